What follows belongs to an exercise in optimizing a design on an open flow for small area, a short achievable clock period and few clock cycles; a production flow would make more cautious choices. Where RTL was checked, it was by simulation tests only, not by an equivalence proof against the original. Runs are listed by start time; runs that overlapped did not see each other's results, and the first one shown may already differ from the original design. The series may have gaps, and a smaller design here may also do less where the tests do not look. Only the layout flow was run in run 2; the RTL was not checked for function there. Power and IR drop assume default switching activity.

File: design/flow/run.sh
#!/bin/bash
# synth_recipe.tcl (not shown) runs the flow's synth.tcl, then flattens the netlist and writes it again
# the make line also repeats each setting of config.mk as NAME=value (left out here)
make -C /OpenROAD-flow-scripts/flow DESIGN_CONFIG=/design/flow/config.mk WORK_HOME=/design/flow/orfs CLKGATE_MAP_FILE= SYNTH_SCRIPT=/design/flow/synth_recipe.tcl finish
File: design/flow/config.mk
export PLATFORM = sky130hd
export DESIGN_NAME = bps_engine
export DESIGN_NICKNAME = bps_engine
export VERILOG_FILES = /design/flow/design.v
export SDC_FILE = /design/flow/constraint.sdc
export NUM_CORES = 4
export LEC_CHECK = 0
export CAP_MARGIN = 30
export CORE_MARGIN = 2
export CORE_UTILIZATION = 30
export SLEW_MARGIN = 30
File: design/flow/constraint.sdc
create_clock -name core_clock -period 15.0 [get_ports {clk}]
set_input_delay 3.0000 -clock core_clock [delete_from_list [all_inputs] [get_ports {clk}]]
set_output_delay 3.0000 -clock core_clock [all_outputs]
set_load 0.01 [all_outputs]
File: design/flow/design.v
module bps_engine (
    input  wire        clk,
    input  wire        rst,           
    input  wire        host_we,
    input  wire [7:0]  host_addr,
    input  wire [63:0] host_wdata,
    output reg  [63:0] host_rdata,
    output wire        src_re,
    output wire [15:0] src_addr,
    input  wire [7:0]  src_rdata,
    output wire        patch_re,
    output wire [15:0] patch_addr,
    input  wire [7:0]  patch_rdata,
    output wire        out_re,
    output wire [15:0] out_raddr,
    input  wire [7:0]  out_rdata,
    output wire        out_we,
    output wire [15:0] out_waddr,
    output wire [7:0]  out_wdata
);
    localparam [2:0] E_FORMAT      = 3'd1;
    localparam [2:0] E_INTEGRITY   = 3'd2;
    localparam [2:0] E_BOUNDS      = 3'd3;
    localparam [2:0] E_CONSISTENCY = 3'd5;
    localparam [2:0] E_OVERFLOW    = 3'd6;
    localparam [2:0] E_CAPACITY    = 3'd7;
    localparam [3:0] S_MAG0  = 4'd0;    
    localparam [3:0] S_MAG   = 4'd1;    
    localparam [3:0] S_VAR   = 4'd2;    
    localparam [3:0] S_SCHK  = 4'd3;    
    localparam [3:0] S_TCHK  = 4'd4;    
    localparam [3:0] S_MCHK  = 4'd5;    
    localparam [3:0] S_FOOT0 = 4'd6;    
    localparam [3:0] S_FOOT  = 4'd7;    
    localparam [3:0] S_JMP   = 4'd8;    
    localparam [3:0] S_ICHK  = 4'd9;    
    localparam [3:0] S_COPY  = 4'd10;   
    localparam [3:0] S_TRCP  = 4'd11;   
    localparam [3:0] S_WAIT  = 4'd12;   
    localparam [2:0] V_SRC  = 3'd0;
    localparam [2:0] V_TGT  = 3'd1;
    localparam [2:0] V_META = 3'd2;
    localparam [2:0] V_CMD  = 3'd3;
    localparam [2:0] V_DEL  = 3'd4;
    reg        run;             
    reg        fin;             
    reg        flt;             
    reg [2:0]  err;
    reg [63:0] src_len;
    reg [63:0] patch_len;
    reg [15:0] patch_pos;
    reg [16:0] in_read_pos;
    reg [15:0] out_read_pos;
    reg [16:0] out_write_pos;
    reg [63:0] source_size;
    reg [16:0] target_size;
    reg [15:0] metadata_len;
    reg [31:0] crc_expected;
    reg [31:0] crc;             
    reg [15:0] err_pos;         
    reg [3:0]  ms;
    reg [2:0]  vp;
    reg [15:0] pa;              
    reg [3:0]  vi;              
    reg [1:0]  vc;              
    reg [17:0] acc;             
    reg        vbig;            
    reg [1:0]  op;
    reg [15:0] cnt;             
    reg        lbig;            
    reg [15:0] rd_ptr;          
    reg        wv;              
    reg        s5;              
    reg [16:0] ca;              
    reg        crc_v;           
    reg [2:0]  starve;          
    wire [16:0] slen = src_len[16:0];
    wire [16:0] plen = patch_len[16:0];
    function [31:0] crc_byte;
        input [31:0] c;
        input [7:0]  d;
        integer k;
        reg [31:0] x;
        begin
            x = c ^ {24'd0, d};
            for (k = 0; k < 8; k = k + 1)
                x = x[0] ? ((x >> 1) ^ 32'hEDB88320) : (x >> 1);
            crc_byte = x;
        end
    endfunction
    wire hw       = host_we & ~run;
    wire start    = hw & (host_addr == 8'h00) & host_wdata[0];
    wire wr_slen  = hw & (host_addr == 8'h02);
    wire wr_plen  = hw & (host_addr == 8'h03);
    wire cap_over = (|src_len[63:17]) | (src_len[16] & |src_len[15:0]) |
                    (|patch_len[63:17]) | (patch_len[16] & |patch_len[15:0]);
    wire [3:0] state_code = {fin, 2'b00, run | (fin & flt)};
    always @(*) begin
        case (host_addr)
            8'h01:   host_rdata = {56'd0, 1'b0, err, state_code};
            8'h02:   host_rdata = src_len;
            8'h03:   host_rdata = patch_len;
            8'h04:   host_rdata = {48'd0, patch_pos};
            8'h05:   host_rdata = {47'd0, in_read_pos};
            8'h06:   host_rdata = {48'd0, out_read_pos};
            8'h07:   host_rdata = {47'd0, out_write_pos};
            8'h08:   host_rdata = source_size;
            8'h09:   host_rdata = {47'd0, target_size};
            8'h0A:   host_rdata = {48'd0, metadata_len};
            8'h0B:   host_rdata = {32'd0, crc_expected};
            8'h0C:   host_rdata = {32'd0, crc};
            8'h0D:   host_rdata = {48'd0, err_pos};
            default: host_rdata = 64'd0;
        endcase
    end
    wire exec_wants = run & (ms == S_COPY) & ~op[0];
    wire crc_wants  = run & (ca != slen);
    wire grant_exec = exec_wants & ~(crc_wants & (starve == 3'd7));
    wire crc_issue  = crc_wants & ~grant_exec;
    wire crc_done   = (ca == slen) & ~crc_v;
    wire integ      = run & s5 & crc_done & (crc != crc_expected);
    wire copy_issue = (ms == S_COPY) & (op[0] | grant_exec);
    assign src_re     = 1'b1;
    assign src_addr   = grant_exec ? rd_ptr : ca[15:0];
    assign patch_re   = 1'b1;
    assign patch_addr = pa;
    assign out_re     = 1'b1;
    assign out_raddr  = rd_ptr;
    assign out_we     = run & (wv | (ms == S_TRCP));
    assign out_waddr  = out_write_pos[15:0];
    assign out_wdata  = (op == 2'd1) ? patch_rdata :
                        (op == 2'd3) ? out_rdata : src_rdata;
    wire [7:0] b    = patch_rdata;
    wire       term = b[7];
    wire [8:0] s    = {7'd0, vc} + {1'b0, b ^ 8'h80};
    wire       vovf = ((vi == 4'd8) & s[8]) | ((vi == 4'd9) & (|s[8:1]));
    wire       vpast = ({1'b0, pa} + 17'd11) >= plen;
    reg [17:0] acc_n;
    reg        big_n;
    always @(*) begin
        case (vi)
            4'd0:    begin acc_n = {9'd0, s};                big_n = 1'b0; end
            4'd1:    begin acc_n = {2'd0, s, acc[6:0]};      big_n = vbig; end
            4'd2:    begin acc_n = {s[3:0], acc[13:0]};      big_n = vbig | (|s[8:4]); end
            default: begin acc_n = acc;                      big_n = vbig | (|s); end
        endcase
    end
    reg [63:0] ss_n;
    integer g;
    always @(*) begin
        ss_n = source_size;
        for (g = 0; g < 10; g = g + 1)
            if (vi == g)
                ss_n = (source_size & ~(64'h1FF << (7 * g))) | ({55'd0, s} << (7 * g));
    end
    wire        tcap   = vbig | acc[17] | (acc[16] & (|acc[15:0]));
    wire [18:0] msum   = {3'd0, pa} + {1'b0, acc};
    wire        moob   = vbig | ((msum + 19'd12) > {2'd0, plen});
    wire        at_fs  = ({1'b0, patch_pos} + 17'd12) == plen;
    wire [16:0] base   = op[0] ? {1'b0, out_read_pos} : in_read_pos;
    wire [16:0] mag    = acc[17:1];
    wire [17:0] r18    = acc[0] ? ({1'b0, base} - {1'b0, mag}) : ({1'b0, base} + {1'b0, mag});
    wire [17:0] r_end  = {1'b0, r18[16:0]} + {2'd0, cnt} + 18'd1;
    wire [17:0] wp_end = {1'b0, out_write_pos} + {2'd0, cnt} + 18'd1;
    wire [17:0] l_end  = {2'd0, pa} + {2'd0, cnt} + 18'd1;
    wire        r_bad  = vbig | r18[17];
    wire        o_oob  = lbig | (wp_end > {1'b0, target_size});
    reg         rd_oob;
    always @(*) begin
        case (op)
            2'd0:    rd_oob = wp_end > {1'b0, slen};
            2'd1:    rd_oob = (l_end + 18'd12) > {1'b0, plen};
            2'd2:    rd_oob = r_bad | (r_end > {1'b0, slen});
            default: rd_oob = r_bad | (r18[16:0] >= out_write_pos);
        endcase
    end
    wire [7:0] magic_byte = (vi[1:0] == 2'd0) ? 8'h42 :
                            (vi[1:0] == 2'd1) ? 8'h50 :
                            (vi[1:0] == 2'd2) ? 8'h53 : 8'h31;
    task hdr_fault;
        input [2:0] code;
        begin
            run     <= 1'b0;
            fin     <= 1'b1;
            flt     <= 1'b1;
            err     <= code;
            err_pos <= patch_pos;
            crc     <= 32'd0;
        end
    endtask
    task x_fault;
        input [2:0] code;
        begin
            err <= code;
            ms  <= S_WAIT;
        end
    endtask
    task next_insn;
        begin
            if (at_fs)
                ms <= S_WAIT;
            else begin
                ms <= S_VAR;
                vp <= V_CMD;
                pa <= pa + 16'd1;
            end
        end
    endtask
    always @(posedge clk) begin
        if (run) begin
            if (crc_v)
                crc <= ~crc_byte(~crc, src_rdata);
            crc_v <= crc_issue;
            if (crc_issue)
                ca <= ca + 17'd1;
            if (crc_wants & ~crc_issue)
                starve <= starve + 3'd1;
            else
                starve <= 3'd0;
            wv <= copy_issue;
            if (out_we)
                out_write_pos <= out_write_pos + 17'd1;
            case (ms)
                S_MAG0: begin
                    if (plen < 17'd4)
                        hdr_fault(E_BOUNDS);
                    else begin
                        pa <= pa + 16'd1;
                        ms <= S_MAG;
                    end
                end
                S_MAG: begin
                    if (b != magic_byte)
                        hdr_fault(E_FORMAT);
                    else begin
                        pa <= pa + 16'd1;
                        if (vi[1:0] == 2'd3) begin
                            patch_pos <= 16'd4;
                            vi <= 4'd0;
                            vp <= V_SRC;
                            ms <= S_VAR;
                        end else
                            vi <= vi + 4'd1;
                    end
                end
                S_VAR: begin
                    if (vpast | vovf) begin
                        if (vp == V_CMD || vp == V_DEL)
                            x_fault(vpast ? E_BOUNDS : E_OVERFLOW);
                        else begin
                            hdr_fault(vpast ? E_BOUNDS : E_OVERFLOW);
                            if (vp == V_SRC)
                                source_size <= 64'd0;
                        end
                    end else begin
                        acc  <= acc_n;
                        vbig <= big_n;
                        if (vp == V_SRC)
                            source_size <= ss_n;
                        if (!term) begin
                            vi <= vi + 4'd1;
                            vc <= s[8:7];
                            pa <= pa + 16'd1;
                        end else begin
                            vi <= 4'd0;
                            vc <= 2'd0;
                            case (vp)
                                V_SRC:  ms <= S_SCHK;
                                V_TGT:  ms <= S_TCHK;
                                V_META: ms <= S_MCHK;
                                V_CMD: begin
                                    op   <= acc_n[1:0];
                                    cnt  <= acc_n[17:2];
                                    lbig <= big_n;
                                    if (acc_n[1]) begin
                                        vp <= V_DEL;
                                        pa <= pa + 16'd1;
                                    end else
                                        ms <= S_ICHK;
                                end
                                default: ms <= S_ICHK;
                            endcase
                        end
                    end
                end
                S_SCHK: begin
                    if (source_size != src_len)
                        hdr_fault(E_FORMAT);
                    else begin
                        patch_pos <= pa;
                        vp <= V_TGT;
                        ms <= S_VAR;
                        pa <= pa + 16'd1;
                    end
                end
                S_TCHK: begin
                    if (tcap)
                        hdr_fault(E_CAPACITY);
                    else begin
                        target_size <= acc[16:0];
                        patch_pos <= pa;
                        vp <= V_META;
                        ms <= S_VAR;
                        pa <= pa + 16'd1;
                    end
                end
                S_MCHK: begin
                    if (moob)
                        hdr_fault(E_BOUNDS);
                    else begin
                        metadata_len <= acc[15:0];
                        patch_pos <= msum[15:0];
                        err_pos <= msum[15:0];
                        pa <= plen[15:0] - 16'd12;
                        ms <= S_FOOT0;
                    end
                end
                S_FOOT0: begin
                    pa <= pa + 16'd1;
                    ms <= S_FOOT;
                end
                S_FOOT: begin
                    crc_expected <= {b, crc_expected[31:8]};
                    if (vi[1:0] == 2'd3) begin
                        vi <= 4'd0;
                        s5 <= 1'b1;
                        pa <= patch_pos;
                        ms <= S_JMP;
                    end else begin
                        vi <= vi + 4'd1;
                        pa <= pa + 16'd1;
                    end
                end
                S_JMP: next_insn;
                S_ICHK: begin
                    if (o_oob | rd_oob)
                        x_fault(E_BOUNDS);
                    else begin
                        case (op)
                            2'd0: begin
                                rd_ptr <= out_write_pos[15:0];
                                patch_pos <= pa;
                                ms <= S_COPY;
                            end
                            2'd1: begin
                                patch_pos <= l_end[15:0];
                                pa <= pa + 16'd1;
                                ms <= S_TRCP;
                            end
                            2'd2: begin
                                rd_ptr <= r18[15:0];
                                in_read_pos <= r_end[16:0];
                                patch_pos <= pa;
                                ms <= S_COPY;
                            end
                            default: begin
                                rd_ptr <= r18[15:0];
                                out_read_pos <= r_end[15:0];
                                patch_pos <= pa;
                                ms <= S_COPY;
                            end
                        endcase
                    end
                end
                S_COPY: begin
                    if (copy_issue) begin
                        rd_ptr <= rd_ptr + 16'd1;
                        cnt <= cnt - 16'd1;
                        if (cnt == 16'd0)
                            next_insn;
                    end
                end
                S_TRCP: begin
                    cnt <= cnt - 16'd1;
                    if (cnt == 16'd0)
                        next_insn;
                    else
                        pa <= pa + 16'd1;
                end
                default: begin  
                    if (!wv && crc_done) begin
                        run <= 1'b0;
                        fin <= 1'b1;
                        if (err != 3'd0) begin
                            flt <= 1'b1;
                            err_pos <= patch_pos;
                        end else if (out_write_pos != target_size) begin
                            flt <= 1'b1;
                            err <= E_CONSISTENCY;
                            err_pos <= patch_pos;
                        end else begin
                            flt <= 1'b0;
                            err_pos <= 16'd0;
                        end
                    end
                end
            endcase
            if (integ) begin
                run <= 1'b0;
                fin <= 1'b1;
                flt <= 1'b1;
                err <= E_INTEGRITY;
                patch_pos <= err_pos;
                err_pos <= err_pos;
                in_read_pos <= 17'd0;
                out_read_pos <= 16'd0;
                out_write_pos <= 17'd0;
            end
        end else begin
            if (wr_slen)
                src_len <= host_wdata;
            if (wr_plen)
                patch_len <= host_wdata;
            if (start) begin
                patch_pos     <= 16'd0;
                in_read_pos   <= 17'd0;
                out_read_pos  <= 16'd0;
                out_write_pos <= 17'd0;
                source_size   <= 64'd0;
                target_size   <= 17'd0;
                metadata_len  <= 16'd0;
                crc_expected  <= 32'd0;
                crc           <= 32'd0;
                err_pos       <= 16'd0;
                ms     <= S_MAG0;
                pa     <= 16'd0;
                vi     <= 4'd0;
                vc     <= 2'd0;
                ca     <= 17'd0;
                crc_v  <= 1'b0;
                wv     <= 1'b0;
                s5     <= 1'b0;
                starve <= 3'd0;
                if (cap_over) begin
                    fin <= 1'b1;
                    flt <= 1'b1;
                    err <= E_CAPACITY;
                end else begin
                    run <= 1'b1;
                    fin <= 1'b0;
                    flt <= 1'b0;
                    err <= 3'd0;
                end
            end
        end
        if (rst) begin
            run           <= 1'b0;
            fin           <= 1'b0;
            flt           <= 1'b0;
            err           <= 3'd0;
            src_len       <= 64'd0;
            patch_len     <= 64'd0;
            patch_pos     <= 16'd0;
            in_read_pos   <= 17'd0;
            out_read_pos  <= 16'd0;
            out_write_pos <= 17'd0;
            source_size   <= 64'd0;
            target_size   <= 17'd0;
            metadata_len  <= 16'd0;
            crc_expected  <= 32'd0;
            crc           <= 32'd0;
            err_pos       <= 16'd0;
        end
    end
endmodule
==> impl_metrics.tcl, run 1 <==
set metrics [dict create \
    post_cts_resized 0 \
    worst-slew-pin-transition_ns 1.04 \
    post_synth_num_cell_types 113 \
    synth_area_per_cell_um2 7.98 \
    timing.slew.headroom_pct 30.0 \
    grt_use_met1_pct 36.2 \
    detail_route.iter0.violations 5414 \
    maximum_number_of_pins_on_one_net_before_global_route_repair 93 \
    via_count 37100 \
    gr-usage-met3_pct 6.83 \
    synth_seq_cells 483 \
    timing_hold_violations_final 0 \
    first_global_vias 33700 \
    timing.reg2reg.setup_slack_ns 6.39 \
    instances_no_fill 6255 \
    fin_area_um2 42000 \
    p_leak_nw 15.4 \
    cpMaxStageDelayCell "buf_4" \
    ioPinCount 239 \
    synth_top_cell_by_area "dfxtp_1" \
    cts_made_buffers 60 \
    cell_at_the_root_of_the_clock_tree "clkbuf_16" \
    buffer_ports.inserted 235 \
    ctsLongestPathBuffers 3 \
    areaGrowthSynthToFinish_pct 16.6 \
    rsz_0062_raised_after_global_routing "false" \
    max_stage_delay_ns 0.72 \
    power-per-cell-area_nw_per_um2 72.6 \
    first_pass_drt_iterations 9 \
    timing.hold.worst.start "metadata_len[15]$_SDFFE_PP0P_" \
    post-cts-setup-buffer-count 0 \
    totalNegativeSetupSlack_ns 0 \
    detailed_place_hpwl_um 133000 \
    die_height_um 351 \
    worstSetupPathType "in -> out" \
    gp_routability_congestion 0.996 \
    post_synth_inst_count 4517 \
    dieArea_um2 123000 \
    start_kind "input pin" \
    outcome "no timing/DRC/antenna violations" \
    post_synth_most_frequent_cells "587 x nand2_1, 397 x a21oi_1, 377 x dfxtp_1" \
    synth_warnings 1 \
    detail_route.drc_violations 0 \
    timing.critical_path.to "host_rdata[15]" \
    total_standard_cell_area_after_synthesis_um2 36000 \
    ir_worst_vdd_v 0.0000889 \
    rows 127 \
    slew_violations 0 \
    cp_common_cell "clkdlybuf4s50_1" \
    tritoncts_num_sinks 483 \
    clkSlewWorstSetupHoldPaths_ns 0.06 \
    synth-edff-count 106 \
    r2r-start "acc[1]$_DFFE_PP_" \
    synthMostInstantiatedCell "nand2_1" \
    finalWorstPathRequiredPeriod_ns 9.75 \
    top_usage_layer "met2" \
    placement.cell_area_um2 39800 \
    finalClockSkew_ns 0.0688 \
    grt_first_pass_wirelength_um 245000 \
    startpoint "host_addr[5]" \
    h-tree-depth 2 \
    n_fill_cell 12500 \
    worstHoldPathType "reg -> reg" \
    floorplan.initialDensity_pct 30.2 \
    layout_cell_share_with_drive_strength_beyond_1_pct 6.59 \
    cp-end-kind "output pin" \
    synth_top_area_share_pct 20.9 \
    postCtsHoldBufs 0 \
    drv_cap 0 \
    routed_wirelength_um 173000 \
    worst_ep_arrival_time_ns 6.75 \
    async_set_or_reset_flop_fraction_in_the_synthesized_netlist_pct 0 \
    placedCellCount 6144 \
    sequential_to_total_area_share_from_yosys_stat_pct 29.8 \
    layout_worst_path_cycle_share_pct 65.0 \
    coreArea_um2 119000 \
    clock_latency_ns 0.70 \
    num-nets-final 4922 \
    fmax_ghz 0.103 \
    crit_fanout 60 \
    synthFlopType "dfxtp_1" \
    synth.top_cells.by_area "dfxtp_1 21%, edfxtp_1 8.8%, ha_1 7.7%" \
    reg2regPathDepth 33 \
    r2r-end "rd_ptr[2]$_DFFE_PP_" \
    via_count_normalized_by_instance_count 5.93 \
    global_route.usage.met2_pct 38.9 \
    post_drt_wl_per_cell_um 27.7 \
    number_of_antenna_violations_at_the_first_check_in_global_routing 5 \
    worst_ep_required_time_ns 12.00 \
    setup-violations-final 0 \
    ant_nets 0 \
    crit_chain "clkdlybuf4s50_1 > or4_1 > nor2_1 > nand2_1 > nor3_2 > buf_4 > a22o_1 > a221oi_1 > nand3_1 > clkdlybuf4s50_1" \
    global_route.usage.total_pct 27.2 \
    chipWidth_um 351 \
    grt_remaining_overflow 0 \
    cts_tree "done" \
]
critical path, delay by kind of cell:
family                 cells  cell delay [ns]
AOI/OAI and AO/OA          2             0.30
and+or+nand+nor            5             1.70
buffers and inverters      3             1.73
area by class of cell:
cell class / instances / area [um2] / area share [%]
antenna: 1 / 2.50 / 0.00596
clock buffer: 73 / 1640 / 3.91
clock inverter: 36 / 489 / 1.16
inverter: 170 / 638 / 1.52
multi-input combinational: 3555 / 23400 / 55.8
sequential: 483 / 10700 / 25.5
tap: 1612 / 2020 / 4.80
timing repair buffer: 325 / 3050 / 7.26
state kept, by name, indices dropped and copies added, names as in the netlist, 17 cells and up:
| signal | cells |
|---|---|
| patch_len | 64 |
| source_size | 64 |
| src_len | 64 |
| crc | 32 |
| crc_expected | 32 |
| acc | 18 |
| ca | 17 |
| in_read_pos | 17 |
| out_write_pos | 17 |
| target_size | 17 |
stage by stage:
| stage | total power, mW | setup slack (ns) | utilization (%) | hold slack [ns] |
|---|---|---|---|---|
| after floorplan | 1.42 | 7.15 | - | 0.447 |
| after global placement | 1.48 | 5.42 | 33.3 | 0.457 |
| after detailed placement | 1.48 | 5.37 | 33.3 | 0.464 |
| after CTS | 3.07 | 5.36 | 35.1 | 0.472 |
| after global routing | 3.12 | 5.18 | 35.2 | 0.491 |
| final | 3.05 | 5.25 | 35.2 | 0.474 |
worst min path at each step:
stage,endpoint,depth (start not counted)
4_1_cts,metadata_len[15]$_SDFFE_PP0P_,2
5_1_grt,metadata_len[11]$_SDFFE_PP0P_,2
3_5_place_dp,metadata_len[7]$_SDFFE_PP0P_,2
3_3_place_gp,metadata_len[15]$_SDFFE_PP0P_,2
6_report,metadata_len[15]$_SDFFE_PP0P_,2
2_1_floorplan,out_read_pos[4]$_SDFFE_PP0P_,2
kinds of logic (layout without fill, tap and decap cells):
logic type / after synthesis / in the layout / synth area share (%)
xor gates and xnor gates: 430 / 430 / 10.5
muxes: 93 / 93 / 2.75
AOI/OAI and AO/OA: 1163 / 1163 / 22.0
and+or+nand+nor: 1638 / 1638 / 21.5
DFF: 483 / 483 / 29.8
buffers and inverters: 481 / 604 / 5.40
adders and majority gates: 228 / 228 / 8.04
other: 1 / 4 / 0.0104
power by group:
group	leakage, nW	switching, mW	internal [mW]
combinational	10.3	0.0776	0.0528
clock	1.04	0.661	0.937
sequential	4.05	0.00129	1.32
metal layers:
metal  share of wire, %  vias up
li1                   -    16500
met1                 41    17700
met2                 40     2416
met3                 11      472
met4                7.8       10
met5              0.036        -
cell usage in the layout (no fill, tap or decap), drive strengths merged, types with 29 or more instances in the layout:
cell type        n
nand3          216
a222oi          45
a31oi           29
a22o            93
a221oi          62
xor2           150
nand2b          41
mux2            37
clkbuf          73
nor2           349
a22oi           97
inv            171
nand2          587
mux2i           55
clkdlybuf4s50  234
a21o            35
a21oi          401
nand4           71
nor2b           34
o21ai          156
ha             222
edfxtp         106
nor3           103
buf             91
dfxtp          377
and3            35
xnor2          280
nor4            69
and2            31
a211oi          34
Testbench counts, summed over its fixed seeds: cycles 177,073.
==> inputs of run 2 (changes only) <==
--- a/design/flow/design.v
+++ b/design/flow/design.v
@@ -36,2 +36,3 @@
     localparam [3:0] S_ICHK  = 4'd9;    
+    localparam [3:0] S_ICHK2 = 4'd13;   
     localparam [3:0] S_COPY  = 4'd10;   
@@ -70,3 +71,5 @@
     reg        lbig;            
-    reg [15:0] rd_ptr;          
+    reg [16:0] rd_ptr;          
+    reg        rbad;            
+    reg        obad;            
     reg        wv;              
@@ -97,20 +100,18 @@
     wire [3:0] state_code = {fin, 2'b00, run | (fin & flt)};
-    always @(*) begin
-        case (host_addr)
-            8'h01:   host_rdata = {56'd0, 1'b0, err, state_code};
-            8'h02:   host_rdata = src_len;
-            8'h03:   host_rdata = patch_len;
-            8'h04:   host_rdata = {48'd0, patch_pos};
-            8'h05:   host_rdata = {47'd0, in_read_pos};
-            8'h06:   host_rdata = {48'd0, out_read_pos};
-            8'h07:   host_rdata = {47'd0, out_write_pos};
-            8'h08:   host_rdata = source_size;
-            8'h09:   host_rdata = {47'd0, target_size};
-            8'h0A:   host_rdata = {48'd0, metadata_len};
-            8'h0B:   host_rdata = {32'd0, crc_expected};
-            8'h0C:   host_rdata = {32'd0, crc};
-            8'h0D:   host_rdata = {48'd0, err_pos};
-            default: host_rdata = 64'd0;
-        endcase
-    end
+    wire [15:0] hsel   = 16'd1 << host_addr[3:0];
+    wire        hlow   = ~|host_addr[7:4];
+    wire [63:0] hmux   = ({64{hsel[1]}}  & {56'd0, 1'b0, err, state_code}) |
+                         ({64{hsel[2]}}  & src_len) |
+                         ({64{hsel[3]}}  & patch_len) |
+                         ({64{hsel[4]}}  & {48'd0, patch_pos}) |
+                         ({64{hsel[5]}}  & {47'd0, in_read_pos}) |
+                         ({64{hsel[6]}}  & {48'd0, out_read_pos}) |
+                         ({64{hsel[7]}}  & {47'd0, out_write_pos}) |
+                         ({64{hsel[8]}}  & source_size) |
+                         ({64{hsel[9]}}  & {47'd0, target_size}) |
+                         ({64{hsel[10]}} & {48'd0, metadata_len}) |
+                         ({64{hsel[11]}} & {32'd0, crc_expected}) |
+                         ({64{hsel[12]}} & {32'd0, crc}) |
+                         ({64{hsel[13]}} & {48'd0, err_pos});
+    always @(*) host_rdata = {64{hlow}} & hmux;
     wire exec_wants = run & (ms == S_COPY) & ~op[0];
@@ -123,3 +124,3 @@
     assign src_re     = 1'b1;
-    assign src_addr   = grant_exec ? rd_ptr : ca[15:0];
+    assign src_addr   = grant_exec ? rd_ptr[15:0] : ca[15:0];
     assign patch_re   = 1'b1;
@@ -127,3 +128,3 @@
     assign out_re     = 1'b1;
-    assign out_raddr  = rd_ptr;
+    assign out_raddr  = rd_ptr[15:0];
     assign out_we     = run & (wv | (ms == S_TRCP));
@@ -136,3 +137,4 @@
     wire       vovf = ((vi == 4'd8) & s[8]) | ((vi == 4'd9) & (|s[8:1]));
-    wire       vpast = ({1'b0, pa} + 17'd11) >= plen;
+    wire [17:0] fs    = {1'b0, plen} - 18'd12;
+    wire        vpast = fs[17] | ({1'b0, pa} > fs[16:0]);
     reg [17:0] acc_n;
@@ -151,5 +153,8 @@
         ss_n = source_size;
-        for (g = 0; g < 10; g = g + 1)
-            if (vi == g)
-                ss_n = (source_size & ~(64'h1FF << (7 * g))) | ({55'd0, s} << (7 * g));
+        for (g = 0; g < 64; g = g + 1) begin
+            if (vi == g / 7)
+                ss_n[g] = s[g % 7];
+            else if (g >= 7 && (g % 7) < 2 && vi == g / 7 - 1)
+                ss_n[g] = s[7 + g % 7];
+        end
     end
@@ -158,3 +163,3 @@
     wire        moob   = vbig | ((msum + 19'd12) > {2'd0, plen});
-    wire        at_fs  = ({1'b0, patch_pos} + 17'd12) == plen;
+    wire        at_fs  = ~fs[17] & ({1'b0, pa} == fs[16:0]);
     wire [16:0] base   = op[0] ? {1'b0, out_read_pos} : in_read_pos;
@@ -162,16 +167,6 @@
     wire [17:0] r18    = acc[0] ? ({1'b0, base} - {1'b0, mag}) : ({1'b0, base} + {1'b0, mag});
-    wire [17:0] r_end  = {1'b0, r18[16:0]} + {2'd0, cnt} + 18'd1;
     wire [17:0] wp_end = {1'b0, out_write_pos} + {2'd0, cnt} + 18'd1;
-    wire [17:0] l_end  = {2'd0, pa} + {2'd0, cnt} + 18'd1;
-    wire        r_bad  = vbig | r18[17];
-    wire        o_oob  = lbig | (wp_end > {1'b0, target_size});
-    reg         rd_oob;
-    always @(*) begin
-        case (op)
-            2'd0:    rd_oob = wp_end > {1'b0, slen};
-            2'd1:    rd_oob = (l_end + 18'd12) > {1'b0, plen};
-            2'd2:    rd_oob = r_bad | (r_end > {1'b0, slen});
-            default: rd_oob = r_bad | (r18[16:0] >= out_write_pos);
-        endcase
-    end
+    wire [17:0] x_end  = {1'b0, rd_ptr} + {2'd0, cnt} + 18'd1;
+    wire [16:0] x_lim  = (op == 2'd1) ? fs[16:0] : slen;
+    wire        rd_oob = rbad | ((op == 2'd3) ? (rd_ptr >= out_write_pos) : (x_end > {1'b0, x_lim}));
     wire [7:0] magic_byte = (vi[1:0] == 2'd0) ? 8'h42 :
@@ -335,29 +330,24 @@
                 S_ICHK: begin
-                    if (o_oob | rd_oob)
+                    rd_ptr <= (op == 2'd0) ? out_write_pos :
+                              (op == 2'd1) ? {1'b0, pa} : r18[16:0];
+                    rbad <= op[1] & (vbig | r18[17]);
+                    obad <= lbig | (wp_end > {1'b0, target_size});
+                    ms <= S_ICHK2;
+                end
+                S_ICHK2: begin
+                    if (obad | rd_oob)
                         x_fault(E_BOUNDS);
                     else begin
-                        case (op)
-                            2'd0: begin
-                                rd_ptr <= out_write_pos[15:0];
-                                patch_pos <= pa;
-                                ms <= S_COPY;
-                            end
-                            2'd1: begin
-                                patch_pos <= l_end[15:0];
-                                pa <= pa + 16'd1;
-                                ms <= S_TRCP;
-                            end
-                            2'd2: begin
-                                rd_ptr <= r18[15:0];
-                                in_read_pos <= r_end[16:0];
-                                patch_pos <= pa;
-                                ms <= S_COPY;
-                            end
-                            default: begin
-                                rd_ptr <= r18[15:0];
-                                out_read_pos <= r_end[15:0];
-                                patch_pos <= pa;
-                                ms <= S_COPY;
-                            end
-                        endcase
+                        if (op == 2'd1) begin
+                            patch_pos <= x_end[15:0];
+                            pa <= pa + 16'd1;
+                            ms <= S_TRCP;
+                        end else begin
+                            patch_pos <= pa;
+                            ms <= S_COPY;
+                        end
+                        if (op == 2'd2)
+                            in_read_pos <= x_end[16:0];
+                        if (op == 2'd3)
+                            out_read_pos <= x_end[15:0];
                     end
@@ -366,3 +356,3 @@
                     if (copy_issue) begin
-                        rd_ptr <= rd_ptr + 16'd1;
+                        rd_ptr <= rd_ptr + 17'd1;
                         cnt <= cnt - 16'd1;
==> design/flow/flow/run.sh (new file) <==
#!/bin/bash
# Layout flow: the standard synthesis unchanged, then the standard layout with a
# setup repair margin of 7 ns (repair_timing works toward a slack of 7 ns at the design's
# 15 ns clock) and ports buffered with buf_4 cells.
set -euo pipefail
bash standard.sh synth > synth.log 2>&1
bash standard.sh SETUP_SLACK_MARGIN=7 "BUFFER_PORTS_ARGS=-buffer_cell sky130_fd_sc_hd__buf_4" finish > layout.log 2>&1
==> design/flow/standard.sh (new file) <==
#!/bin/bash
# synth_recipe.tcl (not shown) runs the flow's synth.tcl, then flattens the netlist and writes it again
# the make line also repeats each setting of config.mk as NAME=value (left out here)
make -C /OpenROAD-flow-scripts/flow DESIGN_CONFIG=/design/flow/config.mk WORK_HOME=/design/flow/orfs CLKGATE_MAP_FILE= SYNTH_SCRIPT=/design/flow/synth_recipe.tcl "${@:-finish}"
removed: design/flow/run.sh
==> run 2 against run 1 <==
Net effect:
- via count decreased by 8.2%
- worst hold slack is essentially flat
- routed wire length down 4.8%
- sequential share of layout area is 2.4 points higher
- worst setup slack improved by 1.7 ns
- register-to-register slack improved by 1.2 ns
- power decreased by 5.5%
- critical path depth fell by 3
- critical endpoint is now host_rdata[16]
- largest cell class unchanged
==> impl_metrics.tcl, run 2 <==
set metrics [dict create \
    finalWorstPathRequiredPeriod_ns 8.03 \
    areaGrowthSynthToFinish_pct 15.9 \
    clkSlewWorstSetupHoldPaths_ns 0.07 \
    post-cts-setup-buffer-count 0 \
    synth-edff-count 109 \
    tritoncts_num_sinks 486 \
    via_count 34100 \
    fmax_ghz 0.125 \
    ir_worst_vdd_v 0.0000750 \
    power-per-cell-area_nw_per_um2 74.6 \
    rsz_0062_raised_after_global_routing "false" \
    detailed_place_hpwl_um 126000 \
    start_kind "input pin" \
    placedCellCount 5686 \
    worst_ep_arrival_time_ns 5.03 \
    outcome "no timing/DRC/antenna violations" \
    instances_no_fill 5793 \
    grt_remaining_overflow 0 \
    first_global_vias 31500 \
    post_synth_num_cell_types 96 \
    slew_violations 0 \
    cts_made_buffers 57 \
    cts_tree "done" \
    number_of_antenna_violations_at_the_first_check_in_global_routing 10 \
    setup-violations-final 0 \
    cell_at_the_root_of_the_clock_tree "clkbuf_16" \
    detail_route.drc_violations 0 \
    place_worst_setup_slack_ns 6.65 \
    worst-slew-pin-transition_ns 1.10 \
    rows 122 \
    ant_nets 0 \
    post_synth_inst_count 4149 \
    timing_hold_violations_final 0 \
    global_route.usage.total_pct 28.0 \
    p_leak_nw 14.9 \
    worstHoldPathType "reg -> reg" \
    die_height_um 337 \
    ctsLongestPathBuffers 3 \
    finalClockSkew_ns 0.0349 \
    mostFrequentLayoutCells "569 x nand2_1, 415 x a21oi_1, 376 x dfxtp_1" \
    worst_ep_required_time_ns 12.00 \
    synth_area_per_cell_um2 8.04 \
    gp_routability_congestion 1.03 \
    synth_top_cell_by_area "dfxtp_1" \
    synth_top_area_share_pct 22.6 \
    via_count_normalized_by_instance_count 5.88 \
    most_common_library_cell_in_the_layout_ignoring_fill_and_taps "nand2_1" \
    totalNegativeSetupSlack_ns 0 \
    largestRegisters "patch_len x64, source_size x64, src_len x64" \
    maximum_number_of_pins_on_one_net_before_global_route_repair 191 \
    synthFlopType "dfxtp_1" \
    drv_cap 0 \
    cp-end-kind "output pin" \
    routed_wirelength_um 165000 \
    total_standard_cell_area_after_synthesis_um2 33400 \
    grt_first_pass_wirelength_um 232000 \
    synth.top_cells.by_area "dfxtp_1 23%, edfxtp_1 9.8%, nand2_1 6.4%" \
    h-tree-depth 2 \
    chipWidth_um 337 \
    crit_fanout 32 \
    floorplan.initialDensity_pct 30.2 \
    first_pass_drt_iterations 8 \
    ioPinCount 239 \
    synth_warnings 46 \
    detail_route.iter0.violations 4501 \
    clock_latency_ns 0.68 \
    sequential_to_total_area_share_from_yosys_stat_pct 32.4 \
    coreArea_um2 111000 \
    num-nets-final 4528 \
    timing.slew.headroom_pct 26.3 \
    async_set_or_reset_flop_fraction_in_the_synthesized_netlist_pct 0 \
    startpoint "host_addr[2]" \
    layout_cell_share_with_drive_strength_beyond_1_pct 12.7 \
    dieArea_um2 114000 \
    timing.hold.worst.start "metadata_len[1]$_SDFFE_PP0P_" \
    final.setup.worst_slack_ns 6.97 \
    worstSetupPathType "in -> out" \
    synthMostInstantiatedCell "nand2_1" \
    post_drt_wl_per_cell_um 28.5 \
    buffer_ports.inserted 235 \
    layout_worst_path_cycle_share_pct 53.5 \
    r2r-start "acc[0]$_DFFE_PP_" \
    post_synth_most_frequent_cells "573 x nand2_1, 416 x a21oi_1, 377 x dfxtp_1" \
    synth_seq_cells 486 \
]
-- run 2: where the power goes --
group | leakage (nW) | internal (mW) | switching [mW]
clock | 0.925 | 0.778 | 0.634
combinational | 9.81 | 0.0487 | 0.0910
sequential | 4.13 | 1.33 | 0.00100
-- run 2: per-stage QoR --
step	power, mW	hold slack [ns]	area, um2	util [%]
after global placement	1.50	0.458	36700	33.2
after CTS	2.89	0.472	38600	34.9
after floorplan	1.44	0.429	33400	-
final	2.89	0.474	38700	35.0
after global routing	2.95	0.491	38700	35.0
after detailed placement	1.50	0.464	36700	33.2
-- run 2: final cells by class --
class,instances,area (um2)
sequential,486,10800
clock inverter,28,251
fill,11700,71800
inverter,119,447
multi-input combinational,3245,21000
clock buffer,77,1610
tap,1488,1860
timing repair buffer,348,2670
antenna,2,5.00
-- run 2: routing by layer --
metal | GRT usage (%) | wire, um | part of all wire [%]
met1 | 36.4 | 65700 | 40
met2 | 42.7 | 69900 | 42
met3 | 6.66 | 18000 | 11
met4 | 15.7 | 11200 | 6.8
met5 | 0 | 91 | 0.055
-- run 2: worst paths after layout --
kind	depth (start not counted)	to	slack, ns
max reg2reg	24	metadata_len[14]$_SDFFE_PP0P_	7.56
max	7	host_rdata[16]	6.97
min reg2reg	2	metadata_len[1]$_SDFFE_PP0P_	0.47
min	2	metadata_len[1]$_SDFFE_PP0P_	0.47
-- run 2: kinds of logic after synthesis --
family	count (synthesis)	share of synthesized area, %
XOR/XNOR	375	9.84
AO/OA/AOI/OAI	1128	22.6
AND/OR/NAND/NOR	1469	20.2
buffers and inverters	420	5.22
flip-flops	486	32.4
adder cells (fa/ha/maj)	172	6.56
multiplexers	98	3.11
other	1	0.0112
-- run 2: timing repair --
item / 4_1_cts / 5_1_grt
resized for setup: 15 / 10
endpoints found under the setup margin: 32 / 10
hold buffers: 0 / 0
-- run 2: critical path, cell delays in order --
cell and delay [ns]:
buf_4 0.17, nand2b_1 0.26, nor2_2 0.14, buf_4 0.40, a22oi_1 0.18, a41oi_1 0.59, buf_4 0.24
==> inputs of run 3 (changes only) <==
--- a/design/flow/design.v
+++ b/design/flow/design.v
@@ -37,2 +37,3 @@
     localparam [3:0] S_ICHK2 = 4'd13;   
+    localparam [3:0] S_MCHK2 = 4'd14;   
     localparam [3:0] S_COPY  = 4'd10;   
@@ -60,3 +61,2 @@
     reg [31:0] crc;             
-    reg [15:0] err_pos;         
     reg [3:0]  ms;
@@ -76,2 +76,3 @@
     reg        s5;              
+    reg [15:0] p5pos;           
     reg [16:0] ca;              
@@ -114,3 +115,3 @@
                          ({64{hsel[12]}} & {32'd0, crc}) |
-                         ({64{hsel[13]}} & {48'd0, err_pos});
+                         ({64{hsel[13] & fin & flt}} & {48'd0, patch_pos});
     always @(*) host_rdata = {64{hlow}} & hmux;
@@ -119,3 +120,4 @@
     wire grant_exec = exec_wants & ~(crc_wants & (starve == 3'd7));
-    wire crc_issue  = crc_wants & ~grant_exec;
+    wire crc_ride   = grant_exec & crc_wants & (rd_ptr[15:0] == ca[15:0]);
+    wire crc_issue  = crc_wants & (~grant_exec | crc_ride);
     wire crc_done   = (ca == slen) & ~crc_v;
@@ -162,3 +164,2 @@
     wire [18:0] msum   = {3'd0, pa} + {1'b0, acc};
-    wire        moob   = vbig | ((msum + 19'd12) > {2'd0, plen});
     wire        at_fs  = ~fs[17] & ({1'b0, pa} == fs[16:0]);
@@ -181,3 +182,2 @@
             err     <= code;
-            err_pos <= patch_pos;
             crc     <= 32'd0;
@@ -204,2 +204,4 @@
     always @(posedge clk) begin
+        crc_v <= run & crc_issue;
+        wv    <= run & copy_issue;
         if (run) begin
@@ -207,3 +209,2 @@
                 crc <= ~crc_byte(~crc, src_rdata);
-            crc_v <= crc_issue;
             if (crc_issue)
@@ -214,3 +215,2 @@
                 starve <= 3'd0;
-            wv <= copy_issue;
             if (out_we)
@@ -302,3 +302,8 @@
                 S_MCHK: begin
-                    if (moob)
+                    rd_ptr <= msum[16:0];
+                    rbad <= vbig | (|msum[18:17]);
+                    ms <= S_MCHK2;
+                end
+                S_MCHK2: begin
+                    if (rbad | (rd_ptr > fs[16:0]))
                         hdr_fault(E_BOUNDS);
@@ -306,5 +311,5 @@
                         metadata_len <= acc[15:0];
-                        patch_pos <= msum[15:0];
-                        err_pos <= msum[15:0];
-                        pa <= plen[15:0] - 16'd12;
+                        patch_pos <= rd_ptr[15:0];
+                        p5pos <= rd_ptr[15:0];
+                        pa <= fs[15:0];
                         ms <= S_FOOT0;
@@ -373,13 +378,9 @@
                         fin <= 1'b1;
-                        if (err != 3'd0) begin
+                        if (err != 3'd0)
                             flt <= 1'b1;
-                            err_pos <= patch_pos;
-                        end else if (out_write_pos != target_size) begin
+                        else if (out_write_pos != target_size) begin
                             flt <= 1'b1;
                             err <= E_CONSISTENCY;
-                            err_pos <= patch_pos;
-                        end else begin
+                        end else
                             flt <= 1'b0;
-                            err_pos <= 16'd0;
-                        end
                     end
@@ -392,4 +393,3 @@
                 err <= E_INTEGRITY;
-                patch_pos <= err_pos;
-                err_pos <= err_pos;
+                patch_pos <= p5pos;
                 in_read_pos <= 17'd0;
@@ -399,2 +399,9 @@
         end else begin
+            ms     <= S_MAG0;
+            pa     <= 16'd0;
+            vi     <= 4'd0;
+            vc     <= 2'd0;
+            ca     <= 17'd0;
+            s5     <= 1'b0;
+            starve <= 3'd0;
             if (wr_slen)
@@ -413,13 +420,3 @@
                 crc           <= 32'd0;
-                err_pos       <= 16'd0;
-                ms     <= S_MAG0;
-                pa     <= 16'd0;
-                vi     <= 4'd0;
-                vc     <= 2'd0;
-                ca     <= 17'd0;
-                crc_v  <= 1'b0;
-                wv     <= 1'b0;
-                s5     <= 1'b0;
-                starve <= 3'd0;
-                if (cap_over) begin
+                                if (cap_over) begin
                     fin <= 1'b1;
@@ -451,4 +448,3 @@
             crc           <= 32'd0;
-            err_pos       <= 16'd0;
-        end
+                    end
     end
==> design/flow/flow/run.sh (replaced) <==
#!/bin/bash
# Layout flow: the standard synthesis unchanged, then the standard layout with a
# setup repair margin of 7.5 ns (repair_timing works toward a slack of 7 ns at the design's
# 15 ns clock) and every port buffered with a buf_1 cell (repair may upsize them).
set -euo pipefail
bash standard.sh synth > synth.log 2>&1
bash standard.sh SETUP_SLACK_MARGIN=7.5 "BUFFER_PORTS_ARGS=-buffer_cell sky130_fd_sc_hd__buf_1" finish > layout.log 2>&1
--- a/design/flow/config.mk
+++ b/design/flow/config.mk
@@ -7,5 +7,5 @@
 export LEC_CHECK = 0
-export CAP_MARGIN = 30
+export CAP_MARGIN = 20
 export CORE_MARGIN = 2
-export CORE_UTILIZATION = 30
-export SLEW_MARGIN = 30
+export CORE_UTILIZATION = 60
+export SLEW_MARGIN = 20
==> run 3 against run 2 <==
Net effect:
- clock skew barely moved
- now fails the layout checks on capacitance limit, slew limit
- maximum frequency up 5.6%
- first-iteration DRC count grew 28%
- power grew 1.5%
- synthesized area shrank 2.5%
- synthesized cell count is 1.7% lower
==> impl_metrics.tcl, run 3 <==
set metrics [dict create \
    ir_worst_vdd_v 0.0000832 \
    synth_top_cell_by_area "dfxtp_1" \
    floorplan.initialDensity_pct 60.6 \
    tritoncts_num_sinks 486 \
    first_pass_drt_iterations 14 \
    largestRegisters "patch_len x64, source_size x64, src_len x64" \
    grt_remaining_overflow 0 \
    rsz_0062_raised_after_global_routing "true" \
    totalNegativeSetupSlack_ns 0 \
    n_fill_cell 4318 \
    maximum_number_of_pins_on_one_net_before_global_route_repair 213 \
    r2r-end "pa[15]$_SDFFE_PN0P_" \
    routed_wirelength_um 152000 \
    worstHoldPathType "reg -> reg" \
    p_leak_nw 13.7 \
    cp-end-kind "output pin" \
    clock_latency_ns 0.66 \
    ant_nets 0 \
    die_height_um 237 \
    worst_ep_arrival_time_ns 4.60 \
    synth.top_cells.by_area "dfxtp_1 25%, edfxtp_1 7.0%, nand2_1 6.5%" \
    layout_cell_share_with_drive_strength_beyond_1_pct 10.0 \
    register_area_um2 10500 \
    mostFrequentLayoutCells "559 x nand2_1, 410 x dfxtp_1, 395 x nor2_1" \
    worst_hold_slack_ns 0.448 \
    start_kind "input pin" \
    dieArea_um2 56100 \
    power.switching_fraction_pct 24.0 \
    detailed_place_hpwl_um 108000 \
    r2r-start "rd_ptr[0]$_DFFE_PP_" \
    total_standard_cell_area_after_synthesis_um2 32500 \
    ioPinCount 239 \
    power-per-cell-area_nw_per_um2 78.9 \
    number_of_antenna_violations_at_the_first_check_in_global_routing 10 \
    total_switching_power_mw 0.704 \
    startpoint "host_addr[1]" \
    first_global_vias 33000 \
    synthMostInstantiatedCell "nand2_1" \
    worst-slew-pin-transition_ns 1.50 \
    cts_tree "done" \
    cts_made_buffers 53 \
    via_count_normalized_by_instance_count 7.20 \
    synth-edff-count 76 \
    areaGrowthSynthToFinish_pct 14.2 \
    via_count 35800 \
    timing.reg2reg.setup_slack_ns 7.85 \
    buffer_ports.inserted 235 \
    p_clk_share_pct 50.0 \
    layout_worst_path_cycle_share_pct 50.7 \
    worst_ep_required_time_ns 12.00 \
    synth_warnings 46 \
    worstSetupPathType "in -> out" \
    finalClockSkew_ns 0.0347 \
    post_synth_num_cell_types 84 \
    sequential_to_total_area_share_from_yosys_stat_pct 32.2 \
    crit_fanout 9 \
    drv_cap 1 \
    total_area_of_multi_input_combinational_cells_um2 20800 \
    rows 85 \
    detail_route.drc_violations 0 \
    timing.slew.headroom_pct -1.50 \
    h-tree-depth 2 \
    cell_at_the_root_of_the_clock_tree "clkbuf_16" \
    power.share.sequential_pct 45.1 \
    fmax_ghz 0.132 \
    timing.critical_path.to "host_rdata[0]" \
    gp_routability_congestion 1.08 \
    setup-violations-final 0 \
    num-nets-final 4497 \
    detail_route.iter0.violations 5761 \
    post_drt_wl_per_cell_um 30.5 \
    synthFlopType "dfxtp_1" \
    grt_first_pass_wirelength_um 216000 \
    most_common_library_cell_in_the_layout_ignoring_fill_and_taps "nand2_1" \
    so_viols "capacitance limit, slew limit" \
    coreArea_um2 53700 \
    postCtsHoldBufs 0 \
    async_set_or_reset_flop_fraction_in_the_synthesized_netlist_pct 0 \
    ctsLongestPathBuffers 3 \
    synth_seq_cells 486 \
    finalWorstPathRequiredPeriod_ns 7.60 \
    chipWidth_um 237 \
    synth_area_per_cell_um2 7.97 \
    global_route.usage.total_pct 51.7 \
    post_synth_inst_count 4080 \
    post_synth_most_frequent_cells "562 x nand2_1, 410 x dfxtp_1, 401 x nor2_1" \
    timing_hold_violations_final 0 \
    power_report.internal_total_mw 2.23 \
    reg2regPathDepth 21 \
    synth_top_area_share_pct 25.2 \
    slew_violations 5 \
    outcome "complete, but fails checks" \
    combinationalPowerShare_pct 5.0 \
    clkSlewWorstSetupHoldPaths_ns 0.06 \
]
## run 3: cell count changes in the layout (fill, tap and decap cells not counted), moves of 29 or more
| cell | change |
|---|---|
| buf_4 | -215 |
| a221oi_1 | -30 |
| o2bb2ai_2 | +30 |
| a21oi_1 | -29 |
| dfxtp_1 | +34 |
| edfxtp_1 | -33 |
| buf_1 | +204 |
| a22o_1 | -79 |
| a22oi_1 | +32 |
| nor2_1 | +50 |
| xor2_1 | -39 |
## run 3: power by group through the flow
stage / registers, mW / clock network, mW / logic, mW
after floorplan: 1.35 / 0 / 0.0767
after global placement: 1.35 / 0 / 0.112
after detailed placement: 1.35 / 0 / 0.115
after CTS: 1.32 / 1.45 / 0.135
after global routing: 1.32 / 1.50 / 0.149
final: 1.32 / 1.46 / 0.146
## run 3: cell families after synthesis
family | after synthesis | synth area share, %
buffers and inverters | 410 | 5.28
xor gates and xnor gates | 360 | 9.69
AOI/OAI and AO/OA | 1055 | 21.8
other | 1 | 0.0115
and+or+nand+nor | 1492 | 20.9
muxes | 104 | 3.34
DFF | 486 | 32.2
adders and majority gates | 172 | 6.73
## run 3: area by class of cell
class | instances | area share (%)
multi-input cells | 3189 | 56.1
flip-flops and latches | 486 | 28.2
repair buffers | 394 | 7.06
clock buffers | 75 | 4.12
well taps | 696 | 2.34
clock inverters | 24 | 1.06
inverters | 102 | 1.03
diodes | 9 | 0.0606
## run 3: repair_timing
| item | in CTS | in global routing |
|---|---|---|
| gates resized for setup | 112 | 40 |
| pin swaps | 28 | 23 |
| setup endpoints to repair | 64 | 115 |
| setup buffers | 44 | 9 |
| cloned | 11 | 3 |
## run 3: critical path, cell delays in order
cell and delay (ns):
buf_6 0.14, nand2b_4 0.20, buf_4 0.16, nor3_4 0.26, a22oi_1 0.12, and4_1 0.23, a31oi_4 0.29, buf_2 0.20
## run 3: worst min path at each step
| stage | cells after the start | slack (ns) | end | start |
|---|---|---|---|---|
| 2_1_floorplan | 1 | 0.40 | starve[0]$_SDFF_PN0_ | starve[0]$_SDFF_PN0_ |
| 3_3_place_gp | 1 | 0.42 | starve[0]$_SDFF_PN0_ | starve[0]$_SDFF_PN0_ |
| 3_5_place_dp | 1 | 0.43 | starve[0]$_SDFF_PN0_ | starve[0]$_SDFF_PN0_ |
| 4_1_cts | 1 | 0.44 | starve[0]$_SDFF_PN0_ | starve[0]$_SDFF_PN0_ |
| 5_1_grt | 1 | 0.45 | starve[0]$_SDFF_PN0_ | starve[0]$_SDFF_PN0_ |
| 6_report | 1 | 0.45 | starve[0]$_SDFF_PN0_ | starve[0]$_SDFF_PN0_ |
## run 3: per-stage QoR
step / setup slack (ns) / power [mW] / area (um2) / std cells / util (%)
floorplan: 7.46 / 1.43 / 32600 / 4082 / -
global placement: 6.32 / 1.46 / 33800 / 4798 / 62.9
detailed placement: 6.20 / 1.46 / 33800 / 4800 / 62.9
CTS: 7.48 / 2.91 / 36800 / 4954 / 68.5
global route: 7.37 / 2.97 / 37100 / 4966 / 69.1
finish: 7.40 / 2.93 / 37200 / 4975 / 69.2
## run 3: layer usage
layer	part of all wire (%)	global-route usage, %	wire, um
met1	34	60.4	51100
met2	41	75.6	61900
met3	15	16.7	22000
met4	11	46.8	16800
met5	0.021	0.519	32
Testbench counts for the RTL of run 3, summed over its fixed seeds: cycles 172,087.
==> inputs of run 4 (changes only) <==
--- a/design/flow/flow/run.sh
+++ b/design/flow/flow/run.sh
@@ -2,3 +2,3 @@
 # Layout flow: the standard synthesis unchanged, then the standard layout with a
-# setup repair margin of 7.5 ns (repair_timing works toward a slack of 7 ns at the design's
+# setup repair margin of 7.5 ns (repair_timing works toward a slack of 7.5 ns at the design's
 # 15 ns clock) and every port buffered with a buf_1 cell (repair may upsize them).
--- a/design/flow/config.mk
+++ b/design/flow/config.mk
@@ -9,3 +9,5 @@
 export CORE_MARGIN = 2
-export CORE_UTILIZATION = 60
+export CORE_UTILIZATION = 50
+export CTS_BUF_LIST = sky130_fd_sc_hd__clkbuf_8
+export CTS_CLUSTER_SIZE = 30
 export SLEW_MARGIN = 20
==> run 4 against run 3 <==
Net effect:
- now clean on timing, DRC and antenna
- count of clock-buffer cells in the layout grew 22
- synthesized area is the same
- combinational power is essentially flat
- register-to-register slack better by 0.75 ns
- critical path depth did not move
- sequential power about the same
- utilization down 11 points
- design area up 0.77%
- non-clock buffer count up 26
- first-iteration DRC count shrank 22%
==> impl_metrics.tcl, run 4 <==
set metrics [dict create \
    r2r-start "rd_ptr[0]$_DFFE_PP_" \
    via_count 33700 \
    p_leak_nw 13.9 \
    finalWorstPathRequiredPeriod_ns 7.54 \
    synth_top_area_share_pct 25.2 \
    largestRegisters "patch_len x64, source_size x64, src_len x64" \
    gp_routability_congestion 1.02 \
    synth-edff-count 76 \
    register_area_um2 10500 \
    routed_wirelength_um 149000 \
    rows 93 \
    cts_made_buffers 87 \
    mostFrequentLayoutCells "560 x nand2_1, 409 x dfxtp_1, 394 x nor2_1" \
    synthMostInstantiatedCell "nand2_1" \
    ant_nets 0 \
    worstHoldPathType "reg -> reg" \
    chipWidth_um 259 \
    coreArea_um2 64300 \
    via_count_normalized_by_instance_count 6.47 \
    outcome "no timing/DRC/antenna violations" \
    n_fill_cell 6111 \
    number_of_antenna_violations_at_the_first_check_in_global_routing 10 \
    h-tree-depth 3 \
    sequential_to_total_area_share_from_yosys_stat_pct 32.2 \
    fin_total_pwr_mw 2.72 \
    timing.slew.headroom_pct 16.8 \
    total_standard_cell_area_after_synthesis_um2 32500 \
    worstSetupPathType "in -> out" \
    p_clk_share_pct 46.2 \
    layout_worst_path_cycle_share_pct 50.3 \
    die_height_um 259 \
    setup-violations-final 0 \
    synth_warnings 46 \
    total_switching_power_mw 0.719 \
    post_drt_wl_per_cell_um 28.6 \
    total_area_of_multi_input_combinational_cells_um2 20900 \
    synth_seq_cells 486 \
    post_synth_inst_count 4080 \
    cts_tree "done" \
    postCtsHoldBufs 0 \
    power-per-cell-area_nw_per_um2 72.8 \
    clkSlewWorstSetupHoldPaths_ns 0.06 \
    layout_cell_share_with_drive_strength_beyond_1_pct 11.5 \
    cp-end-kind "output pin" \
    num-nets-final 4555 \
    ctsLongestPathBuffers 3 \
    worst_hold_slack_ns 0.453 \
    power.share.sequential_pct 48.5 \
    first_global_vias 30700 \
    ir_worst_vdd_v 0.0000737 \
    floorplan.initialDensity_pct 50.6 \
    tritoncts_num_sinks 486 \
    power.switching_fraction_pct 26.4 \
    startpoint "host_addr[1]" \
    areaGrowthSynthToFinish_pct 15.1 \
    worst_ep_required_time_ns 12.00 \
    slew_violations 0 \
    synthFlopType "dfxtp_1" \
    grt_first_pass_wirelength_um 213000 \
    synth_top_cell_by_area "dfxtp_1" \
    dieArea_um2 67100 \
    most_common_library_cell_in_the_layout_ignoring_fill_and_taps "nand2_1" \
    maximum_number_of_pins_on_one_net_before_global_route_repair 82 \
    place_worst_setup_slack_ns 6.29 \
    rsz_0062_raised_after_global_routing "true" \
    global_route.usage.total_pct 42.9 \
    clock_latency_ns 0.74 \
    fmax_ghz 0.133 \
    buffer_ports.inserted 235 \
    synth_area_per_cell_um2 7.97 \
    detail_route.iter0.violations 4492 \
    cell_at_the_root_of_the_clock_tree "clkbuf_8" \
    reg2regPathDepth 24 \
    combinationalPowerShare_pct 5.3 \
    r2r-end "patch_pos[12]$_SDFFE_PP0P_" \
    grt_remaining_overflow 0 \
    post_synth_most_frequent_cells "562 x nand2_1, 410 x dfxtp_1, 401 x nor2_1" \
    crit_fanout 9 \
    timing.critical_path.to "host_rdata[0]" \
    utilization_pct 58.2 \
    worst_ep_arrival_time_ns 4.54 \
    detailed_place_hpwl_um 110000 \
    power_report.internal_total_mw 2.01 \
    ioPinCount 239 \
    totalNegativeSetupSlack_ns 0 \
    drv_cap 0 \
    detail_route.drc_violations 0 \
    async_set_or_reset_flop_fraction_in_the_synthesized_netlist_pct 0 \
    start_kind "input pin" \
    finalClockSkew_ns 0.0451 \
    synth.top_cells.by_area "dfxtp_1 25%, edfxtp_1 7.0%, nand2_1 6.5%" \
    timing_hold_violations_final 0 \
    first_pass_drt_iterations 9 \
    worst-slew-pin-transition_ns 1.24 \
    timing.reg2reg.setup_slack_ns 8.60 \
    final.setup.worst_slack_ns 7.46 \
    post_synth_num_cell_types 84 \
]
## run 4: worst max-delay path: stages
cell and delay, ns:
buf_12 0.13, nand2b_4 0.09, nor3_4 0.05, buf_12 0.14, buf_16 0.13, a222oi_1 0.57, a31oi_4 0.25, buf_6 0.18
## run 4: power groups by stage
stage               sequential (mW)  clock [mW]  combinational [mW]
floorplan                      1.35           0              0.0767
global placement               1.35           0               0.118
detailed placement             1.35           0               0.117
CTS                            1.32        1.26               0.136
global route                   1.32        1.32               0.151
finish                         1.32        1.26               0.144
## run 4: how the worst min path moves through the flow
| stage | to | cells after the start | from |
|---|---|---|---|
| floorplan | starve[0]$_SDFF_PN0_ | 1 | starve[0]$_SDFF_PN0_ |
| global placement | starve[0]$_SDFF_PN0_ | 1 | starve[0]$_SDFF_PN0_ |
| detailed placement | starve[0]$_SDFF_PN0_ | 1 | starve[0]$_SDFF_PN0_ |
| CTS | starve[0]$_SDFF_PN0_ | 1 | starve[0]$_SDFF_PN0_ |
| global route | starve[0]$_SDFF_PN0_ | 1 | starve[0]$_SDFF_PN0_ |
| finish | starve[0]$_SDFF_PN0_ | 1 | starve[0]$_SDFF_PN0_ |
## run 4: layout make-up
class	count	area share, %
Antenna cell	6	0.0401
Timing Repair Buffer	420	7.58
Tap cell	855	2.86
Sequential cell	486	28.0
Clock buffer	97	3.57
Inverter	102	1.02
Clock inverter	60	0.972
Multi-Input combinational cell	3187	55.9
## run 4: stage by stage
| stage | cell area, um2 | std cells |
|---|---|---|
| after global placement | 34200 | 4984 |
| after global routing | 37400 | 5209 |
| after detailed placement | 34200 | 4984 |
| after CTS | 37000 | 5192 |
| final | 37400 | 5213 |
| after floorplan | 32600 | 4082 |
## run 4: repair_timing
| action | 4_1_cts | 5_1_grt |
|---|---|---|
| pin swaps | 23 | 25 |
| setup endpoints to repair | 64 | 61 |
| setup buffers | 40 | 12 |
| cloned | 11 | 2 |
| resized for setup | 121 | 57 |
## run 4: routing by layer
metal	wire length (um)	track usage, %
met5	51	0
met2	62800	64.6
met3	15900	10.6
met4	13400	30.9
met1	57000	53.6
## run 4: cells by family (layout without fill, tap and decap cells)
kind of cell / after synthesis / in the layout / share of synthesized area (%)
adder cells (fa/ha/maj): 172 / 172 / 6.73
other: 1 / 9 / 0.0115
multiplexers: 104 / 104 / 3.34
AND/OR/NAND/NOR: 1492 / 1493 / 20.9
XOR/XNOR: 360 / 360 / 9.69
buffers and inverters: 410 / 679 / 5.28
flip-flops: 486 / 486 / 32.2
AO/OA/AOI/OAI: 1055 / 1055 / 21.8
==> inputs of run 5 (changes only) <==
--- a/design/flow/config.mk
+++ b/design/flow/config.mk
@@ -7,7 +7,5 @@
 export LEC_CHECK = 0
-export CAP_MARGIN = 20
+export CAP_MARGIN = 40
 export CORE_MARGIN = 2
 export CORE_UTILIZATION = 50
-export CTS_BUF_LIST = sky130_fd_sc_hd__clkbuf_8
-export CTS_CLUSTER_SIZE = 30
-export SLEW_MARGIN = 20
+export SLEW_MARGIN = 40
==> run 5 against run 4 <==
Net effect:
- still clean on timing, DRC and antenna
- first-iteration DRC count increased by 6.3%
- synthesized cell count unchanged
- global-route usage decreased by 0.13 points
- die area unchanged
- worst hold slack improved by 0.0073 ns
- combinational power increased by 3%
- clock power increased by 13%
- utilization increased by 0.63 points
- maximum frequency decreased by 0.68%
- non-clock buffer count increased by 15
- critical path type unchanged
- critical endpoint is now host_rdata[5]
- highest routed layer unchanged
==> impl_metrics.tcl, run 5 <==
set metrics [dict create \
    outcome "no timing/DRC/antenna violations" \
    reg2regPathDepth 24 \
    mostFrequentLayoutCells "558 x nand2_1, 409 x dfxtp_1, 393 x nor2_1" \
    synthFlopType "dfxtp_1" \
    placedCellCount 4987 \
    rsz_0062_raised_after_global_routing "true" \
    p_leak_nw 14.0 \
    synth_seq_cells 486 \
    detail_route.iter0.violations 4776 \
    most_common_library_cell_in_the_layout_ignoring_fill_and_taps "nand2_1" \
    via_count_normalized_by_instance_count 6.51 \
    r2r-end "patch_pos[5]$_SDFFE_PP0P_" \
    final.setup.worst_slack_ns 7.41 \
    die_height_um 259 \
    tritoncts_num_sinks 486 \
    async_set_or_reset_flop_fraction_in_the_synthesized_netlist_pct 0 \
    power-per-cell-area_nw_per_um2 76.3 \
    instances_no_fill 5174 \
    total_standard_cell_area_after_synthesis_um2 32500 \
    postCtsHoldBufs 0 \
    global_route.usage.total_pct 42.8 \
    first_pass_drt_iterations 12 \
    cts_tree "done" \
    largestRegisters "patch_len x64, source_size x64, src_len x64" \
    place_worst_setup_slack_ns 6.34 \
    placement.cell_area_um2 34300 \
    finalWorstPathRequiredPeriod_ns 7.59 \
    synth_warnings 46 \
    via_count 33700 \
    hold_end "starve[0]$_SDFF_PN0_" \
    timing.reg2reg.setup_slack_ns 8.67 \
    post_synth_inst_count 4080 \
    ant_nets 0 \
    synth_top_area_share_pct 25.2 \
    num-nets-final 4538 \
    synth-edff-count 76 \
    cts_made_buffers 55 \
    cp-end-kind "output pin" \
    crit_fanout 8 \
    fin_total_pwr_mw 2.89 \
    post_drt_wl_per_cell_um 28.9 \
    ir_worst_vdd_v 0.0000918 \
    chipWidth_um 259 \
    layout_worst_path_cycle_share_pct 50.6 \
    first_global_vias 30300 \
    rows 93 \
    post_synth_num_cell_types 84 \
    synth.top_cells.by_area "dfxtp_1 25%, edfxtp_1 7.0%, nand2_1 6.5%" \
    gp_routability_congestion 1.02 \
    r2r-start "rd_ptr[0]$_DFFE_PP_" \
    clkSlewWorstSetupHoldPaths_ns 0.06 \
    totalNegativeSetupSlack_ns 0 \
    start_kind "input pin" \
    worst_ep_arrival_time_ns 4.59 \
    floorplan.initialDensity_pct 50.6 \
    buffer_ports.inserted 235 \
    slew_violations 0 \
    synth_top_cell_by_area "dfxtp_1" \
    ctsLongestPathBuffers 3 \
    timing.slew.headroom_pct 38.9 \
    synthMostInstantiatedCell "nand2_1" \
    post_synth_most_frequent_cells "562 x nand2_1, 410 x dfxtp_1, 401 x nor2_1" \
    worstSetupPathType "in -> out" \
    clock_latency_ns 0.67 \
    finalClockSkew_ns 0.0489 \
    fin_area_um2 37800 \
    fmax_ghz 0.132 \
    h-tree-depth 2 \
    detailed_place_hpwl_um 110000 \
    ioPinCount 239 \
    grt_remaining_overflow 0 \
    startpoint "host_addr[2]" \
    hold-path-cell-count 1 \
    detail_route.drc_violations 0 \
    worstHoldPathType "reg -> reg" \
    routed_wirelength_um 149000 \
    timing_hold_violations_final 0 \
    utilization_pct 58.8 \
    cell_at_the_root_of_the_clock_tree "clkbuf_16" \
    grt_first_pass_wirelength_um 212000 \
    number_of_antenna_violations_at_the_first_check_in_global_routing 10 \
    coreArea_um2 64300 \
    timing.hold.worst.start "starve[0]$_SDFF_PN0_" \
    worst_hold_slack_ns 0.460 \
    setup-violations-final 0 \
    drv_cap 0 \
    dieArea_um2 67100 \
    worst-slew-pin-transition_ns 0.915 \
    synth_area_per_cell_um2 7.97 \
    sequential_to_total_area_share_from_yosys_stat_pct 32.2 \
    worst_ep_required_time_ns 12.00 \
    areaGrowthSynthToFinish_pct 16.3 \
    maximum_number_of_pins_on_one_net_before_global_route_repair 82 \
    layout_cell_share_with_drive_strength_beyond_1_pct 11.5 \
]
[run 5: cell counts after synthesis]
Identical to the previous run, type by type.
[run 5: critical path, cell delays in order]
cell and delay [ns]:
buf_12 0.11, nand2b_4 0.16, buf_6 0.13, buf_6 0.11, nor2_4 0.22, buf_4 0.24
a221oi_2 0.11, a31oi_4 0.30, buf_2 0.18
[run 5: area by class of cell]
| class | count | area, um2 |
|---|---|---|
| Tap cell | 855 | 1070 |
| Clock buffer | 80 | 1620 |
| Inverter | 102 | 383 |
| Sequential cell | 486 | 10500 |
| Antenna cell | 6 | 15.0 |
| Fill cell | 5993 | 26500 |
| Clock inverter | 23 | 267 |
| Multi-Input combinational cell | 3187 | 21000 |
| Timing Repair Buffer | 435 | 2970 |
[run 5: timing repair]
item,in CTS,in global routing
pin swaps,24,33
cloned,12,4
setup buffers,37,25
endpoints found under the hold margin,0,0
resized for setup,120,57
setup endpoints to repair,64,39
[run 5: power by group]
group          total, mW  switching [mW]  internal, mW  leakage [nW]
clock               1.42           0.611         0.810         0.931
combinational      0.148          0.0945        0.0539          9.05
sequential          1.32        0.000791          1.32          3.98
[run 5: logic make-up (layout without fill, tap and decap cells)]
| group | after synthesis | in the layout | synth area share, % |
|---|---|---|---|
| AND/OR/NAND/NOR | 1492 | 1493 | 20.9 |
| AO/OA/AOI/OAI | 1055 | 1055 | 21.8 |
| other | 1 | 9 | 0.0115 |
| XOR/XNOR | 360 | 360 | 9.69 |
| buffers and inverters | 410 | 640 | 5.28 |
| multiplexers | 104 | 104 | 3.34 |
| adder cells (fa/ha/maj) | 172 | 172 | 6.73 |
| flip-flops | 486 | 486 | 32.2 |
[run 5: worst max-delay path by stage]
stage	cells past startpoint	slack, ns	end
after global routing	11	7.42	host_rdata[10]
after global placement	9	6.38	host_rdata[4]
final	9	7.41	host_rdata[5]
after detailed placement	9	6.34	host_rdata[4]
after CTS	8	7.47	host_rdata[25]
after floorplan	7	7.46	host_rdata[22]
[run 5: routing by layer]
metal  wire length [um]  global-route usage [%]
met1              57200                    54.7
met2              63200                    64.5
met3              15900                    8.96
met4              12900                    30.0
met5                 71                       0
==> inputs of run 6 (changes only) <==
--- a/design/flow/design.v
+++ b/design/flow/design.v
@@ -38,2 +38,3 @@
     localparam [3:0] S_MCHK2 = 4'd14;   
+    localparam [3:0] S_SFILL = 4'd15;   
     localparam [3:0] S_COPY  = 4'd10;   
@@ -113,4 +114,4 @@
                          ({64{hsel[10]}} & {48'd0, metadata_len}) |
-                         ({64{hsel[11]}} & {32'd0, crc_expected}) |
-                         ({64{hsel[12]}} & {32'd0, crc}) |
+                         ({64{hsel[11] & s5}} & {32'd0, crc_expected}) |
+                         ({64{hsel[12] & s5}} & {32'd0, crc}) |
                          ({64{hsel[13] & fin & flt}} & {48'd0, patch_pos});
@@ -151,15 +152,6 @@
     end
-    reg [63:0] ss_n;
-    integer g;
-    always @(*) begin
-        ss_n = source_size;
-        for (g = 0; g < 64; g = g + 1) begin
-            if (vi == g / 7)
-                ss_n[g] = s[g % 7];
-            else if (g >= 7 && (g % 7) < 2 && vi == g / 7 - 1)
-                ss_n[g] = s[7 + g % 7];
-        end
-    end
+    reg  [5:0] ss_hi;
+    wire [6:0] ss_in    = (ms == S_VAR) ? s[6:0] : {5'd0, vc};
+    wire       ss_shift = ((ms == S_VAR) & (vp == V_SRC)) | (ms == S_SFILL);
     wire        tcap   = vbig | acc[17] | (acc[16] & (|acc[15:0]));
-    wire [18:0] msum   = {3'd0, pa} + {1'b0, acc};
     wire        at_fs  = ~fs[17] & ({1'b0, pa} == fs[16:0]);
@@ -168,6 +160,9 @@
     wire [17:0] r18    = acc[0] ? ({1'b0, base} - {1'b0, mag}) : ({1'b0, base} + {1'b0, mag});
-    wire [17:0] wp_end = {1'b0, out_write_pos} + {2'd0, cnt} + 18'd1;
-    wire [17:0] x_end  = {1'b0, rd_ptr} + {2'd0, cnt} + 18'd1;
-    wire [16:0] x_lim  = (op == 2'd1) ? fs[16:0] : slen;
-    wire        rd_oob = rbad | ((op == 2'd3) ? (rd_ptr >= out_write_pos) : (x_end > {1'b0, x_lim}));
+    wire        mchk   = (ms == S_MCHK2);
+    wire        ochk   = (ms == S_ICHK);
+    wire [16:0] x_base = ochk ? out_write_pos : rd_ptr;
+    wire [17:0] x_end  = {1'b0, x_base} + {2'd0, cnt} + {17'd0, ~mchk};
+    wire [16:0] x_lim  = ochk ? target_size : (mchk | (op == 2'd1)) ? fs[16:0] : slen;
+    wire        x_over = x_end > {1'b0, x_lim};
+    wire        rd_oob = rbad | ((op == 2'd3) ? (rd_ptr >= out_write_pos) : x_over);
     wire [7:0] magic_byte = (vi[1:0] == 2'd0) ? 8'h42 :
@@ -182,3 +177,2 @@
             err     <= code;
-            crc     <= 32'd0;
         end
@@ -252,4 +246,4 @@
                         vbig <= big_n;
-                        if (vp == V_SRC)
-                            source_size <= ss_n;
+                        if (ss_shift)
+                            {ss_hi, source_size} <= {ss_in, ss_hi, source_size[63:7]};
                         if (!term) begin
@@ -262,3 +256,7 @@
                             case (vp)
-                                V_SRC:  ms <= S_SCHK;
+                                V_SRC: begin
+                                    vi <= vi + 4'd1;
+                                    vc <= s[8:7];
+                                    ms <= (vi == 4'd9) ? S_SCHK : S_SFILL;
+                                end
                                 V_TGT:  ms <= S_TCHK;
@@ -280,3 +278,12 @@
                 end
+                S_SFILL: begin
+                    {ss_hi, source_size} <= {ss_in, ss_hi, source_size[63:7]};
+                    vc <= 2'd0;
+                    vi <= vi + 4'd1;
+                    if (vi == 4'd9)
+                        ms <= S_SCHK;
+                end
                 S_SCHK: begin
+                    vi <= 4'd0;
+                    vc <= 2'd0;
                     if (source_size != src_len)
@@ -302,4 +309,5 @@
                 S_MCHK: begin
-                    rd_ptr <= msum[16:0];
-                    rbad <= vbig | (|msum[18:17]);
+                    rd_ptr <= {1'b0, pa};
+                    cnt <= acc[15:0];
+                    rbad <= vbig | (|acc[17:16]);
                     ms <= S_MCHK2;
@@ -307,8 +315,8 @@
                 S_MCHK2: begin
-                    if (rbad | (rd_ptr > fs[16:0]))
+                    if (rbad | x_over)
                         hdr_fault(E_BOUNDS);
                     else begin
-                        metadata_len <= acc[15:0];
-                        patch_pos <= rd_ptr[15:0];
-                        p5pos <= rd_ptr[15:0];
+                        metadata_len <= cnt;
+                        patch_pos <= x_end[15:0];
+                        p5pos <= x_end[15:0];
                         pa <= fs[15:0];
@@ -338,3 +346,3 @@
                     rbad <= op[1] & (vbig | r18[17]);
-                    obad <= lbig | (wp_end > {1'b0, target_size});
+                    obad <= lbig | x_over;
                     ms <= S_ICHK2;
@@ -404,3 +412,2 @@
             ca     <= 17'd0;
-            s5     <= 1'b0;
             starve <= 3'd0;
@@ -418,4 +425,4 @@
                 metadata_len  <= 16'd0;
-                crc_expected  <= 32'd0;
                 crc           <= 32'd0;
+                s5            <= 1'b0;
                                 if (cap_over) begin
@@ -446,4 +453,4 @@
             metadata_len  <= 16'd0;
-            crc_expected  <= 32'd0;
             crc           <= 32'd0;
+            s5            <= 1'b0;
                     end
--- a/design/flow/config.mk
+++ b/design/flow/config.mk
@@ -7,5 +7,7 @@
 export LEC_CHECK = 0
-export CAP_MARGIN = 40
+export CAP_MARGIN = 30
 export CORE_MARGIN = 2
 export CORE_UTILIZATION = 50
-export SLEW_MARGIN = 40
+export CTS_BUF_LIST = sky130_fd_sc_hd__clkbuf_8
+export CTS_CLUSTER_SIZE = 30
+export SLEW_MARGIN = 30
==> run 6 against run 5 <==
Net effect:
- cell count shrank 9.3%
- die area shrank 6.4%
- utilization is 0.53 points lower
- combinational power down 16%
- critical path type unchanged
==> impl_metrics.tcl, run 6 <==
set metrics [dict create \
    most_common_library_cell_in_the_layout_ignoring_fill_and_taps "nand2_1" \
    sequential_to_total_area_share_from_yosys_stat_pct 36.1 \
    post_synth_inst_count 3678 \
    areaGrowthSynthToFinish_pct 15.4 \
    ir_worst_vdd_v 0.0000615 \
    via_count_normalized_by_instance_count 6.65 \
    synthFlopType "dfxtp_1" \
    cts_tree "done" \
    chipWidth_um 251 \
    totalNegativeSetupSlack_ns 0 \
    synth_area_per_cell_um2 8.27 \
    finalClockSkew_ns 0.0385 \
    worst_ep_arrival_time_ns 4.66 \
    ioPinCount 239 \
    worst_ep_required_time_ns 12.00 \
    post_synth_most_frequent_cells "508 x nand2_1, 378 x dfxtp_1, 356 x nor2_1" \
    first_global_vias 28700 \
    mostFrequentLayoutCells "502 x nand2_1, 375 x dfxtp_1, 347 x nor2_1" \
    coreArea_um2 60200 \
    ant_nets 0 \
    cell_at_the_root_of_the_clock_tree "clkbuf_8" \
    tritoncts_num_sinks 492 \
    num-nets-final 4044 \
    grt_remaining_overflow 0 \
    start_kind "input pin" \
    floorplan.initialDensity_pct 50.5 \
    async_set_or_reset_flop_fraction_in_the_synthesized_netlist_pct 0 \
    fmax_ghz 0.131 \
    crit_fanout 6 \
    crit_chain "buf_12 > nand2b_4 > nor2_4 > a22o_1 > a221o_1 > a221oi_4 > a31oi_2 > buf_2" \
    gp_routability_congestion 1.01 \
    post_synth_num_cell_types 93 \
    h-tree-depth 3 \
    largestRegisters "patch_len x64, source_size x64, src_len x64" \
    cpMaxStageDelayCell "a221o_1" \
    worstSetupPathType "in -> out" \
    clkSlewWorstSetupHoldPaths_ns 0.06 \
    number_of_antenna_violations_at_the_first_check_in_global_routing 4 \
    synth_top_area_share_pct 24.9 \
    outcome "no timing/DRC/antenna violations" \
    drv_cap 0 \
    dieArea_um2 62800 \
    layout_worst_path_cycle_share_pct 51.1 \
    ctsLongestPathBuffers 3 \
    synth_warnings 1 \
    buffer_ports.inserted 235 \
    synth_top_cell_by_area "dfxtp_1" \
    layout_cell_share_with_drive_strength_beyond_1_pct 11.9 \
    postCtsHoldBufs 0 \
    rows 90 \
    timing.slew.headroom_pct 29.4 \
    synth-edff-count 114 \
    detail_route.drc_violations 0 \
    worst-slew-pin-transition_ns 1.04 \
    maximum_number_of_pins_on_one_net_before_global_route_repair 99 \
    synth.top_cells.by_area "dfxtp_1 25%, edfxtp_1 11%, xnor2_1 6.4%" \
    global_route.usage.total_pct 41.9 \
    cp-end-kind "output pin" \
    finalWorstPathRequiredPeriod_ns 7.66 \
    max_stage_delay_ns 0.32 \
    total_standard_cell_area_after_synthesis_um2 30400 \
    synth_seq_cells 492 \
    timing_hold_violations_final 0 \
    power-per-cell-area_nw_per_um2 79.0 \
    detailed_place_hpwl_um 100000 \
    die_height_um 251 \
    cts_made_buffers 89 \
    synthMostInstantiatedCell "nand2_1" \
    p_leak_nw 12.5 \
    worst-path-buf-inv 2 \
    routed_wirelength_um 138000 \
    first_pass_drt_iterations 8 \
    clock_latency_ns 0.71 \
    slew_violations 0 \
    via_count 31200 \
    grt_first_pass_wirelength_um 195000 \
    detail_route.iter0.violations 4071 \
    post_drt_wl_per_cell_um 29.3 \
    critPathTopFamily "compound AO/OA/AOI/OAI gates" \
    setup-violations-final 0 \
    fin_total_pwr_mw 2.78 \
    worstHoldPathType "reg -> reg" \
    rsz_0062_raised_after_global_routing "true" \
    n_fill_cell 5551 \
]
-- run 6: changes by cell type after synthesis, moves of 38 or more --
cell | previous run | this run
nand2_1 | 562 | 508
inv_1 | 100 | 61
ha_1 | 167 | 102
nor2_1 | 401 | 356
a21oi_1 | 388 | 335
edfxtp_1 | 76 | 114
-- run 6: where the power goes --
part | total [mW] | switching, mW | internal, mW
registers | 1.35 | 0.000881 | 1.35
logic | 0.124 | 0.0789 | 0.0448
clock network | 1.30 | 0.609 | 0.692
-- run 6: final cells by class --
class / instances / area [um2] / area share [%]
multi-input combinational: 2826 / 18700 / 53.2
clock buffer: 113 / 1560 / 4.43
inverter: 66 / 263 / 0.748
clock inverter: 48 / 240 / 0.684
antenna: 2 / 5.00 / 0.0143
timing repair buffer: 364 / 2410 / 6.85
tap: 782 / 978 / 2.79
sequential: 492 / 11000 / 31.3
-- run 6: kinds of logic after synthesis --
family	synth area share, %
AND/OR/NAND/NOR	20.2
AO/OA/AOI/OAI	21.4
flip-flops	36.1
buffers and inverters	5.16
XOR/XNOR	9.50
adder cells (fa/ha/maj)	4.46
multiplexers	3.08
other	0.0123
-- run 6: final timing paths --
kind / to / cells past startpoint / start / slack [ns]
max: host_rdata[15] / 8 / host_addr[1] / 7.34
min: patch_len[30]$_SDFFE_PP0P_ / 2 / patch_len[30]$_SDFFE_PP0P_ / 0.47
max reg2reg: patch_pos[8]$_SDFFE_PP0P_ / 23 / ms[3]$_SDFFE_PN0P_ / 7.80
min reg2reg: patch_len[30]$_SDFFE_PP0P_ / 2 / patch_len[30]$_SDFFE_PP0P_ / 0.47
-- run 6: metrics by stage --
| step | hold WS, ns | instance area [um2] | util [%] | std cells | setup slack, ns |
|---|---|---|---|---|---|
| 3_3_place_gp | 0.443 | 31500 | 52.4 | 4457 | 5.74 |
| 5_1_grt | 0.498 | 35100 | 58.3 | 4693 | 7.35 |
| 3_5_place_dp | 0.456 | 31600 | 52.5 | 4458 | 5.98 |
| 2_1_floorplan | 0.405 | 30500 | - | 3680 | 7.47 |
| 4_1_cts | 0.465 | 34500 | 57.3 | 4670 | 7.39 |
| 6_report | 0.473 | 35100 | 58.3 | 4693 | 7.34 |
-- run 6: worst reg2reg max path: stages, from the launching register on --
cell      delay (ns)
dfxtp_1         0.36
buf_12          0.22
nand2_1         0.15
nor3_4          0.22
buf_12          0.25
o21ai_0         0.22
fa_1            0.50
fa_1            0.47
a211oi_1        0.26
o21bai_1        0.14
a21oi_1         0.24
o21ai_0         0.15
xor2_1          0.63
ha_1            0.38
and3_1          0.20
a221oi_1        0.35
nor2_1          0.11
o311a_1         0.36
a211o_1         0.38
o22ai_2         0.29
nor2_1          0.12
o41a_1          0.45
buf_4           0.27
o41ai_2         0.43
-- run 6: timing repair --
item | CTS | global route
setup buffers | 44 | 16
endpoints found under the setup margin | 171 | 176
pin swaps | 36 | 40
gates cloned | 7 | 5
gates resized for setup | 126 | 85
-- run 6: routing by layer --
layer / vias to the layer above / global-route usage, % / routed length (um)
met4: 4 / 22.2 / 8580
met5: - / 0 / 27
met2: 2151 / 62.3 / 58500
met1: 15000 / 55.7 / 54300
met3: 439 / 10.7 / 16200
li1: 13700 / - / -
Testbench counts for the RTL of run 6, summed over its fixed seeds: cycles 172,364.
==> inputs of run 7 (changes only) <==
--- a/design/flow/design.v
+++ b/design/flow/design.v
@@ -319,3 +319,2 @@
                         metadata_len <= cnt;
-                        patch_pos <= x_end[15:0];
                         p5pos <= x_end[15:0];
@@ -334,3 +333,4 @@
                         s5 <= 1'b1;
-                        pa <= patch_pos;
+                        patch_pos <= p5pos;
+                        pa <= p5pos;
                         ms <= S_JMP;
@@ -354,3 +354,2 @@
                         if (op == 2'd1) begin
-                            patch_pos <= x_end[15:0];
                             pa <= pa + 16'd1;
@@ -377,4 +376,6 @@
                     cnt <= cnt - 16'd1;
-                    if (cnt == 16'd0)
+                    if (cnt == 16'd0) begin
+                        patch_pos <= pa;
                         next_insn;
+                    end
                     else
--- a/design/flow/config.mk
+++ b/design/flow/config.mk
@@ -10,4 +10,5 @@
 export CORE_UTILIZATION = 50
-export CTS_BUF_LIST = sky130_fd_sc_hd__clkbuf_8
-export CTS_CLUSTER_SIZE = 30
+export CTS_BUF_LIST = sky130_fd_sc_hd__clkbuf_16
+export CTS_CLUSTER_DIAMETER = 150
+export CTS_CLUSTER_SIZE = 20
 export SLEW_MARGIN = 30
==> run 7 against run 6 <==
Net effect:
- worst setup slack better by 0.056 ns
- sequential cell count unchanged
- critical path type unchanged
- synthesized area up 0.16%
- power down 17%
- combinational power down 4%
- sequential share of layout area up 1.5 points
- worst hold slack worse by 0.043 ns
- cell count down 2.5%
==> impl_metrics.tcl, run 7 <==
set metrics [dict create \
    die_height_um 251 \
    coreArea_um2 60200 \
    via_count_normalized_by_instance_count 6.79 \
    ir_worst_vdd_v 0.0000924 \
    route.met3.wl_um 14500 \
    synth_top_area_share_pct 24.8 \
    startpoint "host_addr[0]" \
    detailed_place_hpwl_um 104000 \
    p_leak_nw 11.8 \
    crit_chain "buf_12 > nand2b_4 > nor3_4 > buf_6 > buf_12 > a22oi_2 > nand2_1 > a221oi_2 > a31oi_2 > buf_2" \
    worst-path-buf-inv 4 \
    finalWorstPathRequiredPeriod_ns 7.60 \
    synth.top_cells.by_area "dfxtp_1 25%, edfxtp_1 11%, nand2_1 6.9%" \
    cpMaxStageDelayCell "a31oi_2" \
    post_synth_inst_count 3702 \
    synthXorXnorAreaFrac_pct 9.60 \
    synth_adder_area_share_pct 4.37 \
    largestRegisters "patch_len x64, source_size x64, src_len x64" \
    async_set_or_reset_flop_fraction_in_the_synthesized_netlist_pct 0 \
    mostFrequentLayoutCells "555 x nand2_1, 377 x dfxtp_1, 323 x a21oi_1" \
    slew_violations 0 \
    dr.max_layer_used "met4" \
    dieArea_um2 62900 \
    synth_area_per_cell_um2 8.23 \
    synth_warnings 1 \
    utilization_pct 55.5 \
    clkSlewWorstSetupHoldPaths_ns 0.10 \
    wl_met1_um 52500 \
    post_synth_most_frequent_cells "560 x nand2_1, 378 x dfxtp_1, 326 x a21oi_1" \
    ioPinCount 239 \
    num-nets-final 3981 \
    detail_route.drc_violations 0 \
    ctsLongestPathBuffers 3 \
    synth-compound-area-share_pct 21.8 \
    routed-wl-met2_um 60900 \
    areaGrowthSynthToFinish_pct 9.79 \
    max_stage_delay_ns 0.32 \
    most_common_library_cell_in_the_layout_ignoring_fill_and_taps "nand2_1" \
    buffer_ports.inserted 235 \
    post_synth_num_cell_types 96 \
    post_synth_and_or_nand_nor_area_fraction_pct 20.1 \
    finalClockSkew_ns 0.0400 \
    detail_route.iter0.violations 4324 \
    cts_made_buffers 28 \
    clock_latency_ns 0.65 \
    worstHoldPathType "reg -> reg" \
    rsz_0062_raised_after_global_routing "true" \
    number_of_antenna_violations_at_the_first_check_in_global_routing 3 \
    global_route.usage.total_pct 42.4 \
    ant_nets 0 \
    via_count 31100 \
    largest_family_of_logic_cells_by_synthesized_area "compound AO/OA/AOI/OAI gates" \
    fmax_ghz 0.132 \
    drv_cap 0 \
    grt_remaining_overflow 0 \
    total_standard_cell_area_after_synthesis_um2 30500 \
    worstSetupPathType "in -> out" \
    synthMostInstantiatedCell "nand2_1" \
    synth_top_cell_by_area "dfxtp_1" \
    setup-violations-final 0 \
    maximum_number_of_pins_on_one_net_before_global_route_repair 98 \
    synth_seq_cells 492 \
    layout_worst_path_cycle_share_pct 50.7 \
    totalNegativeSetupSlack_ns 0 \
    n_fill_cell 5655 \
    rows 90 \
    timing.slew.headroom_pct 27.7 \
    layout_cell_share_with_drive_strength_beyond_1_pct 8.20 \
    routed_wirelength_um 140000 \
    tritoncts_num_sinks 492 \
    timing_hold_violations_final 0 \
    worst-slew-pin-transition_ns 1.07 \
    post_drt_wl_per_cell_um 30.5 \
    r2r-start "ms[3]$_SDFFE_PN0P_" \
    outcome "no timing/DRC/antenna violations" \
    sequential_to_total_area_share_from_yosys_stat_pct 36.1 \
    synth_mux_area_share_pct 2.79 \
    first_pass_drt_iterations 7 \
    chipWidth_um 251 \
    start_kind "input pin" \
    cp-end-kind "output pin" \
    cp_common_cell "buf_12" \
    power-per-cell-area_nw_per_um2 68.7 \
    gp_routability_congestion 1.03 \
    grt_first_pass_wirelength_um 198000 \
    floorplan.initialDensity_pct 50.6 \
    first_global_vias 28700 \
    synthFlopType "dfxtp_1" \
    crit_fanout 8 \
    h-tree-depth 1 \
    critPathTopFamily "buffers and inverters" \
    worst_ep_arrival_time_ns 4.60 \
    worst_hold_slack_ns 0.430 \
    synth-edff-count 114 \
    cts_tree "done" \
    cell_at_the_root_of_the_clock_tree "clkbuf_16" \
    postCtsHoldBufs 0 \
    timing.hold.worst.start "starve[0]$_SDFF_PN0_" \
    worst_ep_required_time_ns 12.00 \
]
-- run 7: worst paths after layout --
check | to | slack (ns) | depth (start not counted)
max | host_rdata[11] | 7.40 | 10
min | starve[0]$_SDFF_PN0_ | 0.43 | 1
max reg2reg | patch_pos[7]$_SDFFE_PP0P_ | 7.81 | 24
min reg2reg | starve[0]$_SDFF_PN0_ | 0.43 | 1
-- run 7: kinds of logic (layout without fill, tap and decap cells) --
logic type / Yosys count / count (layout)
AO/OA/AOI/OAI: 987 / 987
XOR/XNOR: 334 / 334
buffers and inverters: 373 / 460
AND/OR/NAND/NOR: 1330 / 1332
multiplexers: 81 / 81
adder cells (fa/ha/maj): 104 / 104
other: 1 / 5
flip-flops: 492 / 492
-- run 7: area by class of cell --
type	instances	area (um2)	share of cell area (%)
Antenna cell	2	5.00	0.0150
Clock buffer	28	701	2.09
Clock inverter	17	95.1	0.284
Inverter	67	251	0.752
Multi-Input combinational cell	2841	18300	54.7
Sequential cell	492	11000	32.9
Tap cell	782	978	2.92
Timing Repair Buffer	348	2130	6.37
-- run 7: metal layers --
| layer | global-route usage, % | vias to the layer above |
|---|---|---|
| met4 | 28.0 | 0 |
| met3 | 9.03 | 485 |
| li1 | - | 13600 |
| met5 | 0 | - |
| met1 | 53.3 | 15000 |
| met2 | 65.8 | 1989 |
-- run 7: per-stage QoR --
stage	cells	instance area, um2	setup slack [ns]	total power [mW]
2_1_floorplan	3704	30500	7.48	1.44
3_3_place_gp	4479	31600	6.34	1.48
3_5_place_dp	4480	31600	6.37	1.48
4_1_cts	4541	32800	7.46	2.28
5_1_grt	4576	33400	7.40	2.34
6_report	4577	33500	7.40	2.30
-- run 7: power breakdown --
| group | switching, mW | internal (mW) | total, mW |
|---|---|---|---|
| clock network | 0.489 | 0.342 | 0.831 |
| registers | 0.00106 | 1.35 | 1.35 |
| logic | 0.0787 | 0.0399 | 0.119 |
-- run 7: timing repair --
item                                   in CTS  in global routing
gates cloned                                2                  6
setup endpoints to repair                  64                110
endpoints found under the hold margin       0                  0
setup buffers                              14                 26
pin swaps                                  13                 19
gates resized for setup                    65                 69
Testbench counts for the RTL of run 7, summed over its fixed seeds: cycles 172,364.
==> inputs of run 8 (changes only) <==
==> design/flow/flow/run.sh (replaced) <==
#!/bin/bash
# Layout flow: the standard synthesis unchanged, then the standard layout with a
# setup repair margin of 7.5 ns (repair_timing works toward a slack of 7.5 ns at the design's
# 15 ns clock), every port buffered with a buf_1 cell (repair may upsize them), and the
# floorplan step removing synthesis buffers instead of repairing timing before placement.
set -euo pipefail
bash standard.sh synth > synth.log 2>&1
bash standard.sh SETUP_SLACK_MARGIN=7.5 REMOVE_ABC_BUFFERS=1 "BUFFER_PORTS_ARGS=-buffer_cell sky130_fd_sc_hd__buf_1" finish > layout.log 2>&1
==> run 8 against run 7 <==
Net effect:
- combinational power about the same
- count of clock-buffer cells in the layout stayed put
- clock power is 0.5% higher
==> impl_metrics.tcl, run 8 <==
set metrics [dict create \
    synth_seq_cells 492 \
    ctsLongestPathBuffers 3 \
    worst-path-buf-inv 2 \
    hold_end "starve[0]$_SDFF_PN0_" \
    worst_ep_arrival_time_ns 4.52 \
    num-nets-final 3979 \
    tritoncts_num_sinks 492 \
    via_count 31100 \
    post_synth_most_frequent_cells "560 x nand2_1, 378 x dfxtp_1, 326 x a21oi_1" \
    via_count_normalized_by_instance_count 6.80 \
    crit_fanout 14 \
    gr-usage-met3_pct 8.10 \
    async_set_or_reset_flop_fraction_in_the_synthesized_netlist_pct 0 \
    grt_use_met1_pct 53.5 \
    drv_cap 0 \
    grt_first_pass_wirelength_um 198000 \
    crit_chain "buf_12 > nand2b_4 > nor2_4 > a22oi_1 > nand2_1 > a221oi_2 > a31oi_2 > buf_2" \
    rsz_0062_raised_after_global_routing "true" \
    detail_route.drc_violations 0 \
    critPathTopFamily "simple AND/OR/NAND/NOR gates" \
    hold-path-cell-count 1 \
    buffer_ports.inserted 235 \
    global_route.usage.total_pct 42.4 \
    synthFlopType "dfxtp_1" \
    r2r-start "ms[3]$_SDFFE_PN0P_" \
    postCtsHoldBufs 0 \
    num_antenna_cells 0 \
    reg2regPathDepth 22 \
    detail_route.iter0.violations 4338 \
    timing.hold.worst.start "starve[0]$_SDFF_PN0_" \
    synthMostInstantiatedCell "nand2_1" \
    first_pass_drt_iterations 8 \
    finalClockSkew_ns 0.0373 \
    fin_area_um2 33600 \
    post_drt_wl_per_cell_um 30.4 \
    floorplan.initialDensity_pct 50.6 \
    power-per-cell-area_nw_per_um2 68.6 \
    detailed_place_hpwl_um 103000 \
    worst-slew-pin-transition_ns 1.06 \
    layout_cell_share_with_drive_strength_beyond_1_pct 8.28 \
    timing.reg2reg.setup_slack_ns 7.85 \
    global_route.usage.met2_pct 66.9 \
    post_synth_inst_count 3702 \
    setup-violations-final 0 \
    die_height_um 251 \
    synth_warnings 1 \
    worstSetupPathType "in -> out" \
    ioPinCount 239 \
    largestRegisters "patch_len x64, source_size x64, src_len x64" \
    finalWorstPathRequiredPeriod_ns 7.52 \
    mostFrequentLayoutCells "555 x nand2_1, 377 x dfxtp_1, 321 x a21oi_1" \
    chipWidth_um 251 \
    cp-end-kind "output pin" \
    ant_nets 0 \
    number_of_antenna_violations_at_the_first_check_in_global_routing 4 \
    fmax_ghz 0.133 \
    sequential_to_total_area_share_from_yosys_stat_pct 36.1 \
    layout_worst_path_cycle_share_pct 50.1 \
    first_global_vias 28300 \
    gp_routability_congestion 1.06 \
    totalNegativeSetupSlack_ns 0 \
    top_usage_layer "met2" \
    timing.slew.headroom_pct 29.1 \
    r2r-end "p5pos[12]$_DFFE_PP_" \
    dieArea_um2 62900 \
    synth-edff-count 114 \
    worstHoldPathType "reg -> reg" \
    start_kind "input pin" \
    timing_hold_violations_final 0 \
    ir_worst_vdd_v 0.0000973 \
    cpMaxStageDelayCell "nor2_4" \
    total_standard_cell_area_after_synthesis_um2 30500 \
    cts_made_buffers 28 \
    slew_violations 0 \
    areaGrowthSynthToFinish_pct 10.1 \
    routed_wirelength_um 139000 \
    synth_top_cell_by_area "dfxtp_1" \
    synth_area_per_cell_um2 8.23 \
    clock_latency_ns 0.66 \
    worst_ep_required_time_ns 12.00 \
    h-tree-depth 1 \
    p_leak_nw 11.7 \
    clkSlewWorstSetupHoldPaths_ns 0.09 \
    most_common_library_cell_in_the_layout_ignoring_fill_and_taps "nand2_1" \
    rows 90 \
    synth.top_cells.by_area "dfxtp_1 25%, edfxtp_1 11%, nand2_1 6.9%" \
    outcome "no timing/DRC/antenna violations" \
    placement.cell_area_um2 31600 \
    cts_tree "done" \
    coreArea_um2 60200 \
    grt_remaining_overflow 0 \
    cell_at_the_root_of_the_clock_tree "clkbuf_16" \
    post_synth_num_cell_types 96 \
    synth_top_area_share_pct 24.8 \
    maximum_number_of_pins_on_one_net_before_global_route_repair 88 \
    max_stage_delay_ns 0.31 \
]
[run 8: cell counts after synthesis]
No cell type changed its count.
[run 8: cells by family (layout without fill, tap and decap cells)]
kind of cell | Yosys count | count (layout) | synth area share, %
xor+xnor | 334 | 334 | 9.60
compound gates | 987 | 987 | 21.8
other cells | 1 | 3 | 0.0123
simple gates | 1330 | 1334 | 20.1
flops | 492 | 492 | 36.1
mux | 81 | 81 | 2.79
buf+inv | 373 | 455 | 5.22
fa+ha+maj | 104 | 104 | 4.37
[run 8: worst max-delay path by stage]
stage	end	cells after the start	start	slack [ns]
floorplan	host_rdata[5]	6	host_addr[2]	4.69
global placement	host_rdata[0]	8	host_addr[3]	6.61
detailed placement	host_rdata[15]	8	host_addr[2]	6.56
CTS	host_rdata[15]	9	host_addr[0]	7.48
global route	host_rdata[5]	10	host_addr[2]	7.47
finish	host_rdata[9]	8	host_addr[3]	7.48
[run 8: what timing repair did]
action / in CTS / in global routing
cloned: 11 / 3
endpoints found under the setup margin: 125 / 92
pin swaps: 21 / 22
gates resized for setup: 99 / 47
setup buffers: 18 / 14
[run 8: stage by stage]
stage	util, %	instances	setup WS [ns]	power, mW	hold slack [ns]
2_1_floorplan	-	3398	4.69	1.43	0.398
3_3_place_gp	52.4	4482	6.61	1.48	0.409
3_5_place_dp	52.4	4482	6.56	1.48	0.423
4_1_cts	55.1	4555	7.48	2.30	0.437
5_1_grt	55.7	4572	7.47	2.35	0.442
6_report	55.7	4572	7.48	2.30	0.443
[run 8: final cells by class]
class | instances | area, um2
inverter | 67 | 255
timing repair inverter | 1 | 5.00
clock buffer | 28 | 701
sequential | 492 | 11000
timing repair buffer | 343 | 2100
fill | 5716 | 26700
clock inverter | 16 | 91.3
tap | 782 | 978
multi-input combinational | 2843 | 18400
[run 8: metal layers]
| layer | vias to the layer above | share of wire, % |
|---|---|---|
| met5 | - | 0.0079 |
| met4 | 2 | 7.8 |
| met1 | 15200 | 38 |
| li1 | 13500 | - |
| met2 | 1941 | 44 |
| met3 | 450 | 9.3 |
[run 8: power by group]
| group | switching (mW) | internal [mW] | total, mW |
|---|---|---|---|
| Combinational | 0.0788 | 0.0398 | 0.119 |
| Clock | 0.494 | 0.341 | 0.835 |
| Sequential | 0.00104 | 1.35 | 1.35 |
| Total | 0.574 | 1.73 | 2.30 |
==> inputs of run 9 (changes only) <==
==> design/flow/flow/run.sh (replaced) <==
#!/bin/bash
# Layout flow: the standard synthesis unchanged, then the standard layout with a
# setup repair margin of 7.5 ns (repair_timing works toward a slack of 7.5 ns at the design's
# 15 ns clock) and every port buffered with a buf_1 cell (repair may upsize them).
set -euo pipefail
bash standard.sh synth > synth.log 2>&1
bash standard.sh SETUP_SLACK_MARGIN=7.5 "BUFFER_PORTS_ARGS=-buffer_cell sky130_fd_sc_hd__buf_1" finish > layout.log 2>&1
--- a/design/flow/config.mk
+++ b/design/flow/config.mk
@@ -9,3 +9,3 @@
 export CORE_MARGIN = 2
-export CORE_UTILIZATION = 50
+export CORE_UTILIZATION = 60
 export CTS_BUF_LIST = sky130_fd_sc_hd__clkbuf_16
==> run 9 against run 8 <==
Net effect:
- highest routed layer is now met4
- clock skew up 0.012 ns
- critical path depth did not move
- still clean
- via count increased by 2.6%
- worst setup slack better by 0.052 ns
- synthesized cell count is the same
- sequential power about the same
- sequential share of layout area up 0.44 points
- worst hold slack lost 0.016 ns
- clock power is 1% lower
==> impl_metrics.tcl, run 9 <==
set metrics [dict create \
    outcome "no timing/DRC/antenna violations" \
    finalClockSkew_ns 0.0497 \
    slew_violations 0 \
    post_synth_num_cell_types 96 \
    totalNegativeSetupSlack_ns 0 \
    total_switching_power_mw 0.561 \
    synth_mux_area_share_pct 2.79 \
    post_synth_most_frequent_cells "560 x nand2_1, 378 x dfxtp_1, 326 x a21oi_1" \
    ioPinCount 239 \
    hold-path-cell-count 1 \
    synth_top_cell_by_area "dfxtp_1" \
    p_leak_nw 11.6 \
    grt_remaining_overflow 0 \
    global_route.usage.met2_pct 74.0 \
    num-nets-final 3967 \
    placedCellCount 4368 \
    detailed_place_hpwl_um 99200 \
    chipWidth_um 229 \
    finalWorstPathRequiredPeriod_ns 7.47 \
    synth_area_per_cell_um2 8.23 \
    worst-slew-pin-transition_ns 1.13 \
    worstHoldPathType "reg -> reg" \
    synth_top_area_share_pct 24.8 \
    rsz_0062_raised_after_global_routing "true" \
    timing_hold_violations_final 0 \
    number_of_antenna_violations_at_the_first_check_in_global_routing 3 \
    layout_cell_share_with_drive_strength_beyond_1_pct 7.25 \
    via_count 31900 \
    post_drt_wl_per_cell_um 30.4 \
    sequential_to_total_area_share_from_yosys_stat_pct 36.1 \
    clock_latency_ns 0.66 \
    synth-compound-area-share_pct 21.8 \
    power.share.sequential_pct 59.0 \
    power.switching_fraction_pct 24.5 \
    layout_worst_path_cycle_share_pct 49.8 \
    via_count_normalized_by_instance_count 7.17 \
    crit_fanout 14 \
    post_synth_and_or_nand_nor_area_fraction_pct 20.1 \
    synth-edff-count 114 \
    ctsLongestPathBuffers 3 \
    global_route.usage.total_pct 49.0 \
    start_kind "input pin" \
    gp_routability_congestion 1.09 \
    worstSetupPathType "in -> out" \
    synth.top_cells.by_area "dfxtp_1 25%, edfxtp_1 11%, nand2_1 6.9%" \
    postCtsHoldBufs 0 \
    grt_first_pass_wirelength_um 193000 \
    synth_warnings 1 \
    routed_wirelength_um 135000 \
    tritoncts_num_sinks 492 \
    worst_ep_required_time_ns 12.00 \
    mostFrequentLayoutCells "555 x nand2_1, 377 x dfxtp_1, 322 x a21oi_1" \
    reg2regPathDepth 25 \
    drv_cap 0 \
    grt_use_met1_pct 59.7 \
    largest_family_of_logic_cells_by_synthesized_area "compound AO/OA/AOI/OAI gates" \
    cts_tree "done" \
    worst_ep_arrival_time_ns 4.47 \
    detail_route.iter0.violations 4844 \
    setup-violations-final 0 \
    most_common_library_cell_in_the_layout_ignoring_fill_and_taps "nand2_1" \
    synth_seq_cells 492 \
    buffer_ports.inserted 235 \
    p_clk_share_pct 36.0 \
    detail_route.drc_violations 0 \
    combinationalPowerShare_pct 5.0 \
    largestRegisters "patch_len x64, source_size x64, src_len x64" \
    async_set_or_reset_flop_fraction_in_the_synthesized_netlist_pct 0 \
    power_report.internal_total_mw 1.73 \
    synthFlopType "dfxtp_1" \
    clkSlewWorstSetupHoldPaths_ns 0.07 \
    cp-end-kind "output pin" \
    timing.slew.headroom_pct 24.0 \
    synthXorXnorAreaFrac_pct 9.60 \
    synthMostInstantiatedCell "nand2_1" \
    synth_adder_area_share_pct 4.37 \
    power-per-cell-area_nw_per_um2 69.1 \
    worst_hold_slack_ns 0.427 \
    rows 82 \
    maximum_number_of_pins_on_one_net_before_global_route_repair 99 \
    instances_no_fill 4451 \
    first_global_vias 29300 \
    cts_made_buffers 28 \
    fmax_ghz 0.134 \
    total_standard_cell_area_after_synthesis_um2 30500 \
    h-tree-depth 1 \
    floorplan.initialDensity_pct 60.7 \
    areaGrowthSynthToFinish_pct 8.65 \
    first_pass_drt_iterations 14 \
    coreArea_um2 50200 \
    ir_worst_vdd_v 0.000121 \
    ant_nets 0 \
    gr-usage-met3_pct 13.9 \
    dieArea_um2 52600 \
    post_synth_inst_count 3702 \
    die_height_um 229 \
    top_usage_layer "met2" \
    cell_at_the_root_of_the_clock_tree "clkbuf_16" \
]
## run 9: cell count changes in the layout (fill, tap and decap cells not counted), moves of 4 or more
cell and change:
a31oi_1 +12, a221oi_2 -11, a31oi_2 -11, buf_4 -11, a221oi_1 +9, buf_1 +5, buf_16 -4, clkbuf_2 -4
## run 9: final timing paths
kind	slack, ns	to	from
hold reg to reg	0.43	starve[0]$_SDFF_PN0_	starve[0]$_SDFF_PN0_
hold / removal	0.43	starve[0]$_SDFF_PN0_	starve[0]$_SDFF_PN0_
setup reg to reg	7.71	p5pos[11]$_DFFE_PP_	ms[3]$_SDFFE_PN0P_
setup / recovery	7.53	host_rdata[3]	host_addr[2]
## run 9: layer usage
metal / vias up / wire length (um)
li1: 13500 / -
met1: 14900 / 46400
met2: 2743 / 56600
met3: 727 / 18800
met4: 0 / 13500
met5: - / 0
## run 9: final cells by class
type	instances	area (um2)
inverter	67	251
tap	672	841
clock buffer	28	701
antenna	2	5.00
timing repair buffer	332	1930
clock inverter	15	87.6
sequential	492	11000
multi-input combinational	2843	18300
fill	4226	17100
## run 9: cell families after synthesis
| logic type | after synthesis |
|---|---|
| and+or+nand+nor | 1330 |
| AOI/OAI and AO/OA | 987 |
| DFF | 492 |
| buffers and inverters | 373 |
| xor gates and xnor gates | 334 |
| adders and majority gates | 104 |
| muxes | 81 |
| other | 1 |
## run 9: critical path: stages
cell      delay, ns
buf_12         0.13
nand2b_4       0.17
buf_6          0.14
nor2_4         0.25
a222oi_1       0.19
o211a_1        0.17
a21oi_2        0.21
buf_1          0.19
## run 9: power groups by stage
stage          sequential [mW]  combinational [mW]  clock, mW
2_1_floorplan             1.38              0.0623          0
3_3_place_gp              1.38              0.0935          0
3_5_place_dp              1.38              0.0965          0
4_1_cts                   1.35               0.106      0.816
5_1_grt                   1.35               0.120      0.856
6_report                  1.35               0.115      0.823
## run 9: per-stage QoR
| step | setup slack, ns | power (mW) | utilization [%] | instance area (um2) |
|---|---|---|---|---|
| 5_1_grt | 7.50 | 2.33 | 66.0 | 33100 |
| 4_1_cts | 7.46 | 2.27 | 65.3 | 32700 |
| 3_5_place_dp | 6.47 | 1.48 | 62.6 | 31400 |
| 2_1_floorplan | 7.48 | 1.44 | - | 30500 |
| 3_3_place_gp | 6.33 | 1.47 | 62.6 | 31400 |
| 6_report | 7.53 | 2.29 | 66.0 | 33100 |
## run 9: repair_timing
action                     CTS  global route
gates resized for setup     64            39
gates cloned                 7             2
pin swaps                   15            15
setup endpoints to repair   65            97
setup buffers               16            13
==> inputs of run 10 (changes only) <==
==> design/flow/flow/run.sh (replaced) <==
#!/bin/bash
# Layout flow: the standard synthesis unchanged, then the standard layout with a
# setup repair margin of 7.5 ns (repair_timing works toward a slack of 7.5 ns at the design's
# 15 ns clock), every port buffered with a buf_1 cell (repair may upsize them), and the
# floorplan step removing synthesis buffers instead of repairing timing before placement.
set -euo pipefail
bash standard.sh synth > synth.log 2>&1
bash standard.sh SETUP_SLACK_MARGIN=7.5 REMOVE_ABC_BUFFERS=1 "BUFFER_PORTS_ARGS=-buffer_cell sky130_fd_sc_hd__buf_1" finish > layout.log 2>&1
==> run 10 against run 9 <==
Net effect:
- sequential cell count did not move
- sequential power barely moved
- critical path depth rose by 1
- count of clock-buffer cells in the layout did not move
- cell count did not move
- synthesized cell count did not move
- routed wire length fell by 1.0%
- power rose by 0.43%
- global-route usage fell by 0.43 points
==> impl_metrics.tcl, run 10 <==
set metrics [dict create \
    most_common_library_cell_in_the_layout_ignoring_fill_and_taps "nand2_1" \
    grt_first_pass_wirelength_um 193000 \
    post_synth_most_frequent_cells "560 x nand2_1, 378 x dfxtp_1, 326 x a21oi_1" \
    fin_total_pwr_mw 2.30 \
    power-per-cell-area_nw_per_um2 69.0 \
    num-nets-final 3968 \
    max_stage_delay_ns 0.31 \
    rsz_0062_raised_after_global_routing "true" \
    p_leak_nw 11.7 \
    grt_remaining_overflow 0 \
    async_set_or_reset_flop_fraction_in_the_synthesized_netlist_pct 0 \
    placement.cell_area_um2 31400 \
    routed-wl-met2_um 57100 \
    post_synth_inst_count 3702 \
    via_count 32000 \
    worst_ep_arrival_time_ns 4.49 \
    cpMaxStageDelayCell "nor3_4" \
    mostFrequentLayoutCells "555 x nand2_1, 377 x dfxtp_1, 322 x a21oi_1" \
    detail_route.drc_violations 0 \
    floorplan.initialDensity_pct 60.7 \
    worst-slew-pin-transition_ns 0.995 \
    timing.slew.headroom_pct 33.2 \
    h-tree-depth 1 \
    synth.top_cells.by_area "dfxtp_1 25%, edfxtp_1 11%, nand2_1 6.9%" \
    setup-violations-final 0 \
    synth_seq_cells 492 \
    synthFlopType "dfxtp_1" \
    first_global_vias 29300 \
    synth_top_area_share_pct 24.8 \
    route.met3.wl_um 18000 \
    cts_made_buffers 28 \
    finalWorstPathRequiredPeriod_ns 7.49 \
    global_route.usage.total_pct 48.6 \
    areaGrowthSynthToFinish_pct 9.24 \
    clock_latency_ns 0.65 \
    number_of_antenna_violations_at_the_first_check_in_global_routing 3 \
    post_synth_num_cell_types 96 \
    start_kind "input pin" \
    finalClockSkew_ns 0.0285 \
    first_pass_drt_iterations 13 \
    ir_worst_vdd_v 0.0000876 \
    synth_top_cell_by_area "dfxtp_1" \
    chipWidth_um 229 \
    synthMostInstantiatedCell "nand2_1" \
    rows 82 \
    routed_wirelength_um 134000 \
    worstSetupPathType "in -> out" \
    clkSlewWorstSetupHoldPaths_ns 0.09 \
    largestRegisters "patch_len x64, source_size x64, src_len x64" \
    coreArea_um2 50200 \
    dr.max_layer_used "met5" \
    timing_hold_violations_final 0 \
    cts_tree "done" \
    sequential_to_total_area_share_from_yosys_stat_pct 36.1 \
    detailed_place_hpwl_um 97700 \
    ant_nets 0 \
    synth-edff-count 114 \
    layout_worst_path_cycle_share_pct 49.9 \
    fmax_ghz 0.134 \
    worstHoldPathType "reg -> reg" \
    ctsLongestPathBuffers 3 \
    tritoncts_num_sinks 492 \
    largest_family_of_logic_cells_by_synthesized_area "compound AO/OA/AOI/OAI gates" \
    synth-compound-area-share_pct 21.8 \
    dieArea_um2 52600 \
    synth_area_per_cell_um2 8.23 \
    via_count_normalized_by_instance_count 7.19 \
    layout_cell_share_with_drive_strength_beyond_1_pct 7.76 \
    worst-path-buf-inv 5 \
    wl_met1_um 46100 \
    detail_route.iter0.violations 5446 \
    worst_ep_required_time_ns 12.00 \
    cp-end-kind "output pin" \
    buffer_ports.inserted 235 \
    totalNegativeSetupSlack_ns 0 \
    drv_cap 0 \
    synthXorXnorAreaFrac_pct 9.60 \
    slew_violations 0 \
    total_standard_cell_area_after_synthesis_um2 30500 \
    die_height_um 229 \
    post_synth_and_or_nand_nor_area_fraction_pct 20.1 \
    ioPinCount 239 \
    fin_area_um2 33300 \
    synth_warnings 1 \
    post_drt_wl_per_cell_um 30.0 \
    synth_adder_area_share_pct 4.37 \
    crit_fanout 15 \
    crit_chain "buf_16 > nand2b_4 > nor3_4 > buf_6 > buf_8 > clkbuf_16 > a222oi_1 > nor2_1 > buf_1" \
    cell_at_the_root_of_the_clock_tree "clkbuf_16" \
    gp_routability_congestion 1.05 \
    synth_mux_area_share_pct 2.79 \
    outcome "no timing/DRC/antenna violations" \
    critPathTopFamily "buffers and inverters" \
    maximum_number_of_pins_on_one_net_before_global_route_repair 84 \
]
[run 10: cell counts after synthesis]
No cell type changed its count.
[run 10: path summary, 6_finish.rpt]
check | slack [ns] | cells after the start | to | start
setup / recovery | 7.51 | 9 | host_rdata[41] | host_addr[2]
hold / removal | 0.44 | 1 | starve[0]$_SDFF_PN0_ | starve[0]$_SDFF_PN0_
setup reg to reg | 7.87 | 23 | pa[6]$_SDFFE_PN0P_ | ms[2]$_SDFFE_PN0P_
hold reg to reg | 0.44 | 1 | starve[0]$_SDFF_PN0_ | starve[0]$_SDFF_PN0_
[run 10: cell families (layout without fill, tap and decap cells)]
group	count (synthesis)	after routing
and+or+nand+nor	1330	1332
AOI/OAI and AO/OA	987	987
DFF	492	492
buffers and inverters	373	445
xor gates and xnor gates	334	334
adders and majority gates	104	104
muxes	81	81
other	1	4
[run 10: timing repair]
| action | 4_1_cts | 5_1_grt |
|---|---|---|
| resized for setup | 88 | 44 |
| cloned | 8 | 6 |
| setup buffers | 8 | 16 |
| hold buffers | 0 | 0 |
| endpoints found under the setup margin | 96 | 125 |
| pin swaps | 17 | 18 |
[run 10: final cells by class]
class / instances / area (um2)
Multi-Input combinational cell: 2841 / 18300
Fill cell: 4219 / 16900
Sequential cell: 492 / 11000
Timing Repair Buffer: 334 / 2100
Tap cell: 672 / 841
Clock buffer: 28 / 701
Inverter: 67 / 255
Clock inverter: 15 / 87.6
Timing Repair inverter: 1 / 5.00
Antenna cell: 1 / 2.50
[run 10: report_power, final]
group	internal, mW	switching [mW]
sequential	1.35	0.00102
combinational	0.0402	0.0778
clock	0.341	0.488
total	1.73	0.567
[run 10: metrics by stage]
stage               hold WS, ns  util, %  std cells  setup WS [ns]
floorplan                 0.398        -       3398           4.69
global placement          0.409     62.6       4369           6.58
detailed placement        0.423     62.6       4369           6.58
CTS                       0.435     65.4       4428           7.46
global route              0.450     66.3       4450           7.48
finish                    0.436     66.3       4451           7.51
[run 10: per-layer routing]
metal / vias to the layer above / track usage, %
met1: 15000 / 60.2
met2: 2725 / 74.3
met4: 2 / 33.5
met5: - / 0
li1: 13500 / -
met3: 746 / 12.4

[afterwards: timing with drivers on the ports]
The flow's constraints put no driver on any port. The routed layouts listed below were extracted and timed again, unchanged, in two steps. Step 1, drivers: a clkbuf_16 drives clk and a buf_2 each remaining input, both assumed. Step 2 also shifts input and output timing later by t, the mid clock arrival at the registers, as if the neighbouring blocks saw the same clock. Three values: no drivers, after step 1, after step 2; two values: the first two.
run	t (ns)	slack for setup (ns)	worst setup path after step 2	worst data-port slew with drivers (ns)
run 1	0.740	5.254 / 5.232 / 5.232	input to output	0.15
run 2	0.738	6.971 / 6.912 / 6.912	input to output	0.10
run 3	0.712	7.397 / 7.292 / 6.974	input to register	0.11
run 4	0.790	7.459 / 7.351 / 7.188	input to register	0.12
run 5	0.718	7.407 / 7.323 / 7.239	input to register	0.12
run 6	0.752	7.340 / 7.203 / 6.874	input to register	0.19
run 7	0.704	7.396 / 7.331 / 7.331	input to output	0.10
run 8	0.709	7.482 / 7.397 / 7.397	input to output	0.10
run 9	0.699	7.534 / 7.425 / 7.425	input to output	0.11
run 10	0.695	7.510 / 7.406 / 7.406	input to output	0.16
The setup slack of run 6, which loses most, moves by -0.137 ns with the drivers and by -0.466 ns with both steps.
